Source: an optimization exercise on an open RTL-to-GDS flow (aim: small area, a short achievable clock period and few clock cycles per item). Production flows keep margins and buffers that such runs may drop. RTL that was checked went through simulation tests only; none was proved equivalent to the original. The runs stand in the order in which they began. Some may have run side by side, so a run need not build on the results above it, and the first need not be the original design. Not every run is shown, and edits may drop behaviour that the tests do not exercise. For runs 3 and 4, only the layout was checked, not whether the RTL still works. Power and IR drop assume default switching activity.

--- design/flow/design.v ---
module hdr_rowdec (
    input  wire        clk,
    input  wire        rst,           
    input  wire        cmd_valid,
    output wire        cmd_ready,
    input  wire [5:0]  cmd_len,       
    input  wire        cmd_first,     
    input  wire        in_valid,
    output wire        in_ready,
    input  wire [7:0]  in_byte,
    output reg         done,          
    output reg  [1:0]  err,           
    output wire        busy,
    input  wire [4:0]  rd_addr,
    output wire [31:0] rd_data
);
    localparam [3:0] S_IDLE = 4'd0, S_PEEK = 4'd1, S_MARK = 4'd2, S_LEG = 4'd3,
                     S_LRUN = 4'd4, S_CTRL = 4'd5, S_RVAL = 4'd6, S_RFILL = 4'd7,
                     S_LIT = 4'd8, S_FIN = 4'd9;
    localparam [1:0] E_OK = 2'd0, E_OVERRUN = 2'd2, E_NOPREV = 2'd3;
    reg [3:0]  state;
    reg [31:0] row [0:31];
    reg [31:0] prevpix;
    reg        prev_valid;
    reg [5:0]  len;
    reg [5:0]  pos;           
    reg [1:0]  plane;
    reg [1:0]  bcnt;          
    reg [23:0] quad;          
    reg        shifted;       
    reg [7:0]  left;          
    reg [7:0]  val;           
    reg [31:0] src;           
    assign cmd_ready = (state == S_IDLE);
    assign busy = (state != S_IDLE);
    assign rd_data = row[rd_addr];
    wire take = in_valid && in_ready;
    assign in_ready = (state == S_MARK) || (state == S_LEG) || (state == S_CTRL) ||
                      (state == S_RVAL) || (state == S_LIT);
    wire [6:0] room = {1'b0, len} - {1'b0, pos};       
    wire [31:0] qpix = {in_byte, quad[23:16], quad[15:8], quad[7:0]};
    wire        is_marker = (quad[7:0] == 8'd1) && (quad[15:8] == 8'd1) && (quad[23:16] == 8'd1);
    always @(posedge clk) begin
        done <= 1'b0;
        if (rst) begin
            state <= S_IDLE;
            prev_valid <= 1'b0;
            err <= E_OK;
        end else begin
            case (state)
                S_IDLE: if (cmd_valid) begin
                    len <= cmd_len;
                    pos <= 6'd0;
                    plane <= 2'd0;
                    bcnt <= 2'd0;
                    shifted <= 1'b0;
                    if (cmd_first) prev_valid <= 1'b0;
                    state <= (cmd_len < 6'd8) ? S_LEG : S_PEEK;
                end
                S_PEEK: if (in_valid) begin
                    state <= (in_byte == 8'h02) ? S_MARK : S_LEG;
                end
                S_MARK: if (take) begin
                    bcnt <= bcnt + 2'd1;
                    if (bcnt != 2'd3) quad <= {in_byte, quad[23:8]};
                    else begin
                        bcnt <= 2'd0;
                        if (quad[15:8] != 8'h02 || quad[23]) begin
                            row[0] <= {in_byte, quad[23:16], quad[15:8], 8'h02};
                            pos <= 6'd1;
                            state <= S_LEG;
                        end else begin
                            state <= S_CTRL;
                        end
                    end
                end
                S_LEG: if (take) begin
                    bcnt <= bcnt + 2'd1;
                    if (bcnt != 2'd3) quad <= {in_byte, quad[23:8]};
                    else if (!is_marker) begin
                        row[pos[4:0]] <= qpix;
                        pos <= pos + 6'd1;
                        shifted <= 1'b0;
                        if (pos + 6'd1 == len) state <= S_FIN;
                    end else begin
                        shifted <= 1'b1;
                        if (in_byte != 8'd0) begin
                            if (shifted || {1'b0, in_byte} > {2'b00, room})
                                begin state <= S_IDLE; done <= 1'b1; err <= E_OVERRUN; prev_valid <= 1'b0; end
                            else if (pos == 6'd0 && !prev_valid)
                                begin state <= S_IDLE; done <= 1'b1; err <= E_NOPREV; prev_valid <= 1'b0; end
                            else begin
                                src <= (pos == 6'd0) ? prevpix : row[pos[4:0] - 5'd1];
                                left <= in_byte;
                                state <= S_LRUN;
                            end
                        end
                    end
                end
                S_LRUN: begin
                    row[pos[4:0]] <= src;
                    pos <= pos + 6'd1;
                    left <= left - 8'd1;
                    if (left == 8'd1) state <= (pos + 6'd1 == len) ? S_FIN : S_LEG;
                end
                S_CTRL: if (take) begin
                    if (in_byte > 8'd128) begin
                        if ({1'b0, in_byte - 8'd128} > {2'b00, room}) begin state <= S_IDLE; done <= 1'b1; err <= E_OVERRUN; prev_valid <= 1'b0; end
                        else begin
                            left <= in_byte - 8'd128;
                            state <= S_RVAL;
                        end
                    end else if ({1'b0, in_byte} > {2'b00, room}) begin
                        begin state <= S_IDLE; done <= 1'b1; err <= E_OVERRUN; prev_valid <= 1'b0; end
                    end else if (in_byte != 8'd0) begin
                        left <= in_byte;
                        state <= S_LIT;
                    end
                end
                S_RVAL: if (take) begin
                    val <= in_byte;
                    state <= S_RFILL;
                end
                S_RFILL: begin
                    case (plane)
                        2'd0: row[pos[4:0]][7:0]   <= val;
                        2'd1: row[pos[4:0]][15:8]  <= val;
                        2'd2: row[pos[4:0]][23:16] <= val;
                        default: row[pos[4:0]][31:24] <= val;
                    endcase
                    pos <= pos + 6'd1;
                    left <= left - 8'd1;
                    if (left == 8'd1) begin
                        state <= S_CTRL;
                        if (pos + 6'd1 == len) begin
                            pos <= 6'd0;
                            plane <= plane + 2'd1;
                            if (plane == 2'd3) state <= S_FIN;
                        end
                    end
                end
                S_LIT: if (take) begin
                    case (plane)
                        2'd0: row[pos[4:0]][7:0]   <= in_byte;
                        2'd1: row[pos[4:0]][15:8]  <= in_byte;
                        2'd2: row[pos[4:0]][23:16] <= in_byte;
                        default: row[pos[4:0]][31:24] <= in_byte;
                    endcase
                    pos <= pos + 6'd1;
                    left <= left - 8'd1;
                    if (left == 8'd1) begin
                        state <= S_CTRL;
                        if (pos + 6'd1 == len) begin
                            pos <= 6'd0;
                            plane <= plane + 2'd1;
                            if (plane == 2'd3) state <= S_FIN;
                        end
                    end
                end
                S_FIN: begin
                    prevpix <= row[len[4:0] - 5'd1];
                    prev_valid <= 1'b1;
                    done <= 1'b1;
                    err <= E_OK;
                    state <= S_IDLE;
                end
                default: state <= S_IDLE;
            endcase
        end
    end
endmodule
--- design/flow/run.sh ---
#!/bin/bash
# synth_recipe.tcl (not shown) runs the flow's synth.tcl, then flattens the netlist and writes it again
# the make line also repeats each setting of config.mk as NAME=value (left out here)
make -C /OpenROAD-flow-scripts/flow DESIGN_CONFIG=/design/flow/config.mk WORK_HOME=/design/flow/orfs CLKGATE_MAP_FILE= SYNTH_SCRIPT=/design/flow/synth_recipe.tcl finish
--- design/flow/config.mk ---
export PLATFORM = sky130hd
export DESIGN_NAME = hdr_rowdec
export DESIGN_NICKNAME = hdr_rowdec
export VERILOG_FILES = /design/flow/design.v
export SDC_FILE = /design/flow/constraint.sdc
export NUM_CORES = 4
export LEC_CHECK = 0
export CAP_MARGIN = 20
export CORE_MARGIN = 2
export CORE_UTILIZATION = 40
export SLEW_MARGIN = 20
--- design/flow/constraint.sdc ---
create_clock -name core_clock -period 10.0 [get_ports {clk}]
set_input_delay 2.0000 -clock core_clock [delete_from_list [all_inputs] [get_ports {clk}]]
set_output_delay 2.0000 -clock core_clock [all_outputs]
set_load 0.01 [all_outputs]
==> results of run 1 <==
-- state kept, by name, summed over array words and instances, names as in the netlist, 2 cells and up --
register,count
len,6
plane,2
src,32
left,8
pos,6
quad,24
prevpix,32
row,1024
state,4
err,2
val,8
bcnt,2
-- area by class of cell --
type	instances	area (um2)
Multi-Input combinational cell	1714	27400
Clock inverter	87	968
Clock buffer	154	3470
Antenna cell	2	5.00
Sequential cell	1153	34500
Fill cell	12900	84800
Inverter	23	86.3
Tap cell	2058	2570
Timing Repair Buffer	234	2050
-- cell usage in the layout (no fill, tap or decap), drive strengths merged, types with 66 or more instances in the layout --
cell / instances
nand2: 85
mux2i: 67
nor2: 119
a21oi: 66
nor3: 104
mux2: 72
clkbuf: 154
buf: 178
edfxtp: 1145
mux4: 960
-- worst min path at each step --
stage | to | slack (ns) | cells after the start
finish | err[0]$_SDFFE_PP0P_ | 0.46 | 2
global route | err[0]$_SDFFE_PP0P_ | 0.48 | 2
CTS | err[0]$_SDFFE_PP0P_ | 0.47 | 2
detailed placement | err[0]$_SDFFE_PP0P_ | 0.46 | 2
global placement | err[0]$_SDFFE_PP0P_ | 0.46 | 2
floorplan | quad[8]$_DFFE_PP_ | 0.44 | 0
-- metrics by stage --
stage | total power [uW] | area (um2) | util, % | setup WS (ns) | instances
after floorplan | 8520 | 62600 | - | 3.87 | 3176
after global placement | 9850 | 66400 | 42.6 | 2.73 | 5177
after detailed placement | 9890 | 66500 | 42.7 | 2.72 | 5180
after CTS | 14900 | 70900 | 45.5 | 2.73 | 5421
after global routing | 15200 | 71100 | 45.6 | 2.62 | 5423
final | 14800 | 71100 | 45.6 | 2.76 | 5425
-- worst min-delay path, delay by kind of cell (launching register included) --
| kind | cells | cell delay, ns |
|---|---|---|
| flops | 1 | 0.31 |
| simple gates | 1 | 0.05 |
| mux | 1 | 0.05 |
-- metal layers --
layer,global-route usage (%),wire length (um),vias up
li1,-,-,14200
met1,33.1,73400,20200
met2,39.9,96500,2761
met3,6.39,21100,476
met4,10.0,8640,6
met5,0.545,141,-
-- kinds of logic after synthesis --
kind of cell,synth area share [%]
flip-flops,55.2
multiplexers,36.9
AND/OR/NAND/NOR,3.21
buffers and inverters,2.12
AO/OA/AOI/OAI,1.65
XOR/XNOR,0.462
adder cells (fa/ha/maj),0.492
-- power by group through the flow --
stage	clock [uW]	combinational, uW	sequential [uW]
6_report	5010	4360	5440
5_1_grt	5250	4550	5440
4_1_cts	5070	4370	5440
3_5_place_dp	0	4350	5540
3_3_place_gp	0	4310	5540
2_1_floorplan	0	3000	5510
==> impl_metrics.env, run 1 <==
export IMPL_drive_above_1_share_pct=45.4
export IMPL_swShare_pct=29.9
export IMPL_worst_path_most_repeated_cell="mux4_2"
export IMPL_crit_start="rd_addr[1]"
export IMPL_rsz0062_at_grt="no"
export IMPL_hold_viol=0
export IMPL_max_freq_mhz=138
export IMPL_crit_type="in2out"
export IMPL_cts_num_sinks=1153
export IMPL_cp_top_family="buffers and inverters"
export IMPL_grt_overflow=0
export IMPL_antenna_found_initial=3
export IMPL_die_area_um2=160000
export IMPL_grt_first_pass_wirelength_um=284000
export IMPL_cp_endpoint="rd_data[27]"
export IMPL_maxCapViolations=0
export IMPL_cts_buffers=131
export IMPL_synth_edf_count=1145
export IMPL_cts_tree="built"
export IMPL_worst_pin_slew_ns=1.20
export IMPL_drt_first_pass_iters=6
export IMPL_r2r_end="row[0][20]$_DFFE_PP_"
export IMPL_postCtsHoldBufs=0
export IMPL_vias=37700
export IMPL_cellPowerDensity_nw_per_um2=208
export IMPL_min_path_type="reg2reg"
export IMPL_worstPathCellList="buf_8 -> buf_4 -> mux4_2 -> mux4_2 -> mux2_2 -> clkdlybuf4s50_1"
export IMPL_p_int_uw=10400
export IMPL_yosys_top_cells_count="edfxtp_1 (1145), mux4_2 (960), clkbuf_1 (141)"
export IMPL_post_cts_resized=0
export IMPL_fin_crit_sh_pct=72.4
export IMPL_status="complete, no violations"
export IMPL_drtIter0Drc=5394
export IMPL_clk_insertion_delay_late_ns=0.79
export IMPL_p_leak_uw=0.0222
export IMPL_worst_path_stages=6
export IMPL_wl_um=200000
export IMPL_worstSetupStartpointType="primary input"
export IMPL_period_minus_slack_ns=7.24
export IMPL_arrival_ns=5.24
export IMPL_cp_required_ns=8.00
export IMPL_synthCells=3176
export IMPL_yosysWarningCount=1
export IMPL_cp_num_buf_inv=3
export IMPL_setup_viol=0
export IMPL_syn_area_um2=62600
export IMPL_worst_path_max_delay_cell="buf_4"
export IMPL_remaining_drc_errors=0
export IMPL_cts_path_max_buffers=3
export IMPL_coreArea_um2=156000
export IMPL_holdWs_ns=0.461
export IMPL_synth_area_leaders="edfxtp_1 (55%), mux4_2 (35%), mux2_2 (1.3%)"
export IMPL_grt_usage_pct=25.1
export IMPL_slowest_delay_ns=0.72
export IMPL_vias_per_cell=6.95
export IMPL_cts_setup_buffers=0
export IMPL_h_tree_depth=4
export IMPL_grt_max_degree=146
export IMPL_cp_end_kind="output pin"
export IMPL_clk_pin_slew_ns=0.05
export IMPL_ys_async_sr_fraction_pct=0
export IMPL_ant_nets=0
export IMPL_synth_nets=3224
export IMPL_dp_hpwl_um=120000
export IMPL_seqPwrFrac_pct=36.7
export IMPL_tns_ns=0
export IMPL_nNetsFinal=3305
export IMPL_yosysTopAreaCellShare_pct=54.9
export IMPL_power_switching_uw=4430
export IMPL_die_w_um=400
export IMPL_num_rows=145
export IMPL_min_from="err[0]$_SDFFE_PP0P_"
export IMPL_synth_flop_cell="edfxtp_1"
export IMPL_post_synth_top_area_cell="edfxtp_1"
export IMPL_area_growth_pct=13.5
export IMPL_yosysMostFrequentCell="edfxtp_1"
export IMPL_comb_power_share_pct=29.5
export IMPL_slew_violations=0
export IMPL_initial_core_util_pct=40.2
export IMPL_r2r_slack_ns=4.85
export IMPL_worstPathMaxFanout=85
export IMPL_synth_cell_types=82
export IMPL_drt_wirelength_per_cell_um=36.8
export IMPL_seq_area_frac_synth_pct=55.2
export IMPL_avgSynthCellArea_um2=19.7
export IMPL_r2r_start="state[1]$_SDFFE_PP0P_"
export IMPL_maxSlewHeadroom_pct=19.9
export IMPL_die_h_um=400
export IMPL_synth_seq_cells=1153
export IMPL_gp_congestion=0.891
export IMPL_fin_skew_ns=0.0382
export IMPL_r2r_cells=8
export IMPL_grt_pass1_vias=37800
export IMPL_ir_worst_vdd_uv=277
export IMPL_cts_root_buf="clkbuf_16"
export IMPL_ios=62
export IMPL_clkPwrFrac_pct=33.8
export IMPL_portBuffers=61
Testbench counts, summed over its fixed seeds: cycles 319,081, rows 2,400.
==> run 2, diff against run 1 <==
==> design/flow/design.v (replaced) <==
module hdr_rowdec (
    input  wire        clk,
    input  wire        rst,           
    input  wire        cmd_valid,
    output wire        cmd_ready,
    input  wire [5:0]  cmd_len,       
    input  wire        cmd_first,     
    input  wire        in_valid,
    output wire        in_ready,
    input  wire [7:0]  in_byte,
    output reg         done,          
    output reg  [1:0]  err,           
    output wire        busy,
    input  wire [4:0]  rd_addr,
    output wire [31:0] rd_data
);
    localparam [2:0] S_IDLE = 3'd0, S_FIRST = 3'd1, S_MARK = 3'd2, S_LEG = 3'd3,
                     S_CTRL = 3'd4, S_RVAL = 3'd5, S_LIT = 3'd6;
    localparam [1:0] E_OK = 2'd0, E_OVERRUN = 2'd2, E_NOPREV = 2'd3;
    reg [2:0]  state;
    reg [31:0] row [0:31];
    reg [31:0] lp;
    reg        prev_valid;
    reg [5:0]  len;
    reg [5:0]  pos;           
    reg [5:0]  tend;          
    reg [1:0]  plane;
    reg [1:0]  bcnt;          
    reg [23:0] quad;          
    reg        shifted;       
    assign cmd_ready = (state == S_IDLE);
    assign busy = (state != S_IDLE);
    assign in_ready = busy;
    assign rd_data = row[rd_addr];
    wire take = in_valid && busy;
    wire [5:0]  room = len - pos;                       
    wire [5:0]  pos1 = pos + 6'd1;
    wire [31:0] qpix = {in_byte, quad[23:16], quad[15:8], quad[7:0]};
    wire        is_marker = (quad[7:0] == 8'd1) && (quad[15:8] == 8'd1) && (quad[23:16] == 8'd1);
    wire        fallback = (quad[15:8] != 8'h02) || quad[23];
    wire [7:0]  rlen = in_byte - 8'd128;
    wire        big = {1'b0, in_byte} > {3'b000, room};        
    wire        rbig = {1'b0, rlen} > {3'b000, room};          
    reg        wr;            
    reg        wrun;          
    reg [5:0]  wend;
    reg        wpix;          
    reg [31:0] wdat;
    always @* begin
        wr = 1'b0;
        wrun = 1'b0;
        wend = tend;
        wpix = 1'b0;
        wdat = {4{in_byte}};
        case (state)
            S_MARK: begin
                wpix = 1'b1;
                wdat = {in_byte, quad[23:16], quad[15:8], 8'h02};
                wr = take && bcnt == 2'd3 && fallback;
            end
            S_LEG: begin
                wpix = 1'b1;
                if (is_marker) begin
                    wdat = lp;
                    wrun = 1'b1;
                    wend = pos + in_byte[5:0];
                    wr = take && bcnt == 2'd3 && in_byte != 8'd0 && !shifted && !big &&
                         (pos != 6'd0 || prev_valid);
                end else begin
                    wdat = qpix;
                    wr = take && bcnt == 2'd3;
                end
            end
            S_RVAL: begin
                wrun = 1'b1;
                wr = take;
            end
            S_LIT: wr = take;
            default: ;
        endcase
    end
    wire [3:0] lanes = wpix ? 4'b1111 : (4'd1 << plane);
    reg  [31:0] wmask;
    integer k;
    always @* begin
        for (k = 0; k < 32; k = k + 1)
            wmask[k] = wr && (wrun ? (k[5:0] >= pos && k[5:0] < wend) : (k[5:0] == pos));
    end
    genvar gk, gb;
    generate
        for (gk = 0; gk < 32; gk = gk + 1) begin : g_row
            for (gb = 0; gb < 4; gb = gb + 1) begin : g_lane
                always @(posedge clk)
                    if (wmask[gk] && lanes[gb]) row[gk][gb*8 +: 8] <= wdat[gb*8 +: 8];
            end
        end
    endgenerate
    always @(posedge clk) begin
        done <= 1'b0;
        if (rst) begin
            state <= S_IDLE;
            prev_valid <= 1'b0;
            err <= E_OK;
        end else begin
            case (state)
                S_IDLE: if (cmd_valid) begin
                    len <= cmd_len;
                    pos <= 6'd0;
                    plane <= 2'd0;
                    bcnt <= 2'd0;
                    shifted <= 1'b0;
                    if (cmd_first) prev_valid <= 1'b0;
                    state <= (cmd_len < 6'd8) ? S_LEG : S_FIRST;
                end
                S_FIRST: if (take) begin
                    quad <= {in_byte, quad[23:8]};
                    bcnt <= 2'd1;
                    state <= (in_byte == 8'h02) ? S_MARK : S_LEG;
                end
                S_MARK: if (take) begin
                    bcnt <= bcnt + 2'd1;
                    if (bcnt != 2'd3) quad <= {in_byte, quad[23:8]};
                    else if (fallback) begin
                        lp <= wdat;
                        pos <= 6'd1;
                        state <= S_LEG;
                    end else begin
                        state <= S_CTRL;
                    end
                end
                S_LEG: if (take) begin
                    bcnt <= bcnt + 2'd1;
                    if (bcnt != 2'd3) quad <= {in_byte, quad[23:8]};
                    else if (!is_marker) begin
                        lp <= qpix;
                        pos <= pos1;
                        shifted <= 1'b0;
                        if (pos1 == len) begin
                            state <= S_IDLE; done <= 1'b1; err <= E_OK; prev_valid <= 1'b1;
                        end
                    end else begin
                        shifted <= 1'b1;
                        if (in_byte != 8'd0) begin
                            if (shifted || big)
                                begin state <= S_IDLE; done <= 1'b1; err <= E_OVERRUN; prev_valid <= 1'b0; end
                            else if (pos == 6'd0 && !prev_valid)
                                begin state <= S_IDLE; done <= 1'b1; err <= E_NOPREV; prev_valid <= 1'b0; end
                            else begin
                                pos <= wend;
                                if (wend == len) begin
                                    state <= S_IDLE; done <= 1'b1; err <= E_OK; prev_valid <= 1'b1;
                                end
                            end
                        end
                    end
                end
                S_CTRL: if (take) begin
                    if (in_byte > 8'd128) begin
                        if (rbig) begin state <= S_IDLE; done <= 1'b1; err <= E_OVERRUN; prev_valid <= 1'b0; end
                        else begin
                            tend <= pos + rlen[5:0];
                            state <= S_RVAL;
                        end
                    end else if (big) begin
                        state <= S_IDLE; done <= 1'b1; err <= E_OVERRUN; prev_valid <= 1'b0;
                    end else if (in_byte != 8'd0) begin
                        tend <= pos + in_byte[5:0];
                        state <= S_LIT;
                    end
                end
                S_RVAL, S_LIT: if (take) begin
                    lp[plane*8 +: 8] <= in_byte;
                    pos <= (state == S_RVAL) ? tend : pos1;
                    if (state == S_RVAL || pos1 == tend) begin
                        state <= S_CTRL;
                        if (tend == len) begin
                            pos <= 6'd0;
                            plane <= plane + 2'd1;
                            if (plane == 2'd3) begin
                                state <= S_IDLE; done <= 1'b1; err <= E_OK; prev_valid <= 1'b1;
                            end
                        end
                    end
                end
                default: state <= S_IDLE;
            endcase
        end
    end
endmodule
==> run 2 against run 1 <==
Against the previous run: design area fell by 28%; power fell by 22%; setup slack got worse by 0.59 ns; die area fell by 29%; sequential power rose by 3%; cell count fell by 17%; wire length fell by 23%; still clean.
==> impl_metrics.env, run 2 <==
export IMPL_cts_root_buf="clkbuf_16"
export IMPL_period_minus_slack_ns=7.83
export IMPL_ios=62
export IMPL_drt_wirelength_per_cell_um=34.2
export IMPL_drt_first_pass_iters=8
export IMPL_cts_buffers=110
export IMPL_dp_hpwl_um=95500
export IMPL_rsz0062_at_grt="no"
export IMPL_nNetsFinal=2994
export IMPL_slowest_delay_ns=0.90
export IMPL_grt_max_degree=34
export IMPL_antenna_found_initial=3
export IMPL_arrival_ns=5.83
export IMPL_cts_path_max_buffers=3
export IMPL_worstSetupStartpointType="primary input"
export IMPL_drtIter0Drc=4855
export IMPL_avgSynthCellArea_um2=15.8
export IMPL_reg_top3="row (1024), lp (32), quad (24)"
export IMPL_initial_core_util_pct=40.4
export IMPL_synth_area_leaders="edfxtp_1 (75%), a22o_1 (3.4%), a221oi_1 (3.3%)"
export IMPL_synth_flop_cell="edfxtp_1"
export IMPL_worst_path_most_repeated_cell="clkdlybuf4s50_1"
export IMPL_synth_seq_cells=1110
export IMPL_cellPowerDensity_nw_per_um2=225
export IMPL_worstPathCellList="clkdlybuf4s50_1 -> nand2b_1 -> nor2_4 -> buf_4 -> a22o_1 -> a221oi_1 -> nand4_1 -> o32a_1 -> clkdlybuf4s50_1"
export IMPL_cp_num_buf_inv=3
export IMPL_cts_num_sinks=1110
export IMPL_grtUsageMet2_pct=41.8
export IMPL_num_rows=121
export IMPL_post_synth_top_area_cell="edfxtp_1"
export IMPL_wl_um=154000
export IMPL_grt_overflow=0
export IMPL_grt_pass1_vias=28200
export IMPL_crit_type="in2out"
export IMPL_post_cts_resized=0
export IMPL_worstPathMaxFanout=15
export IMPL_slew_violations=0
export IMPL_vias_per_cell=6.50
export IMPL_ys_async_sr_fraction_pct=0
export IMPL_die_area_um2=113000
export IMPL_vias=29400
export IMPL_synth_cell_types=93
export IMPL_fin_skew_ns=0.0730
export IMPL_grt_use_met3_pct=6.50
export IMPL_drive_above_1_share_pct=14.5
export IMPL_fin_crit_sh_pct=78.3
export IMPL_worst_path_max_delay_cell="nor2_4"
export IMPL_largest_register_ffs=1024
export IMPL_ir_worst_vdd_uv=190
export IMPL_h_tree_depth=3
export IMPL_die_h_um=336
export IMPL_status="complete, no violations"
export IMPL_portBuffers=61
export IMPL_clk_pin_slew_ns=0.06
export IMPL_maxCapViolations=0
export IMPL_seq_area_frac_synth_pct=75.3
export IMPL_grtUsageMet1_pct=37.1
export IMPL_worst_pin_slew_ns=1.28
export IMPL_die_w_um=336
export IMPL_remaining_drc_errors=0
export IMPL_setup_viol=0
export IMPL_yosysMostFrequentCell="edfxtp_1"
export IMPL_yosys_top_cells_count="edfxtp_1 (1103), nor2_1 (236), a22oi_1 (179)"
export IMPL_postCtsHoldBufs=0
export IMPL_gp_congestion=0.902
export IMPL_register_area_um2=33300
export IMPL_coreArea_um2=109000
export IMPL_final_cell_mix="edfxtp_1 (1103), a22oi_1 (179), nor2_1 (177)"
export IMPL_cp_top_family="buffers and inverters"
export IMPL_yosysWarningCount=2
export IMPL_syn_area_um2=44200
export IMPL_min_path_type="reg2reg"
export IMPL_maxSlewHeadroom_pct=14.7
export IMPL_p_leak_uw=0.0162
export IMPL_synthCells=2794
export IMPL_cp_end_kind="output pin"
export IMPL_synth_edf_count=1103
export IMPL_hold_viol=0
export IMPL_cts_tree="built"
export IMPL_top_register="row"
export IMPL_clk_insertion_delay_late_ns=0.72
export IMPL_cts_setup_buffers=0
export IMPL_multi_input_area_um2=10600
export IMPL_area_growth_pct=16.1
export IMPL_pre_cts_ws_ns=2.31
export IMPL_max_freq_mhz=128
export IMPL_grt_usage_pct=26.8
export IMPL_grt_first_pass_wirelength_um=214000
export IMPL_cp_required_ns=8.00
export IMPL_ant_nets=0
export IMPL_synth_nets=2844
export IMPL_fin_ws_ns=2.17
export IMPL_tns_ns=0
export IMPL_grt_busiest_layer="met2"
export IMPL_fillers=9397
export IMPL_yosysTopAreaCellShare_pct=74.9
export IMPL_antenna_cells=0
export IMPL_final_common_cell="edfxtp_1"
==> run 2: cell count changes after synthesis, sizes merged, moves of 37 or more <==
cell / previous run / this run
mux4: 960 / 0
a22oi: 2 / 179
nor2: 119 / 237
mux2i: 67 / 9
nor3: 104 / 21
buf: 145 / 42
a21oi: 66 / 103
mux2: 72 / 4
edfxtp: 1145 / 1103
a22o: 1 / 172
nand3: 16 / 64
a221oi: 1 / 167
nand4: 4 / 74
==> run 2: final timing paths <==
kind	endpoint	from	depth (start not counted)	slack (ns)
worst max-delay path	rd_data[22]	rd_addr[3]	9	2.17
worst min-delay path	quad[2]$_DFFE_PP_	quad[10]$_DFFE_PP_	0	0.52
worst min register to register	quad[2]$_DFFE_PP_	quad[10]$_DFFE_PP_	0	0.52
worst max register to register	row[21][17]$_DFFE_PP_	pos[2]$_DFFE_PP_	15	2.86
==> run 2: logic make-up after synthesis <==
family                     Yosys count  share of synthesized area [%]
xor gates and xnor gates            32                          0.824
AOI/OAI and AO/OA                  822                           14.4
and+or+nand+nor                    584                           6.39
muxes                               13                          0.340
adders and majority gates           26                          0.770
DFF                               1110                           75.3
buffers and inverters              207                           1.97
==> run 2: metrics by stage <==
step           area (um2)  hold slack [ns]  utilization [%]  instances  power (uW)
2_1_floorplan       44200            0.441                -       2794        6690
3_3_place_gp        47400            0.489             43.3       4294        7300
3_5_place_dp        47500            0.495             43.5       4301        7370
4_1_cts             51200            0.517             46.9       4507       11500
5_1_grt             51300            0.528             47.0       4514       11900
6_report            51300            0.524             47.0       4514       11600
==> run 2: cell type report <==
| cell class | instances | share of cell area [%] |
|---|---|---|
| inverter | 31 | 0.227 |
| clock buffer | 134 | 5.62 |
| multi-input combinational | 1477 | 20.6 |
| sequential | 1110 | 64.8 |
| clock inverter | 72 | 1.55 |
| tap | 1476 | 3.60 |
| timing repair buffer | 214 | 3.60 |
==> run 2: where the power goes <==
group          leakage (uW)  switching [uW]  internal, uW  total, uW
Combinational       0.00448            1200           505       1710
Sequential          0.00998             113          5510       5630
Clock               0.00178            1820          2400       4220
==> run 2: layer usage <==
metal	up-vias	share of wire [%]	wire, um
met2	2153	46	70900
li1	11800	-	-
met3	319	12	18900
met5	-	0	0
met1	15100	39	59600
met4	0	3.2	5000
Testbench counts for the RTL of run 2, summed over its fixed seeds: cycles 150,134, rows 2,400.
==> run 3, diff against run 2 <==
==> design/flow/design.v (replaced) <==
module hdr_rowdec (
    input  wire        clk,
    input  wire        rst,           
    input  wire        cmd_valid,
    output wire        cmd_ready,
    input  wire [5:0]  cmd_len,       
    input  wire        cmd_first,     
    input  wire        in_valid,
    output wire        in_ready,
    input  wire [7:0]  in_byte,
    output reg         done,          
    output reg  [1:0]  err,           
    output wire        busy,
    input  wire [4:0]  rd_addr,
    output wire [31:0] rd_data
);
    localparam [2:0] S_IDLE = 3'd0, S_LEG = 3'd1, S_LO = 3'd2,
                     S_CTRL = 3'd3, S_RVAL = 3'd4, S_LIT = 3'd5;
    localparam [1:0] E_OK = 2'd0, E_OVERRUN = 2'd2, E_NOPREV = 2'd3;
    reg [2:0]  state;
    reg [31:0] row [0:31];
    reg [31:0] lp;
    reg        prev_valid;
    reg [5:0]  len;
    reg [5:0]  pos;           
    reg [5:0]  tend;          
    reg [1:0]  ln;            
    reg        ones;          
    reg        mk;            
    reg        shifted;       
    assign cmd_ready = (state == S_IDLE);
    assign busy = (state != S_IDLE);
    assign in_ready = busy;
    assign rd_data = row[rd_addr];
    wire take = in_valid && busy;
    wire [5:0]  room = len - pos;                       
    wire [5:0]  pos1 = pos + 6'd1;
    wire        pre1 = (ln == 2'd0) || ones;            
    wire        is01 = (in_byte == 8'd1);
    wire        marker = (ln == 2'd3) && ones;          
    wire [7:0]  rlen = in_byte - 8'd128;
    wire        big = {1'b0, in_byte} > {3'b000, room};        
    wire        rbig = {1'b0, rlen} > {3'b000, room};          
    wire [5:0]  lend = pos + in_byte[5:0];                     
    wire        lrun = in_byte != 8'd0 && !shifted && !big && (pos != 6'd0 || prev_valid);
    reg        wr;            
    reg        wrun;          
    reg        wpix;          
    reg [5:0]  wend;
    always @* begin
        wr = 1'b0;
        wrun = 1'b0;
        wpix = 1'b0;
        wend = tend;
        case (state)
            S_LEG: begin
                if (marker) begin
                    wpix = 1'b1;
                    wrun = 1'b1;
                    wend = lend;
                    wr = take && lrun;
                end else
                    wr = take;
            end
            S_RVAL: begin
                wrun = 1'b1;
                wr = take;
            end
            S_LIT: wr = take;
            default: ;
        endcase
    end
    wire [3:0]  lanes = wpix ? 4'b1111 : (4'd1 << ln);
    wire [31:0] wdat = wpix ? lp : {4{in_byte}};
    reg  [31:0] wmask;
    integer k;
    always @* begin
        for (k = 0; k < 32; k = k + 1)
            wmask[k] = wr && (wrun ? (k[5:0] >= pos && k[5:0] < wend) : (k[5:0] == pos));
    end
    genvar gk, gb;
    generate
        for (gk = 0; gk < 32; gk = gk + 1) begin : g_row
            for (gb = 0; gb < 4; gb = gb + 1) begin : g_lane
                always @(posedge clk)
                    if (wmask[gk] && lanes[gb]) row[gk][gb*8 +: 8] <= wdat[gb*8 +: 8];
            end
        end
    endgenerate
    integer b;
    always @(posedge clk) begin
        if (take) begin
            if (state == S_LEG) begin
                for (b = 0; b < 4; b = b + 1) begin
                    if (b == ln && !(pre1 && (is01 || ln == 2'd3)))
                        lp[b*8 +: 8] <= in_byte;
                    else if (b < ln && pre1 && !is01 && !marker)
                        lp[b*8 +: 8] <= 8'd1;
                end
            end else if (state == S_RVAL || state == S_LIT) begin
                lp[ln*8 +: 8] <= in_byte;
            end
        end
    end
    always @(posedge clk) begin
        done <= 1'b0;
        if (rst) begin
            state <= S_IDLE;
            prev_valid <= 1'b0;
            err <= E_OK;
        end else begin
            case (state)
                S_IDLE: if (cmd_valid) begin
                    len <= cmd_len;
                    pos <= 6'd0;
                    ln <= 2'd0;
                    shifted <= 1'b0;
                    mk <= (cmd_len >= 6'd8);
                    if (cmd_first) prev_valid <= 1'b0;
                    state <= S_LEG;
                end
                S_LEG: if (take) begin
                    ln <= ln + 2'd1;
                    ones <= pre1 && is01;
                    if (ln != 2'd2) mk <= mk && (in_byte == 8'h02);
                    else begin
                        mk <= 1'b0;
                        if (mk && !in_byte[7]) state <= S_LO;
                    end
                    if (ln == 2'd3 && !marker) begin
                        pos <= pos1;
                        shifted <= 1'b0;
                        if (pos1 == len) begin
                            state <= S_IDLE; done <= 1'b1; err <= E_OK; prev_valid <= 1'b1;
                        end
                    end else if (marker) begin
                        shifted <= 1'b1;
                        if (in_byte != 8'd0) begin
                            if (shifted || big)
                                begin state <= S_IDLE; done <= 1'b1; err <= E_OVERRUN; prev_valid <= 1'b0; end
                            else if (pos == 6'd0 && !prev_valid)
                                begin state <= S_IDLE; done <= 1'b1; err <= E_NOPREV; prev_valid <= 1'b0; end
                            else begin
                                pos <= lend;
                                if (lend == len) begin
                                    state <= S_IDLE; done <= 1'b1; err <= E_OK; prev_valid <= 1'b1;
                                end
                            end
                        end
                    end
                end
                S_LO: if (take) begin
                    ln <= 2'd0;
                    state <= S_CTRL;
                end
                S_CTRL: if (take) begin
                    if (in_byte > 8'd128) begin
                        if (rbig) begin state <= S_IDLE; done <= 1'b1; err <= E_OVERRUN; prev_valid <= 1'b0; end
                        else begin
                            tend <= pos + rlen[5:0];
                            state <= S_RVAL;
                        end
                    end else if (big) begin
                        state <= S_IDLE; done <= 1'b1; err <= E_OVERRUN; prev_valid <= 1'b0;
                    end else if (in_byte != 8'd0) begin
                        tend <= pos + in_byte[5:0];
                        state <= S_LIT;
                    end
                end
                S_RVAL, S_LIT: if (take) begin
                    pos <= (state == S_RVAL) ? tend : pos1;
                    if (state == S_RVAL || pos1 == tend) begin
                        state <= S_CTRL;
                        if (tend == len) begin
                            pos <= 6'd0;
                            ln <= ln + 2'd1;
                            if (ln == 2'd3) begin
                                state <= S_IDLE; done <= 1'b1; err <= E_OK; prev_valid <= 1'b1;
                            end
                        end
                    end
                end
                default: state <= S_IDLE;
            endcase
        end
    end
endmodule
--- a/design/flow/config.mk
+++ b/design/flow/config.mk
@@ -8,4 +8,5 @@
 export CAP_MARGIN = 20
 export CORE_MARGIN = 2
 export CORE_UTILIZATION = 40
+export SETUP_SLACK_MARGIN = 4
 export SLEW_MARGIN = 20
==> run 3 against run 2 <==
Against the previous run: first-iteration DRC count increased by 5.0%; wire length increased by 3.2%; clock power decreased by 9.7%; sequential cell count decreased by 24; fmax increased by 25%; hold slack got worse by 0.061 ns; critical endpoint is now rd_data[5]; largest power group unchanged.
==> impl_metrics.env, run 3 <==
export IMPL_status="complete, no violations"
export IMPL_final_common_cell="edfxtp_1"
export IMPL_grt_overflow=0
export IMPL_p_leak_uw=0.0171
export IMPL_synth_comb_area_leader="compound AO/OA/AOI/OAI gates"
export IMPL_hold_viol=0
export IMPL_avgSynthCellArea_um2=16.1
export IMPL_grt_pass1_vias=28100
export IMPL_r2r_end="row[5][19]$_DFFE_PP_"
export IMPL_r2r_start="pos[1]$_DFFE_PP_"
export IMPL_wl_um=159000
export IMPL_vias=29500
export IMPL_num_rows=120
export IMPL_drive_above_1_share_pct=25.3
export IMPL_fin_skew_ns=0.0533
export IMPL_cp_required_ns=8.00
export IMPL_gp_congestion=0.901
export IMPL_cp_end_kind="output pin"
export IMPL_cts_num_sinks=1086
export IMPL_synth_mux_area_share_pct=0.198
export IMPL_pre_cts_ws_ns=2.19
export IMPL_die_w_um=332
export IMPL_power_switching_uw=2380
export IMPL_fin_ws_ns=3.75
export IMPL_swShare_pct=24.2
export IMPL_drtIter0Drc=5100
export IMPL_nNetsFinal=3040
export IMPL_cts_tree="built"
export IMPL_synth_cell_types=81
export IMPL_comb_power_share_pct=8.8
export IMPL_rsz0062_at_grt="yes"
export IMPL_reg_top3="row (1024), lp (32)"
export IMPL_worst_path_most_repeated_cell="buf_12"
export IMPL_synth_xor_area_share_pct=0.871
export IMPL_yosysWarningCount=2
export IMPL_h_tree_depth=3
export IMPL_ys_async_sr_fraction_pct=0
export IMPL_die_area_um2=110000
export IMPL_synth_flop_cell="edfxtp_1"
export IMPL_ant_nets=0
export IMPL_area_growth_pct=22.9
export IMPL_cts_buffers=107
export IMPL_ir_worst_vdd_uv=153
export IMPL_final_cell_mix="edfxtp_1 (1079), buf_4 (195), a22o_1 (178)"
export IMPL_antenna_found_initial=4
export IMPL_yosysMostFrequentCell="edfxtp_1"
export IMPL_fin_area_um2=52800
export IMPL_dpl_cell_count=4100
export IMPL_cts_path_max_buffers=3
export IMPL_drt_wirelength_per_cell_um=35.6
export IMPL_synth_nets=2724
export IMPL_seq_area_frac_synth_pct=75.7
export IMPL_portBuffers=61
export IMPL_largest_register_ffs=1024
export IMPL_slew_violations=0
export IMPL_yosys_top_cells_count="edfxtp_1 (1079), nor2_1 (192), a22o_1 (181)"
export IMPL_holdWs_ns=0.463
export IMPL_postCtsHoldBufs=0
export IMPL_max_freq_mhz=160
export IMPL_worst_pin_slew_ns=1.17
export IMPL_synthCells=2674
export IMPL_yosys_area_share_simple_pct=5.74
export IMPL_instances_no_fill=4480
export IMPL_synth_compound_area_share_pct=14.8
export IMPL_hold_path_cell_count=2
export IMPL_worstSetupStartpointType="primary input"
export IMPL_crit_type="in2out"
export IMPL_worst_path_max_delay_cell="o32a_1"
export IMPL_min_from="err[0]$_SDFFE_PP0P_"
export IMPL_synth_area_leaders="edfxtp_1 (75%), a22o_1 (3.7%), a221oi_1 (3.4%)"
export IMPL_tns_ns=0
export IMPL_grt_usage_pct=28.0
export IMPL_yosysTopAreaCellShare_pct=75.4
export IMPL_post_dp_cell_area_um2=46100
export IMPL_ios=62
export IMPL_hold_path_endpoint="err[0]$_SDFFE_PP0P_"
export IMPL_worstPathCellList="buf_12 -> or3b_4 -> buf_6 -> nor2_4 -> clkbuf_16 -> buf_12 -> buf_4 -> a22o_1 -> a221oi_4 -> nand4_1 -> o32a_1 -> buf_2"
export IMPL_die_h_um=332
export IMPL_r2r_slack_ns=4.05
export IMPL_grt_max_degree=56
export IMPL_syn_area_um2=43000
export IMPL_dp_hpwl_um=93100
export IMPL_synthAdderAreaFrac_pct=0.792
export IMPL_seqPwrFrac_pct=52.4
export IMPL_arrival_ns=4.25
export IMPL_p_int_uw=7430
export IMPL_worstPathMaxFanout=7
export IMPL_setup_viol=0
export IMPL_r2r_cells=16
export IMPL_top_register="row"
export IMPL_maxSlewHeadroom_pct=21.9
export IMPL_drt_first_pass_iters=7
export IMPL_maxCapViolations=0
export IMPL_clk_pin_slew_ns=0.06
export IMPL_synth_seq_cells=1086
export IMPL_fin_crit_sh_pct=62.5
export IMPL_initial_core_util_pct=40.3
export IMPL_slowest_delay_ns=0.41
export IMPL_remaining_drc_errors=0
export IMPL_cellPowerDensity_nw_per_um2=186
export IMPL_cts_root_buf="clkbuf_16"
export IMPL_clk_insertion_delay_late_ns=0.72
export IMPL_vias_per_cell=6.58
export IMPL_synth_edf_count=1079
export IMPL_post_synth_top_area_cell="edfxtp_1"
export IMPL_clkPwrFrac_pct=38.8
export IMPL_period_minus_slack_ns=6.25
export IMPL_coreArea_um2=107000
export IMPL_min_path_type="reg2reg"
export IMPL_grt_first_pass_wirelength_um=218000
run 3: cell types whose count changed after synthesis, sizes merged, moves of 9 or more:
cell	change
a21o	+36
a21oi	-11
a22o	+9
a22oi	-20
edfxtp	-24
nand2	-44
nand3	-14
nor2	-43
o21ai	-22
o22ai	+13
xnor2	+12
run 3: critical path: cells and delay by family:
kind	cells	cell delay [ns]
compound gates	3	0.94
buf+inv	6	0.84
simple gates	3	0.45
run 3: what timing repair did:
| item | in CTS | in global routing |
|---|---|---|
| hold endpoints to repair | 0 | 0 |
| pin swaps | 92 | 103 |
| setup buffers | 120 | 53 |
| cloned | 7 | 3 |
| setup endpoints to repair | 369 | 451 |
| resized for setup | 339 | 167 |
run 3: layout make-up:
class	instances	area (um2)
inverters	38	143
fillers	8675	53900
diodes	1	2.50
clock inverters	62	474
well taps	1403	1760
multi-input cells	1388	11300
repair buffers	369	3800
clock buffers	133	2780
flip-flops and latches	1086	32500
run 3: cells by family after synthesis:
family          count (synthesis)
xor+xnor                       37
buf+inv                       203
flops                        1086
simple gates                  495
fa+ha+maj                      26
mux                             8
compound gates                819
run 3: stage by stage:
stage / total power, uW / utilization, %
after floorplan: 5670 / -
after global placement: 5990 / 43.0
final: 9810 / 49.5
after CTS: 9760 / 48.4
after global routing: 10000 / 49.5
after detailed placement: 6010 / 43.2
run 3: power groups by stage:
stage	registers (uW)	clock network, uW	logic, uW
after floorplan	5210	0	461
after global placement	5230	0	756
after detailed placement	5230	0	777
after CTS	5140	3800	817
after global routing	5140	3980	911
final	5140	3810	868
run 3: layer usage:
layer | part of all wire, % | global-route usage (%) | up-vias
met5 | 0.034 | 0 | -
met3 | 14 | 7.96 | 387
li1 | - | - | 11700
met1 | 37 | 37.9 | 15000
met4 | 4.1 | 9.88 | 2
met2 | 45 | 43.3 | 2424
run 3: worst max path at each step:
stage	start	to	slack [ns]	cells past startpoint
2_1_floorplan	rd_addr[2]	rd_data[30]	4.30	8
3_3_place_gp	rd_addr[2]	rd_data[13]	2.22	8
3_5_place_dp	rd_addr[2]	rd_data[20]	2.19	9
4_1_cts	rd_addr[1]	rd_data[5]	3.73	10
5_1_grt	rd_addr[4]	rd_data[4]	3.71	11
6_report	rd_addr[4]	rd_data[5]	3.75	12
==> run 4, diff against run 3 <==
--- a/design/flow/config.mk
+++ b/design/flow/config.mk
@@ -7,6 +7,6 @@
 export LEC_CHECK = 0
 export CAP_MARGIN = 20
 export CORE_MARGIN = 2
-export CORE_UTILIZATION = 40
-export SETUP_SLACK_MARGIN = 4
+export CORE_UTILIZATION = 60
+export SETUP_SLACK_MARGIN = 5
 export SLEW_MARGIN = 20
==> run 4 against run 3 <==
Against the previous run: synthesized cell count stayed put; hold slack worse by 0.0018 ns; setup slack better by 0.15 ns; first-iteration DRC count rose by 23%; clock power up 2%; die area decreased by 33%; register-to-register slack gained 1.0 ns; utilization rose by 26 points; via count grew 5.0%; critical path depth is 1 lower; critical endpoint is now rd_data[31]; highest routed layer unchanged.
==> impl_metrics.env, run 4 <==
export IMPL_cts_buffers=107
export IMPL_top_register="row"
export IMPL_rsz0062_at_grt="yes"
export IMPL_cts_path_max_buffers=3
export IMPL_drive_above_1_share_pct=28.0
export IMPL_postCtsHoldBufs=0
export IMPL_synthAdderAreaFrac_pct=0.792
export IMPL_maxSlewHeadroom_pct=16.6
export IMPL_worstPathMaxFanout=14
export IMPL_die_area_um2=73800
export IMPL_cp_required_ns=8.00
export IMPL_wl_um=166000
export IMPL_grt_first_pass_wirelength_um=225000
export IMPL_max_freq_mhz=164
export IMPL_worst_pin_slew_ns=1.25
export IMPL_vias=31000
export IMPL_fin_crit_sh_pct=61.0
export IMPL_p_leak_uw=0.0176
export IMPL_cts_root_buf="clkbuf_16"
export IMPL_yosys_area_share_simple_pct=5.74
export IMPL_cp_top_family="compound AO/OA/AOI/OAI gates"
export IMPL_r2r_slack_ns=5.09
export IMPL_remaining_drc_errors=0
export IMPL_drtIter0Drc=6252
export IMPL_r2r_end="row[29][23]$_DFFE_PP_"
export IMPL_post_dp_cell_area_um2=45700
export IMPL_gp_congestion=0.928
export IMPL_cp_num_buf_inv=5
export IMPL_yosysMostFrequentCell="edfxtp_1"
export IMPL_synth_edf_count=1079
export IMPL_synthCells=2674
export IMPL_clk_pin_slew_ns=0.06
export IMPL_clkPwrFrac_pct=39.2
export IMPL_seq_area_frac_synth_pct=75.7
export IMPL_synth_mux_area_share_pct=0.198
export IMPL_cellPowerDensity_nw_per_um2=185
export IMPL_power_switching_uw=2390
export IMPL_reg_top3="row (1024), lp (32)"
export IMPL_grt_max_degree=56
export IMPL_ios=62
export IMPL_cp_end_kind="output pin"
export IMPL_yosysTopAreaCellShare_pct=75.4
export IMPL_drt_wirelength_per_cell_um=40.9
export IMPL_cp_endpoint="rd_data[31]"
export IMPL_crit_start="rd_addr[1]"
export IMPL_synth_compound_area_share_pct=14.8
export IMPL_synth_comb_area_leader="compound AO/OA/AOI/OAI gates"
export IMPL_vias_per_cell=7.63
export IMPL_post_synth_top_area_cell="edfxtp_1"
export IMPL_fin_area_um2=53700
export IMPL_r2r_start="len[1]$_DFFE_PP_"
export IMPL_yosys_top_cells_count="edfxtp_1 (1079), nor2_1 (192), a22o_1 (181)"
export IMPL_crit_type="in2out"
export IMPL_fin_skew_ns=0.0345
export IMPL_num_rows=98
export IMPL_area_growth_pct=25.1
export IMPL_h_tree_depth=3
export IMPL_initial_core_util_pct=60.3
export IMPL_ant_nets=0
export IMPL_ir_worst_vdd_uv=162
export IMPL_die_w_um=272
export IMPL_swShare_pct=24.1
export IMPL_slowest_delay_ns=0.37
export IMPL_min_path_type="reg2reg"
export IMPL_worst_path_max_delay_cell="o32a_1"
export IMPL_antenna_found_initial=3
export IMPL_portBuffers=61
export IMPL_fin_ws_ns=3.90
export IMPL_cts_tree="built"
export IMPL_worst_path_most_repeated_cell="buf_12"
export IMPL_worstPathCellList="buf_8 -> or3b_4 -> buf_4 -> nor2_4 -> buf_12 -> buf_12 -> a22o_1 -> a221oi_2 -> nand4_1 -> o32a_1 -> buf_6"
export IMPL_grt_overflow=0
export IMPL_cts_num_sinks=1086
export IMPL_setup_viol=0
export IMPL_grt_usage_pct=44.3
export IMPL_synth_area_leaders="edfxtp_1 (75%), a22o_1 (3.7%), a221oi_1 (3.4%)"
export IMPL_hold_viol=0
export IMPL_avgSynthCellArea_um2=16.1
export IMPL_nNetsFinal=3075
export IMPL_slew_violations=0
export IMPL_synth_cell_types=81
export IMPL_yosysWarningCount=2
export IMPL_ys_async_sr_fraction_pct=0
export IMPL_final_common_cell="edfxtp_1"
export IMPL_dp_hpwl_um=92000
export IMPL_die_h_um=272
export IMPL_largest_register_ffs=1024
export IMPL_total_power_uw=9940
export IMPL_clk_insertion_delay_late_ns=0.70
export IMPL_tns_ns=0
export IMPL_final_cell_mix="edfxtp_1 (1079), buf_4 (188), a22o_1 (174)"
export IMPL_synth_seq_cells=1086
export IMPL_seqPwrFrac_pct=51.6
export IMPL_synth_flop_cell="edfxtp_1"
export IMPL_synth_nets=2724
export IMPL_maxCapViolations=0
export IMPL_pre_cts_ws_ns=2.29
export IMPL_worst_path_stages=11
export IMPL_p_int_uw=7550
export IMPL_worstSetupStartpointType="primary input"
export IMPL_synth_xor_area_share_pct=0.871
export IMPL_grt_pass1_vias=28700
export IMPL_arrival_ns=4.10
export IMPL_r2r_cells=15
export IMPL_status="complete, no violations"
export IMPL_syn_area_um2=43000
export IMPL_coreArea_um2=71200
export IMPL_drt_first_pass_iters=7
export IMPL_period_minus_slack_ns=6.10
export IMPL_comb_power_share_pct=9.2
-- run 4: how the worst min path moves through the flow --
| stage | slack [ns] | depth (start not counted) | start | to |
|---|---|---|---|---|
| 5_1_grt | 0.49 | 2 | err[0]$_SDFFE_PP0P_ | err[0]$_SDFFE_PP0P_ |
| 6_report | 0.46 | 2 | err[0]$_SDFFE_PP0P_ | err[0]$_SDFFE_PP0P_ |
| 3_3_place_gp | 0.45 | 2 | err[0]$_SDFFE_PP0P_ | err[0]$_SDFFE_PP0P_ |
| 4_1_cts | 0.46 | 2 | err[0]$_SDFFE_PP0P_ | err[0]$_SDFFE_PP0P_ |
| 2_1_floorplan | 0.48 | 2 | err[0]$_SDFFE_PP0P_ | err[0]$_SDFFE_PP0P_ |
| 3_5_place_dp | 0.45 | 2 | err[0]$_SDFFE_PP0P_ | err[0]$_SDFFE_PP0P_ |
-- run 4: timing repair --
| action | in CTS | in global routing |
|---|---|---|
| gates cloned | 15 | 2 |
| pin swaps | 153 | 60 |
| setup buffers | 179 | 38 |
| setup endpoints to repair | 1062 | 855 |
| gates resized for setup | 539 | 59 |
-- run 4: power groups by stage --
stage / Sequential (uW) / Combinational (uW) / Clock, uW
2_1_floorplan: 5210 / 476 / 0
3_3_place_gp: 5240 / 741 / 0
3_5_place_dp: 5240 / 758 / 0
4_1_cts: 5140 / 843 / 3850
5_1_grt: 5140 / 943 / 4050
6_report: 5140 / 912 / 3900
-- run 4: cell families (layout without fill, tap and decap cells) --
logic type      after synthesis  after routing
flops                      1086           1086
compound gates              819            819
simple gates                495            501
buf+inv                     203            631
xor+xnor                     37             37
fa+ha+maj                    26             26
mux                           8              9
other cells                   0              3
-- run 4: area by class of cell --
type | count | area [um2]
multi-input cells | 1392 | 11900
inverters | 38 | 143
flip-flops and latches | 1086 | 32500
fillers | 4060 | 17500
clock inverters | 57 | 520
diodes | 3 | 7.51
repair buffers | 400 | 4640
well taps | 950 | 1190
clock buffers | 136 | 2790
-- run 4: through the flow --
stage / std cells / utilization [%] / hold WS [ns]
final: 4062 / 75.4 / 0.461
after global routing: 4059 / 75.4 / 0.490
after CTS: 4014 / 74.3 / 0.464
after detailed placement: 3627 / 64.1 / 0.454
after global placement: 3626 / 64.0 / 0.452
after floorplan: 2674 / - / 0.479
-- run 4: worst min-delay path: cells and delay by family, from the launching register on --
family | cells | cell delay [ns]
simple gates | 1 | 0.05
flops | 1 | 0.31
mux | 1 | 0.05
-- run 4: layer usage --
layer  vias to the layer above  track usage, %  part of all wire (%)  wire [um]
met3                       698            15.0                    15      25800
met4                         6            23.1                   6.5      10800
met2                      3134            66.0                    44      73600
li1                      11800               -                     -          -
met1                     15300            58.3                    34      56000
met5                         -           0.963                 0.075        125
==> run 5, diff against run 4 <==
--- a/design/flow/design.v
+++ b/design/flow/design.v
@@ -31,7 +31,22 @@
     assign cmd_ready = (state == S_IDLE);
     assign busy = (state != S_IDLE);
     assign in_ready = busy;
-    assign rd_data = row[rd_addr];
+    wire [3:0] dlo = 4'd1 << rd_addr[1:0];
+    wire [7:0] dhi = 8'd1 << rd_addr[4:2];
+    reg [31:0] grp [0:7];
+    reg [31:0] rdo;
+    integer r, g;
+    always @* begin
+        for (g = 0; g < 8; g = g + 1) begin
+            grp[g] = 32'd0;
+            for (r = 0; r < 4; r = r + 1)
+                grp[g] = grp[g] | (row[4*g+r] & {32{dlo[r]}});
+        end
+        rdo = 32'd0;
+        for (g = 0; g < 8; g = g + 1)
+            rdo = rdo | (grp[g] & {32{dhi[g]}});
+    end
+    assign rd_data = rdo;
     wire take = in_valid && busy;
     wire [5:0]  room = len - pos;                       
     wire [5:0]  pos1 = pos + 6'd1;
--- a/design/flow/config.mk
+++ b/design/flow/config.mk
@@ -8,5 +8,8 @@
 export CAP_MARGIN = 20
 export CORE_MARGIN = 2
 export CORE_UTILIZATION = 60
+export CTS_BUF_LIST = sky130_fd_sc_hd__clkbuf_8
+export CTS_CLUSTER_DIAMETER = 50
+export CTS_CLUSTER_SIZE = 16
 export SETUP_SLACK_MARGIN = 5
 export SLEW_MARGIN = 20
==> run 5 against run 4 <==
Against the previous run: critical endpoint is now rd_data[5]; first-iteration DRC count decreased by 40%; sequential cell count unchanged; fmax increased by 8.1%; critical path depth decreased by 4; cell count decreased by 9.2%.
==> impl_metrics.env, run 5 <==
export IMPL_status="complete, no violations"
export IMPL_r2r_cells=13
export IMPL_worstSetupStartpointType="primary input"
export IMPL_tns_ns=0
export IMPL_slowest_delay_ns=0.51
export IMPL_portBuffers=61
export IMPL_coreArea_um2=73300
export IMPL_fillers=4495
export IMPL_clk_insertion_delay_late_ns=0.75
export IMPL_max_freq_mhz=177
export IMPL_worstPathCellList="buf_16 -> buf_16 -> buf_12 -> mux4_2 -> a22oi_2 -> nand4_1 -> buf_2"
export IMPL_h_tree_depth=3
export IMPL_cts_num_sinks=1086
export IMPL_yosys_top_cells_count="edfxtp_1 (1079), mux4_2 (256), nor2_1 (140)"
export IMPL_cts_buffers=101
export IMPL_avgSynthCellArea_um2=18.7
export IMPL_rsz0062_at_grt="yes"
export IMPL_r2r_slack_ns=5.28
export IMPL_crit_type="in2out"
export IMPL_final_common_cell="edfxtp_1"
export IMPL_remaining_drc_errors=0
export IMPL_register_area_um2=32500
export IMPL_die_h_um=277
export IMPL_largest_register_ffs=1024
export IMPL_fin_ws_ns=4.36
export IMPL_dpl_cell_count=3340
export IMPL_grt_pass1_vias=24900
export IMPL_reg_top3="row (1024), lp (32)"
export IMPL_drt_first_pass_iters=6
export IMPL_period_minus_slack_ns=5.64
export IMPL_holdWs_ns=0.483
export IMPL_pre_cts_ws_ns=2.99
export IMPL_arrival_ns=3.64
export IMPL_antenna_found_initial=3
export IMPL_p_leak_uw=0.0166
export IMPL_area_growth_pct=18.3
export IMPL_worstPathMaxFanout=8
export IMPL_grt_first_pass_wirelength_um=183000
export IMPL_grt_overflow=0
export IMPL_initial_core_util_pct=60.8
export IMPL_worst_path_most_repeated_cell="buf_16"
export IMPL_ant_nets=0
export IMPL_die_w_um=277
export IMPL_cts_root_buf="clkbuf_8"
export IMPL_maxCapViolations=0
export IMPL_min_path_type="reg2reg"
export IMPL_gp_congestion=0.957
export IMPL_hold_path_endpoint="err[0]$_SDFFE_PP0P_"
export IMPL_cellPowerDensity_nw_per_um2=167
export IMPL_cts_path_max_buffers=3
export IMPL_fin_skew_ns=0.0306
export IMPL_dp_hpwl_um=74900
export IMPL_synthCells=2389
export IMPL_cp_required_ns=8.00
export IMPL_yosysMostFrequentCell="edfxtp_1"
export IMPL_synth_edf_count=1079
export IMPL_yosysTopAreaCellShare_pct=72.6
export IMPL_synth_nets=2439
export IMPL_postCtsHoldBufs=0
export IMPL_instances_no_fill=3687
export IMPL_maxSlewHeadroom_pct=28.1
export IMPL_ys_async_sr_fraction_pct=0
export IMPL_setup_viol=0
export IMPL_die_area_um2=76600
export IMPL_synth_flop_cell="edfxtp_1"
export IMPL_hold_viol=0
export IMPL_drt_wirelength_per_cell_um=35.0
export IMPL_hold_path_cell_count=2
export IMPL_synth_seq_cells=1086
export IMPL_ios=62
export IMPL_seq_area_frac_synth_pct=72.9
export IMPL_r2r_start="pos[3]$_DFFE_PP_"
export IMPL_vias=25800
export IMPL_clk_pin_slew_ns=0.08
export IMPL_grt_usage_pct=33.8
export IMPL_drtIter0Drc=3724
export IMPL_syn_area_um2=44600
export IMPL_vias_per_cell=7.00
export IMPL_slew_violations=0
export IMPL_worst_path_max_delay_cell="mux4_2"
export IMPL_nNetsFinal=2703
export IMPL_worst_pin_slew_ns=1.08
export IMPL_r2r_end="row[29][22]$_DFFE_PP_"
export IMPL_multi_input_area_um2=13000
export IMPL_wl_um=129000
export IMPL_cp_end_kind="output pin"
export IMPL_cts_tree="built"
export IMPL_synth_area_leaders="edfxtp_1 (73%), mux4_2 (13%), a22oi_1 (2.2%)"
export IMPL_fin_crit_sh_pct=56.4
export IMPL_ir_worst_vdd_uv=158
export IMPL_top_register="row"
export IMPL_total_power_uw=8830
export IMPL_drive_above_1_share_pct=36.3
export IMPL_yosysWarningCount=3
export IMPL_synth_cell_types=86
export IMPL_grt_max_degree=44
export IMPL_min_from="err[0]$_SDFFE_PP0P_"
export IMPL_final_cell_mix="edfxtp_1 (1079), mux4_2 (256), buf_4 (126)"
export IMPL_num_rows=99
export IMPL_post_synth_top_area_cell="edfxtp_1"
==> run 5: cell count changes in the layout (fill, tap and decap cells not counted), moves of 78 or more <==
cell,previous run,this run
a22oi_1,151,45
a22oi_2,8,86
mux4_2,0,256
clkbuf_16,108,7
a22o_1,174,29
clkbuf_8,0,103
a221oi_2,125,1
==> run 5: routing by layer <==
layer	global-route usage [%]	part of all wire, %	up-vias
met2	51.4	46	1709
met1	50.7	39	13500
li1	-	-	10400
met4	10.3	3.3	0
met5	0	0	-
met3	6.76	11	232
==> run 5: what timing repair did <==
item | 4_1_cts | 5_1_grt
cloned | 26 | 7
pin swaps | 72 | 54
setup buffers | 92 | 42
setup endpoints to repair | 1057 | 902
resized for setup | 418 | 89
==> run 5: final cells by class <==
class | count | area share (%)
Multi-Input combinational cell | 1139 | 24.6
Timing Repair Buffer | 300 | 7.26
Tap cell | 959 | 2.27
Inverter | 25 | 0.183
Clock inverter | 72 | 1.35
Sequential cell | 1086 | 61.7
Antenna cell | 3 | 0.0142
Clock buffer | 103 | 2.69
==> run 5: metrics by stage <==
stage	utilization (%)	instance area [um2]
3_5_place_dp	63.6	46600
2_1_floorplan	-	45000
3_3_place_gp	63.5	46600
6_report	71.9	52800
5_1_grt	71.9	52800
4_1_cts	70.5	51700
==> run 5: worst max path at each step <==
stage                           from           to  slack, ns
after CTS                 rd_addr[0]   rd_data[5]       4.33
after global routing      rd_addr[0]   rd_data[2]       4.35
after global placement    rd_addr[0]  rd_data[25]       3.00
after detailed placement  rd_addr[0]  rd_data[25]       2.99
after floorplan           rd_addr[0]  rd_data[11]       4.71
final                     rd_addr[0]   rd_data[5]       4.36
==> run 5: cell families (layout without fill, tap and decap cells) <==
| group | Yosys count | in the layout | share of synthesized area [%] |
|---|---|---|---|
| flops | 1086 | 1086 | 72.9 |
| other cells | 0 | 3 | 0 |
| xor+xnor | 39 | 39 | 0.889 |
| simple gates | 464 | 464 | 5.19 |
| mux | 265 | 265 | 13.1 |
| compound gates | 345 | 345 | 5.55 |
| fa+ha+maj | 26 | 26 | 0.763 |
| buf+inv | 164 | 500 | 1.55 |
==> run 5: power by group <==
group	internal, uW	switching, uW
Sequential	5060	22.5
Clock	1190	1620
Combinational	361	579
==> run 5: critical path, delay by kind of cell <==
family | cells | cell delay, ns
compound gates | 1 | 0.27
buf+inv | 4 | 0.62
mux | 1 | 0.51
simple gates | 1 | 0.23
Testbench counts for the RTL of run 5, summed over its fixed seeds: cycles 150,134, rows 2,400.
==> run 6, diff against run 5 <==
--- a/design/flow/config.mk
+++ b/design/flow/config.mk
@@ -8,8 +8,8 @@
 export CAP_MARGIN = 20
 export CORE_MARGIN = 2
 export CORE_UTILIZATION = 60
-export CTS_BUF_LIST = sky130_fd_sc_hd__clkbuf_8
-export CTS_CLUSTER_DIAMETER = 50
-export CTS_CLUSTER_SIZE = 16
+export CTS_BUF_LIST = sky130_fd_sc_hd__clkbuf_8 sky130_fd_sc_hd__clkbuf_16
+export CTS_CLUSTER_DIAMETER = 60
+export CTS_CLUSTER_SIZE = 20
 export SETUP_SLACK_MARGIN = 5
 export SLEW_MARGIN = 20
==> run 6 against run 5 <==
Against the previous run: sequential share of layout area fell by 0.57 points; wire length fell by 0.75%; register-to-register slack got worse by 0.03 ns; via count fell by 0.30%; clock skew fell by 0.0010 ns; critical path depth rose by 1; synthesized cell count did not move; non-clock buffer count rose by 35; critical path type unchanged; highest routed layer unchanged.
==> impl_metrics.env, run 6 <==
export IMPL_drtIter0Drc=3812
export IMPL_crit_type="in2out"
export IMPL_clk_pin_slew_ns=0.07
export IMPL_area_growth_pct=19.4
export IMPL_r2r_end="row[28][21]$_DFFE_PP_"
export IMPL_seq_area_frac_synth_pct=72.9
export IMPL_drt_first_pass_iters=6
export IMPL_ir_worst_vdd_uv=178
export IMPL_die_area_um2=76600
export IMPL_final_cell_mix="edfxtp_1 (1079), mux4_2 (256), buf_4 (158)"
export IMPL_yosysMostFrequentCell="edfxtp_1"
export IMPL_fin_crit_sh_pct=56.9
export IMPL_p_leak_uw=0.0168
export IMPL_die_w_um=277
export IMPL_drt_wirelength_per_cell_um=35.1
export IMPL_worstPathMaxFanout=7
export IMPL_grt_first_pass_wirelength_um=184000
export IMPL_total_power_uw=9050
export IMPL_maxCapViolations=0
export IMPL_maxSlewHeadroom_pct=24.4
export IMPL_synth_area_leaders="edfxtp_1 (73%), mux4_2 (13%), a22oi_1 (2.2%)"
export IMPL_rsz0062_at_grt="yes"
export IMPL_yosys_top_cells_count="edfxtp_1 (1079), mux4_2 (256), nor2_1 (140)"
export IMPL_clk_insertion_delay_late_ns=0.66
export IMPL_synthCells=2389
export IMPL_yosysWarningCount=3
export IMPL_worst_pin_slew_ns=1.13
export IMPL_nNetsFinal=2709
export IMPL_status="complete, no violations"
export IMPL_synth_flop_cell="edfxtp_1"
export IMPL_hold_path_cell_count=2
export IMPL_antenna_cells=0
export IMPL_fin_area_um2=53300
export IMPL_tns_ns=0
export IMPL_min_path_type="reg2reg"
export IMPL_grt_pass1_vias=25000
export IMPL_fin_skew_ns=0.0295
export IMPL_vias=25700
export IMPL_yosysTopAreaCellShare_pct=72.6
export IMPL_h_tree_depth=3
export IMPL_avgSynthCellArea_um2=18.7
export IMPL_ys_async_sr_fraction_pct=0
export IMPL_coreArea_um2=73300
export IMPL_vias_per_cell=7.04
export IMPL_reg_top3="row (1024), lp (32)"
export IMPL_largest_register_ffs=1024
export IMPL_grt_max_degree=44
export IMPL_grt_usage_pct=33.9
export IMPL_r2r_slack_ns=5.25
export IMPL_antenna_found_initial=1
export IMPL_ant_nets=0
export IMPL_initial_core_util_pct=60.8
export IMPL_period_minus_slack_ns=5.69
export IMPL_slew_violations=0
export IMPL_die_h_um=277
export IMPL_portBuffers=61
export IMPL_dpl_cell_count=3340
export IMPL_cellPowerDensity_nw_per_um2=170
export IMPL_instances_no_fill=3652
export IMPL_synth_edf_count=1079
export IMPL_postCtsHoldBufs=0
export IMPL_arrival_ns=3.69
export IMPL_top_register="row"
export IMPL_drive_above_1_share_pct=35.6
export IMPL_r2r_start="pos[2]$_DFFE_PP_"
export IMPL_max_freq_mhz=176
export IMPL_dp_hpwl_um=74900
export IMPL_cts_root_buf="clkbuf_16"
export IMPL_min_from="err[0]$_SDFFE_PP0P_"
export IMPL_cts_path_max_buffers=3
export IMPL_final_core_util_pct=72.6
export IMPL_hold_path_endpoint="err[0]$_SDFFE_PP0P_"
export IMPL_cp_required_ns=8.00
export IMPL_num_rows=99
export IMPL_cp_end_kind="output pin"
export IMPL_gp_congestion=0.957
export IMPL_grt_overflow=0
export IMPL_syn_area_um2=44600
export IMPL_final_common_cell="edfxtp_1"
export IMPL_remaining_drc_errors=0
export IMPL_wl_um=128000
export IMPL_setup_viol=0
export IMPL_post_dp_cell_area_um2=46600
export IMPL_r2r_cells=15
export IMPL_worstSetupStartpointType="primary input"
export IMPL_ios=62
export IMPL_cts_num_sinks=1086
export IMPL_synth_nets=2439
export IMPL_post_synth_top_area_cell="edfxtp_1"
export IMPL_cts_buffers=72
export IMPL_hold_viol=0
export IMPL_synth_seq_cells=1086
export IMPL_synth_cell_types=86
export IMPL_cts_tree="built"
==> run 6: cell counts after synthesis <==
Identical to the previous run, type by type.
==> run 6: per-stage QoR <==
stage	hold slack, ns	setup slack [ns]
6_report	0.481	4.31
5_1_grt	0.499	4.32
4_1_cts	0.487	4.34
3_5_place_dp	0.469	2.99
3_3_place_gp	0.464	3.00
2_1_floorplan	0.495	4.71
==> run 6: layout make-up <==
type,count,area (um2)
Clock buffer,75,1880
Clock inverter,33,383
Fill cell,4413,20100
Inverter,25,96.3
Multi-Input combinational cell,1139,13100
Sequential cell,1086,32500
Tap cell,959,1200
Timing Repair Buffer,335,4050
==> run 6: logic make-up after synthesis <==
group	Yosys count	share of synthesized area [%]
muxes	265	13.1
AOI/OAI and AO/OA	345	5.55
DFF	1086	72.9
buffers and inverters	164	1.55
and+or+nand+nor	464	5.19
adders and majority gates	26	0.763
xor gates and xnor gates	39	0.889
==> run 6: how the worst max path moves through the flow <==
stage	start	to	depth (start not counted)
final	rd_addr[0]	rd_data[10]	8
after global routing	rd_addr[0]	rd_data[9]	8
after CTS	rd_addr[0]	rd_data[22]	6
after detailed placement	rd_addr[0]	rd_data[25]	6
after global placement	rd_addr[0]	rd_data[25]	6
after floorplan	rd_addr[0]	rd_data[11]	6
==> run 6: report_power, final <==
| part | switching (uW) | internal, uW | leakage, uW |
|---|---|---|---|
| Clock | 1550 | 1480 | 0.00113 |
| Combinational | 581 | 366 | 0.00587 |
| Sequential | 22.5 | 5060 | 0.00977 |
==> run 6: worst max-delay path, cell delays in order <==
cell,delay [ns]
buf_16,0.16
buf_12,0.15
buf_16,0.14
buf_12,0.14
mux4_2,0.55
a22oi_2,0.15
nand4_1,0.15
buf_2,0.20
==> run 6: what timing repair did <==
item	in CTS	in global routing
setup buffers	115	58
pin swaps	104	37
resized for setup	501	58
setup endpoints to repair	1060	891
cloned	27	1
==> run 6: layer usage <==
layer | vias to the layer above | share of wire, % | global-route usage, %
met3 | 242 | 11 | 6.42
met5 | - | 0 | 0
li1 | 10400 | - | -
met2 | 1689 | 46 | 51.8
met4 | 0 | 3.8 | 11.1
met1 | 13400 | 39 | 50.4
==> run 7, diff against run 6 <==
==> design/flow/config.mk (replaced) <==
export PLATFORM = sky130hd
export DESIGN_NAME = hdr_rowdec
export DESIGN_NICKNAME = hdr_rowdec
export VERILOG_FILES = /design/flow/design.v
export SDC_FILE = /design/flow/constraint.sdc
export NUM_CORES = 4
export LEC_CHECK = 0
export CAP_MARGIN = 20
export CORE_MARGIN = 2
export CORE_UTILIZATION = 65
export CTS_BUF_LIST = sky130_fd_sc_hd__clkbuf_8
export CTS_CLUSTER_DIAMETER = 50
export CTS_CLUSTER_SIZE = 16
export SETUP_SLACK_MARGIN = 5
export SLEW_MARGIN = 20
==> run 7 against run 6 <==
Against the previous run: hold slack better by 0.0031 ns; largest cell class unchanged; global-route usage is 4.1 points higher; first-iteration DRC count rose by 17%; design area fell by 0.62%; critical endpoint is now rd_data[17]; still clean on timing, DRC and antenna; power decreased by 2.0%.
==> impl_metrics.env, run 7 <==
export IMPL_status="complete, no violations"
export IMPL_wl_um=133000
export IMPL_post_dp_cell_area_um2=46600
export IMPL_yosysWarningCount=3
export IMPL_maxCapViolations=0
export IMPL_post_synth_top_area_cell="edfxtp_1"
export IMPL_fin_area_um2=52900
export IMPL_cts_tree="built"
export IMPL_yosysMostFrequentCell="edfxtp_1"
export IMPL_largest_register_ffs=1024
export IMPL_avgSynthCellArea_um2=18.7
export IMPL_cts_root_buf="clkbuf_8"
export IMPL_hold_path_cell_count=2
export IMPL_cts_buffers=98
export IMPL_cts_num_sinks=1086
export IMPL_cp_num_buf_inv=5
export IMPL_die_w_um=266
export IMPL_worstPathCellList="buf_16 -> buf_16 -> buf_12 -> buf_16 -> mux4_2 -> a22oi_2 -> nand4_1 -> buf_2"
export IMPL_ant_nets=0
export IMPL_drtIter0Drc=4473
export IMPL_ios=62
export IMPL_synth_area_leaders="edfxtp_1 (73%), mux4_2 (13%), a22oi_1 (2.2%)"
export IMPL_synth_flop_cell="edfxtp_1"
export IMPL_hold_viol=0
export IMPL_r2r_cells=17
export IMPL_vias=26700
export IMPL_yosys_top_cells_count="edfxtp_1 (1079), mux4_2 (256), nor2_1 (140)"
export IMPL_grt_usage_pct=38.0
export IMPL_clk_insertion_delay_late_ns=0.78
export IMPL_holdWs_ns=0.484
export IMPL_vias_per_cell=7.40
export IMPL_reg_top3="row (1024), lp (32)"
export IMPL_r2r_start="pos[1]$_DFFE_PP_"
export IMPL_fillers=3665
export IMPL_worst_path_most_repeated_cell="buf_16"
export IMPL_synthCells=2389
export IMPL_nNetsFinal=2710
export IMPL_yosysTopAreaCellShare_pct=72.6
export IMPL_min_from="err[0]$_SDFFE_PP0P_"
export IMPL_synth_edf_count=1079
export IMPL_top_register="row"
export IMPL_fin_crit_sh_pct=56.5
export IMPL_max_freq_mhz=177
export IMPL_arrival_ns=3.65
export IMPL_grt_first_pass_wirelength_um=186000
export IMPL_tns_ns=0
export IMPL_final_common_cell="edfxtp_1"
export IMPL_cellPowerDensity_nw_per_um2=168
export IMPL_p_leak_uw=0.0167
export IMPL_r2r_slack_ns=5.15
export IMPL_area_growth_pct=18.6
export IMPL_die_area_um2=70800
export IMPL_h_tree_depth=3
export IMPL_drt_wirelength_per_cell_um=36.7
export IMPL_crit_type="in2out"
export IMPL_dp_hpwl_um=72900
export IMPL_seq_area_frac_synth_pct=72.9
export IMPL_pre_cts_ws_ns=2.95
export IMPL_r2r_end="row[4][12]$_DFFE_PP_"
export IMPL_cp_required_ns=8.00
export IMPL_grt_max_degree=48
export IMPL_maxSlewHeadroom_pct=14.2
export IMPL_initial_core_util_pct=65.4
export IMPL_min_path_type="reg2reg"
export IMPL_portBuffers=61
export IMPL_period_minus_slack_ns=5.65
export IMPL_worst_pin_slew_ns=1.28
export IMPL_slowest_delay_ns=0.52
export IMPL_rsz0062_at_grt="yes"
export IMPL_die_h_um=266
export IMPL_cts_path_max_buffers=3
export IMPL_num_rows=96
export IMPL_fin_skew_ns=0.0551
export IMPL_ir_worst_vdd_uv=136
export IMPL_synth_cell_types=86
export IMPL_drt_first_pass_iters=8
export IMPL_ys_async_sr_fraction_pct=0
export IMPL_worstPathMaxFanout=9
export IMPL_gp_congestion=0.970
export IMPL_final_cell_mix="edfxtp_1 (1079), mux4_2 (256), buf_4 (127)"
export IMPL_synth_seq_cells=1086
export IMPL_grt_pass1_vias=25600
export IMPL_grt_overflow=0
export IMPL_hold_path_endpoint="err[0]$_SDFFE_PP0P_"
export IMPL_clk_pin_slew_ns=0.09
export IMPL_drive_above_1_share_pct=35.8
export IMPL_slew_violations=0
export IMPL_worst_path_max_delay_cell="mux4_2"
export IMPL_setup_viol=0
export IMPL_cp_top_family="buffers and inverters"
export IMPL_synth_nets=2439
export IMPL_coreArea_um2=68200
export IMPL_fin_ws_ns=4.35
export IMPL_postCtsHoldBufs=0
export IMPL_syn_area_um2=44600
export IMPL_remaining_drc_errors=0
export IMPL_cp_end_kind="output pin"
export IMPL_worstSetupStartpointType="primary input"
export IMPL_antenna_found_initial=1
[run 7: cell type report]
class / instances / area, um2 / share of cell area, %
Tap cell: 882 / 1100 / 2.09
Multi-Input combinational cell: 1140 / 12900 / 24.4
Inverter: 25 / 100 / 0.189
Antenna cell: 1 / 2.50 / 0.00473
Timing Repair Buffer: 309 / 4120 / 7.79
Clock buffer: 98 / 1350 / 2.55
Sequential cell: 1086 / 32500 / 61.5
Clock inverter: 68 / 778 / 1.47
[run 7: stage by stage]
step	cells	power, uW	util [%]
final	3609	8870	77.6
after CTS	3575	8830	76.5
after global placement	3268	5910	68.3
after detailed placement	3272	5930	68.4
after global routing	3609	9070	77.6
after floorplan	2389	5660	-
[run 7: per-layer routing]
| metal | routed length (um) | global-route usage (%) | part of all wire (%) |
|---|---|---|---|
| met5 | 0 | 0 | 0 |
| met4 | 5790 | 14.3 | 4.4 |
| met3 | 15700 | 7.42 | 12 |
| met2 | 61500 | 57.6 | 46 |
| met1 | 49500 | 56.2 | 37 |
[run 7: cells by family after synthesis]
group	synth area share, %
AOI/OAI and AO/OA	5.55
xor gates and xnor gates	0.889
adders and majority gates	0.763
buffers and inverters	1.55
DFF	72.9
muxes	13.1
and+or+nand+nor	5.19
[run 7: worst max path at each step]
stage                          start           to  slack, ns  cells after the start
after global routing      rd_addr[0]  rd_data[17]       4.32                      8
after global placement    rd_addr[0]  rd_data[25]       2.94                      6
final                     rd_addr[0]  rd_data[17]       4.35                      8
after CTS                 rd_addr[0]  rd_data[22]       4.38                      6
after floorplan           rd_addr[0]  rd_data[11]       4.71                      6
after detailed placement  rd_addr[0]  rd_data[27]       2.95                      6
[run 7: power breakdown]
| group | leakage (uW) | internal (uW) | switching (uW) |
|---|---|---|---|
| Sequential | 0.00977 | 5060 | 22.2 |
| Clock | 0.00109 | 1240 | 1600 |
| Combinational | 0.00585 | 367 | 578 |
| Total | 0.0167 | 6670 | 2200 |
[run 7: tightest hold or removal path, cell delays in order (launching register included)]
cell and delay (ns):
dfxtp_1 0.32, nand2b_1 0.06, mux2i_1 0.06
[run 7: timing repair]
action | 4_1_cts | 5_1_grt
endpoints found under the setup margin | 1060 | 888
cloned | 38 | 3
setup buffers | 99 | 28
gates resized for setup | 431 | 84
pin swaps | 84 | 38
==> run 8, diff against run 7 <==
--- a/design/flow/design.v
+++ b/design/flow/design.v
@@ -48,15 +48,20 @@
     end
     assign rd_data = rdo;
     wire take = in_valid && busy;
-    wire [5:0]  room = len - pos;                       
-    wire [5:0]  pos1 = pos + 6'd1;
     wire        pre1 = (ln == 2'd0) || ones;            
     wire        is01 = (in_byte == 8'd1);
     wire        marker = (ln == 2'd3) && ones;          
-    wire [7:0]  rlen = in_byte - 8'd128;
-    wire        big = {1'b0, in_byte} > {3'b000, room};        
-    wire        rbig = {1'b0, rlen} > {3'b000, room};          
-    wire [5:0]  lend = pos + in_byte[5:0];                     
+    wire        crun = in_byte > 8'd128;                
+    reg  [7:0]  nadd;
+    always @* begin
+        if (state == S_CTRL) nadd = crun ? {1'b0, in_byte[6:0]} : in_byte;
+        else if (state == S_LEG && marker) nadd = in_byte;
+        else nadd = 8'd1;
+    end
+    wire [8:0]  sum = {3'b000, pos} + {1'b0, nadd};
+    wire [5:0]  lend = sum[5:0];
+    wire        big = sum > {3'b000, len};                  
+    wire        atend = sum == {3'b000, len};               
     wire        lrun = in_byte != 8'd0 && !shifted && !big && (pos != 6'd0 || prev_valid);
     reg        wr;            
     reg        wrun;          
@@ -72,7 +77,7 @@
                 if (marker) begin
                     wpix = 1'b1;
                     wrun = 1'b1;
-                    wend = lend;
+                    wend = pos + in_byte[5:0];
                     wr = take && lrun;
                 end else
                     wr = take;
@@ -143,9 +148,9 @@
                         if (mk && !in_byte[7]) state <= S_LO;
                     end
                     if (ln == 2'd3 && !marker) begin
-                        pos <= pos1;
+                        pos <= lend;
                         shifted <= 1'b0;
-                        if (pos1 == len) begin
+                        if (atend) begin
                             state <= S_IDLE; done <= 1'b1; err <= E_OK; prev_valid <= 1'b1;
                         end
                     end else if (marker) begin
@@ -157,7 +162,7 @@
                                 begin state <= S_IDLE; done <= 1'b1; err <= E_NOPREV; prev_valid <= 1'b0; end
                             else begin
                                 pos <= lend;
-                                if (lend == len) begin
+                                if (atend) begin
                                     state <= S_IDLE; done <= 1'b1; err <= E_OK; prev_valid <= 1'b1;
                                 end
                             end
@@ -169,22 +174,22 @@
                     state <= S_CTRL;
                 end
                 S_CTRL: if (take) begin
-                    if (in_byte > 8'd128) begin
-                        if (rbig) begin state <= S_IDLE; done <= 1'b1; err <= E_OVERRUN; prev_valid <= 1'b0; end
+                    if (crun) begin
+                        if (big) begin state <= S_IDLE; done <= 1'b1; err <= E_OVERRUN; prev_valid <= 1'b0; end
                         else begin
-                            tend <= pos + rlen[5:0];
+                            tend <= lend;
                             state <= S_RVAL;
                         end
                     end else if (big) begin
                         state <= S_IDLE; done <= 1'b1; err <= E_OVERRUN; prev_valid <= 1'b0;
                     end else if (in_byte != 8'd0) begin
-                        tend <= pos + in_byte[5:0];
+                        tend <= lend;
                         state <= S_LIT;
                     end
                 end
                 S_RVAL, S_LIT: if (take) begin
-                    pos <= (state == S_RVAL) ? tend : pos1;
-                    if (state == S_RVAL || pos1 == tend) begin
+                    pos <= (state == S_RVAL) ? tend : lend;
+                    if (state == S_RVAL || lend == tend) begin
                         state <= S_CTRL;
                         if (tend == len) begin
                             pos <= 6'd0;
--- a/design/flow/config.mk
+++ b/design/flow/config.mk
@@ -7,7 +7,7 @@
 export LEC_CHECK = 0
 export CAP_MARGIN = 20
 export CORE_MARGIN = 2
-export CORE_UTILIZATION = 65
+export CORE_UTILIZATION = 60
 export CTS_BUF_LIST = sky130_fd_sc_hd__clkbuf_8
 export CTS_CLUSTER_DIAMETER = 50
 export CTS_CLUSTER_SIZE = 16
==> run 8 against run 7 <==
Against the previous run: clock power rose by 2%; still clean; clock skew is 0.00085 ns higher; register-to-register slack got worse by 0.23 ns; design area is 3.4% higher; first-iteration DRC count down 16%; hold slack better by 0.030 ns; global-route usage shrank 3.0 points; die area increased by 7.2%; critical path depth unchanged; synthesized cell count decreased by 2.5%; highest routed layer unchanged; critical endpoint is now rd_data[19]; area after synthesis decreased by 0.92%.
==> impl_metrics.env, run 8 <==
export IMPL_status="complete, no violations"
export IMPL_yosysMostFrequentCell="edfxtp_1"
export IMPL_ir_worst_vdd_uv=141
export IMPL_drt_first_pass_iters=7
export IMPL_wl_um=131000
export IMPL_cellPowerDensity_nw_per_um2=167
export IMPL_drtIter0Drc=3775
export IMPL_ios=62
export IMPL_grt_overflow=0
export IMPL_grt_pass1_vias=25200
export IMPL_ys_async_sr_fraction_pct=0
export IMPL_grt_usage_pct=35.1
export IMPL_drive_above_1_share_pct=40.5
export IMPL_post_synth_top_area_cell="edfxtp_1"
export IMPL_maxCapViolations=0
export IMPL_vias_per_cell=7.04
export IMPL_pre_cts_ws_ns=2.35
export IMPL_coreArea_um2=73000
export IMPL_reg_top3="row (1024), lp (32)"
export IMPL_avgSynthCellArea_um2=19.0
export IMPL_remaining_drc_errors=0
export IMPL_synth_seq_cells=1086
export IMPL_maxSlewHeadroom_pct=17.6
export IMPL_drt_wirelength_per_cell_um=35.2
export IMPL_fin_skew_ns=0.0559
export IMPL_dp_hpwl_um=73100
export IMPL_crit_type="in2out"
export IMPL_hold_viol=0
export IMPL_fin_crit_sh_pct=57.3
export IMPL_yosys_top_cells_count="edfxtp_1 (1079), mux4_2 (256), nor2_1 (142)"
export IMPL_fin_ws_ns=4.27
export IMPL_grt_max_degree=61
export IMPL_h_tree_depth=3
export IMPL_die_area_um2=75900
export IMPL_final_common_cell="edfxtp_1"
export IMPL_clk_insertion_delay_late_ns=0.77
export IMPL_final_cell_mix="edfxtp_1 (1079), mux4_2 (256), buf_4 (128)"
export IMPL_top_register="row"
export IMPL_synth_cell_types=74
export IMPL_max_freq_mhz=175
export IMPL_rsz0062_at_grt="yes"
export IMPL_slew_violations=0
export IMPL_synth_flop_cell="edfxtp_1"
export IMPL_synth_nets=2378
export IMPL_yosysTopAreaCellShare_pct=73.3
export IMPL_area_growth_pct=23.8
export IMPL_setup_viol=0
export IMPL_arrival_ns=3.73
export IMPL_cp_required_ns=8.00
export IMPL_die_w_um=275
export IMPL_p_leak_uw=0.0176
export IMPL_largest_register_ffs=1024
export IMPL_cts_root_buf="clkbuf_8"
export IMPL_cts_tree="built"
export IMPL_die_h_um=275
export IMPL_cts_buffers=98
export IMPL_synth_area_leaders="edfxtp_1 (73%), mux4_2 (13%), a22oi_1 (2.2%)"
export IMPL_syn_area_um2=44200
export IMPL_postCtsHoldBufs=0
export IMPL_nNetsFinal=2730
export IMPL_num_rows=99
export IMPL_cts_path_max_buffers=3
export IMPL_clk_pin_slew_ns=0.09
export IMPL_cts_num_sinks=1086
export IMPL_min_path_type="reg2reg"
export IMPL_worstSetupStartpointType="primary input"
export IMPL_grt_first_pass_wirelength_um=185000
export IMPL_seq_area_frac_synth_pct=73.6
export IMPL_tns_ns=0
export IMPL_ant_nets=0
export IMPL_cp_end_kind="output pin"
export IMPL_gp_congestion=0.929
export IMPL_vias=26100
export IMPL_period_minus_slack_ns=5.73
export IMPL_portBuffers=61
export IMPL_synth_edf_count=1079
export IMPL_yosysWarningCount=3
export IMPL_worstPathMaxFanout=8
export IMPL_worst_pin_slew_ns=1.24
export IMPL_antenna_found_initial=1
export IMPL_synthCells=2329
export IMPL_initial_core_util_pct=60.6
==> run 8: cell type report <==
type / instances / area (um2)
sequential: 1086 / 32500
timing repair buffer: 394 / 5350
clock inverter: 72 / 832
antenna: 3 / 7.51
tap: 959 / 1200
fill: 4072 / 18200
multi-input combinational: 1078 / 13400
inverter: 23 / 86.3
clock buffer: 98 / 1350
==> run 8: cells by family (layout without fill, tap and decap cells) <==
group / Yosys count / count (layout) / synth area share, %
AO/OA/AOI/OAI: 348 / 348 / 5.69
multiplexers: 267 / 267 / 13.3
adder cells (fa/ha/maj): 25 / 25 / 0.742
buffers and inverters: 168 / 587 / 1.50
flip-flops: 1086 / 1086 / 73.6
XOR/XNOR: 19 / 19 / 0.408
AND/OR/NAND/NOR: 416 / 419 / 4.74
other: 0 / 3 / 0
==> run 8: per-layer routing <==
| layer | track usage, % | up-vias | part of all wire, % |
|---|---|---|---|
| li1 | - | 10400 | - |
| met1 | 51.0 | 13600 | 39 |
| met2 | 52.8 | 1782 | 46 |
| met3 | 8.33 | 288 | 11 |
| met4 | 12.8 | 0 | 4.4 |
| met5 | 0 | - | 0 |
==> run 8: worst paths after layout <==
kind                         start                    to  slack [ns]  cells after the start
max reg2reg  state[1]$_SDFFE_PP0P_  row[8][15]$_DFFE_PP_        4.92                     24
min            err[1]$_SDFFE_PP0P_   err[1]$_SDFFE_PP0P_        0.51                      2
min reg2reg    err[1]$_SDFFE_PP0P_   err[1]$_SDFFE_PP0P_        0.51                      2
max                     rd_addr[0]           rd_data[19]        4.27                      8
==> run 8: stage by stage <==
| step | cells | utilization [%] | total power [uW] | hold WS (ns) | cell area (um2) |
|---|---|---|---|---|---|
| after global routing | 3712 | 75.0 | 9380 | 0.573 | 54700 |
| after global placement | 3279 | 64.8 | 6110 | 0.490 | 47300 |
| after detailed placement | 3279 | 64.9 | 6120 | 0.502 | 47300 |
| final | 3713 | 75.0 | 9130 | 0.514 | 54700 |
| after floorplan | 2329 | - | 5770 | 0.514 | 45800 |
| after CTS | 3661 | 73.8 | 9100 | 0.517 | 53800 |
==> run 8: worst max-delay path, cell delays in order <==
cell	delay, ns
buf_16	0.15
buf_8	0.14
buf_16	0.15
buf_4	0.12
mux4_2	0.50
a22oi_2	0.27
nand4_1	0.19
buf_2	0.19
==> run 8: power by group <==
group / total, uW / switching (uW) / internal (uW)
combinational: 1120 / 700 / 420
sequential: 5120 / 29.2 / 5090
clock: 2900 / 1590 / 1310
==> run 8: timing repair <==
action,CTS,global route
pin swaps,164,131
setup endpoints to repair,1083,1057
resized for setup,452,91
gates cloned,40,6
setup buffers,172,42
Testbench counts for the RTL of run 8, summed over its fixed seeds: cycles 150,134, rows 2,400.
==> run 9, diff against run 8 <==
--- a/design/flow/design.v
+++ b/design/flow/design.v
@@ -33,35 +33,28 @@
     assign in_ready = busy;
     wire [3:0] dlo = 4'd1 << rd_addr[1:0];
     wire [7:0] dhi = 8'd1 << rd_addr[4:2];
-    reg [31:0] grp [0:7];
-    reg [31:0] rdo;
-    integer r, g;
-    always @* begin
-        for (g = 0; g < 8; g = g + 1) begin
-            grp[g] = 32'd0;
-            for (r = 0; r < 4; r = r + 1)
-                grp[g] = grp[g] | (row[4*g+r] & {32{dlo[r]}});
-        end
-        rdo = 32'd0;
-        for (g = 0; g < 8; g = g + 1)
-            rdo = rdo | (grp[g] & {32{dhi[g]}});
-    end
-    assign rd_data = rdo;
+    wire [255:0] grp;
+    genvar gg;
+    generate
+        for (gg = 0; gg < 8; gg = gg + 1) begin : g_grp
+            hdr_rowdec_ao4 u_ao4 (
+                .s(dlo),
+                .d({row[4*gg+3], row[4*gg+2], row[4*gg+1], row[4*gg]}),
+                .y(grp[32*gg +: 32])
+            );
+        end
+    endgenerate
+    hdr_rowdec_ao8 u_ao8 (.s(dhi), .d(grp), .y(rd_data));
     wire take = in_valid && busy;
+    wire [5:0]  room = len - pos;                       
+    wire [5:0]  pos1 = pos + 6'd1;
     wire        pre1 = (ln == 2'd0) || ones;            
     wire        is01 = (in_byte == 8'd1);
     wire        marker = (ln == 2'd3) && ones;          
-    wire        crun = in_byte > 8'd128;                
-    reg  [7:0]  nadd;
-    always @* begin
-        if (state == S_CTRL) nadd = crun ? {1'b0, in_byte[6:0]} : in_byte;
-        else if (state == S_LEG && marker) nadd = in_byte;
-        else nadd = 8'd1;
-    end
-    wire [8:0]  sum = {3'b000, pos} + {1'b0, nadd};
-    wire [5:0]  lend = sum[5:0];
-    wire        big = sum > {3'b000, len};                  
-    wire        atend = sum == {3'b000, len};               
+    wire [7:0]  rlen = in_byte - 8'd128;
+    wire        big = {1'b0, in_byte} > {3'b000, room};        
+    wire        rbig = {1'b0, rlen} > {3'b000, room};          
+    wire [5:0]  lend = pos + in_byte[5:0];                     
     wire        lrun = in_byte != 8'd0 && !shifted && !big && (pos != 6'd0 || prev_valid);
     reg        wr;            
     reg        wrun;          
@@ -77,7 +70,7 @@
                 if (marker) begin
                     wpix = 1'b1;
                     wrun = 1'b1;
-                    wend = pos + in_byte[5:0];
+                    wend = lend;
                     wr = take && lrun;
                 end else
                     wr = take;
@@ -148,9 +141,9 @@
                         if (mk && !in_byte[7]) state <= S_LO;
                     end
                     if (ln == 2'd3 && !marker) begin
-                        pos <= lend;
+                        pos <= pos1;
                         shifted <= 1'b0;
-                        if (atend) begin
+                        if (pos1 == len) begin
                             state <= S_IDLE; done <= 1'b1; err <= E_OK; prev_valid <= 1'b1;
                         end
                     end else if (marker) begin
@@ -162,7 +155,7 @@
                                 begin state <= S_IDLE; done <= 1'b1; err <= E_NOPREV; prev_valid <= 1'b0; end
                             else begin
                                 pos <= lend;
-                                if (atend) begin
+                                if (lend == len) begin
                                     state <= S_IDLE; done <= 1'b1; err <= E_OK; prev_valid <= 1'b1;
                                 end
                             end
@@ -174,22 +167,22 @@
                     state <= S_CTRL;
                 end
                 S_CTRL: if (take) begin
-                    if (crun) begin
-                        if (big) begin state <= S_IDLE; done <= 1'b1; err <= E_OVERRUN; prev_valid <= 1'b0; end
+                    if (in_byte > 8'd128) begin
+                        if (rbig) begin state <= S_IDLE; done <= 1'b1; err <= E_OVERRUN; prev_valid <= 1'b0; end
                         else begin
-                            tend <= lend;
+                            tend <= pos + rlen[5:0];
                             state <= S_RVAL;
                         end
                     end else if (big) begin
                         state <= S_IDLE; done <= 1'b1; err <= E_OVERRUN; prev_valid <= 1'b0;
                     end else if (in_byte != 8'd0) begin
-                        tend <= lend;
+                        tend <= pos + in_byte[5:0];
                         state <= S_LIT;
                     end
                 end
                 S_RVAL, S_LIT: if (take) begin
-                    pos <= (state == S_RVAL) ? tend : lend;
-                    if (state == S_RVAL || lend == tend) begin
+                    pos <= (state == S_RVAL) ? tend : pos1;
+                    if (state == S_RVAL || pos1 == tend) begin
                         state <= S_CTRL;
                         if (tend == len) begin
                             pos <= 6'd0;
@@ -205,3 +198,23 @@
         end
     end
 endmodule
+module hdr_rowdec_ao4 (
+    input  wire [3:0]   s,
+    input  wire [127:0] d,
+    output wire [31:0]  y
+);
+    assign y = (d[31:0] & {32{s[0]}}) | (d[63:32] & {32{s[1]}}) |
+               (d[95:64] & {32{s[2]}}) | (d[127:96] & {32{s[3]}});
+endmodule
+module hdr_rowdec_ao8 (
+    input  wire [7:0]   s,
+    input  wire [255:0] d,
+    output reg  [31:0]  y
+);
+    integer i;
+    always @* begin
+        y = 32'd0;
+        for (i = 0; i < 8; i = i + 1)
+            y = y | (d[32*i +: 32] & {32{s[i]}});
+    end
+endmodule
--- a/design/flow/config.mk
+++ b/design/flow/config.mk
@@ -13,3 +13,4 @@
 export CTS_CLUSTER_SIZE = 16
 export SETUP_SLACK_MARGIN = 5
 export SLEW_MARGIN = 20
+export SYNTH_HIERARCHICAL = 1
==> run 9 against run 8 <==
Against the previous run: still clean; setup slack got worse by 0.13 ns; die area shrank 0.26%; fmax down 2.3%; wire length up 4.0%; sequential share of layout area is 3.2 points higher; clock-buffer cell count rose by 3; combinational power is 14% lower; via count rose by 11%; area after synthesis shrank 0.26%; clock power shrank 7%; highest routed layer is now met5.
==> impl_metrics.env, run 9 <==
export IMPL_status="complete, no violations"
export IMPL_post_synth_top_area_cell="edfxtp_1"
export IMPL_cts_buffers=99
export IMPL_vias=29100
export IMPL_cp_end_kind="output pin"
export IMPL_grt_max_degree=56
export IMPL_grt_first_pass_wirelength_um=192000
export IMPL_final_cell_mix="edfxtp_1 (1079), a22oi_1 (429), nand2_1 (302)"
export IMPL_worstPathMaxFanout=7
export IMPL_antenna_found_initial=2
export IMPL_hold_path_cell_count=2
export IMPL_clk_pin_slew_ns=0.10
export IMPL_postCtsHoldBufs=0
export IMPL_clkPwrFrac_pct=31.0
export IMPL_comb_power_share_pct=11.0
export IMPL_hold_path_endpoint="err[1]$_SDFFE_PP0P_"
export IMPL_top_register="row"
export IMPL_synth_seq_cells=1086
export IMPL_fin_crit_sh_pct=58.6
export IMPL_seqPwrFrac_pct=58.0
export IMPL_worstSetupStartpointType="primary input"
export IMPL_syn_area_um2=44100
export IMPL_yosys_top_cells_count="edfxtp_1 (1079), a22oi_1 (641), nand2_1 (313)"
export IMPL_area_growth_pct=17.7
export IMPL_crit_type="in2out"
export IMPL_synth_edf_count=1079
export IMPL_yosysMostFrequentCell="edfxtp_1"
export IMPL_grt_pass1_vias=27400
export IMPL_remaining_drc_errors=0
export IMPL_register_area_um2=32500
export IMPL_wl_um=136000
export IMPL_swShare_pct=26.0
export IMPL_holdWs_ns=0.526
export IMPL_worst_pin_slew_ns=1.16
export IMPL_drive_above_1_share_pct=25.9
export IMPL_die_h_um=275
export IMPL_drtIter0Drc=4392
export IMPL_final_core_util_pct=71.3
export IMPL_arrival_ns=3.86
export IMPL_max_freq_mhz=171
export IMPL_synth_area_leaders="edfxtp_1 (73%), a22oi_1 (11%), nand2_1 (2.7%)"
export IMPL_cts_path_max_buffers=3
export IMPL_setup_viol=0
export IMPL_grt_usage_pct=35.6
export IMPL_r2r_start="pos[2]$_DFFE_PP_"
export IMPL_tns_ns=0
export IMPL_min_from="err[1]$_SDFFE_PP0P_"
export IMPL_ys_async_sr_fraction_pct=0
export IMPL_final_common_cell="edfxtp_1"
export IMPL_multi_input_area_um2=12400
export IMPL_ir_worst_vdd_uv=166
export IMPL_period_minus_slack_ns=5.86
export IMPL_power_switching_uw=2270
export IMPL_num_rows=99
export IMPL_dp_hpwl_um=75600
export IMPL_min_path_type="reg2reg"
export IMPL_gp_congestion=0.933
export IMPL_synth_nets=2955
export IMPL_die_area_um2=75700
export IMPL_drt_wirelength_per_cell_um=32.9
export IMPL_rsz0062_at_grt="yes"
export IMPL_reg_top3="row (1024), lp (32)"
export IMPL_p_leak_uw=0.0168
export IMPL_cellPowerDensity_nw_per_um2=168
export IMPL_fillers=4710
export IMPL_synth_cell_types=79
export IMPL_yosysWarningCount=9
export IMPL_r2r_end="row[1][14]$_DFFE_PP_"
export IMPL_fin_skew_ns=0.0477
export IMPL_clk_insertion_delay_late_ns=0.75
export IMPL_synth_flop_cell="edfxtp_1"
export IMPL_seq_area_frac_synth_pct=73.8
export IMPL_nNetsFinal=3144
export IMPL_h_tree_depth=3
export IMPL_avgSynthCellArea_um2=15.2
export IMPL_coreArea_um2=72800
export IMPL_cts_num_sinks=1086
export IMPL_maxCapViolations=0
export IMPL_cp_required_ns=8.00
export IMPL_maxSlewHeadroom_pct=22.7
export IMPL_vias_per_cell=7.03
export IMPL_hold_viol=0
export IMPL_yosysTopAreaCellShare_pct=73.5
export IMPL_cts_tree="built"
export IMPL_p_int_uw=6470
export IMPL_ios=62
export IMPL_ant_nets=0
export IMPL_grt_overflow=0
export IMPL_initial_core_util_pct=60.5
export IMPL_slew_violations=0
export IMPL_portBuffers=61
export IMPL_r2r_slack_ns=5.19
export IMPL_r2r_cells=16
export IMPL_cts_root_buf="clkbuf_8"
export IMPL_die_w_um=275
export IMPL_drt_first_pass_iters=6
export IMPL_synthCells=2905
export IMPL_largest_register_ffs=1024
==> run 9: logic make-up (layout without fill, tap and decap cells) <==
logic type               Yosys count  after routing  share of synthesized area, %
AO/OA/AOI/OAI                    877            877                          14.7
XOR/XNOR                          33             33                         0.812
adder cells (fa/ha/maj)           26             26                         0.772
buffers and inverters            203            463                          3.06
flip-flops                      1086           1086                          73.8
multiplexers                       8              8                         0.187
other                              0              1                             0
AND/OR/NAND/NOR                  672            677                          6.67
==> run 9: worst max-delay path, stage by stage <==
cell     delay (ns)
buf_12         0.11
nor2b_4        0.13
buf_12         0.15
buf_16         0.17
buf_12         0.14
buf_16         0.14
a22oi_2        0.15
nand2_1        0.08
a22oi_2        0.28
nand4_1        0.26
buf_2          0.22
==> run 9: timing repair <==
action	in CTS	in global routing
setup endpoints to repair	1056	947
resized for setup	623	97
pin swaps	155	101
cloned	41	7
setup buffers	65	26
==> run 9: cell type report <==
cell class / instances / share of cell area, %
sequential: 1086 / 62.7
multi-input combinational: 1621 / 23.9
timing repair buffer: 260 / 7.04
clock buffer: 101 / 2.68
tap: 959 / 2.31
clock inverter: 76 / 1.20
inverter: 26 / 0.188
antenna: 1 / 0.00482
==> run 9: metal layers <==
metal	global-route usage, %	vias up	part of all wire (%)	wire (um)
met5	0	-	0.0096	13
met3	6.90	338	12	15700
li1	-	12100	-	-
met2	54.9	1987	46	62100
met4	13.8	2	4.7	6400
met1	50.9	14700	38	51700
==> run 9: per-module statistics from Yosys (local to each module, per instance) <==
module	cells inside	flops+latches
hdr_rowdec	1857	1086
hdr_rowdec_ao8	184	0
hdr_rowdec_ao4	108	0
==> run 9: worst max-delay path by stage <==
| stage | from | slack (ns) | to | cells past startpoint |
|---|---|---|---|---|
| after floorplan | rd_addr[1] | 4.69 | rd_data[30] | 6 |
| after global placement | rd_addr[1] | 2.74 | rd_data[18] | 8 |
| after detailed placement | rd_addr[0] | 2.71 | rd_data[18] | 8 |
| after CTS | rd_addr[1] | 4.21 | rd_data[16] | 11 |
| after global routing | rd_addr[1] | 4.14 | rd_data[11] | 10 |
| final | rd_addr[1] | 4.14 | rd_data[20] | 11 |
==> run 9: power groups by stage <==
stage / Sequential (uW) / Clock [uW] / Combinational (uW)
floorplan: 5170 / 0 / 466
global placement: 5180 / 0 / 729
detailed placement: 5180 / 0 / 745
CTS: 5080 / 2720 / 898
global route: 5080 / 2890 / 1000
finish: 5080 / 2710 / 960
==> run 9: through the flow <==
step / worst slack (ns) / std cells / total power [uW] / cell area, um2
6_report: 4.14 / 4130 / 8750 / 51900
3_3_place_gp: 2.74 / 3810 / 5910 / 45300
4_1_cts: 4.21 / 4094 / 8690 / 51000
5_1_grt: 4.14 / 4130 / 8980 / 51900
3_5_place_dp: 2.71 / 3811 / 5930 / 45400
2_1_floorplan: 4.69 / 2905 / 5640 / 44100
Testbench counts for the RTL of run 9, summed over its fixed seeds: cycles 150,134, rows 2,400.
==> run 10, diff against run 9 <==
--- a/design/flow/design.v
+++ b/design/flow/design.v
@@ -31,20 +31,21 @@
     assign cmd_ready = (state == S_IDLE);
     assign busy = (state != S_IDLE);
     assign in_ready = busy;
-    wire [3:0] dlo = 4'd1 << rd_addr[1:0];
-    wire [7:0] dhi = 8'd1 << rd_addr[4:2];
-    wire [255:0] grp;
+    wire [7:0] dlo = 8'd1 << rd_addr[2:0];
+    wire [3:0] dhi = 4'd1 << rd_addr[4:3];
+    wire [127:0] grp;
     genvar gg;
     generate
-        for (gg = 0; gg < 8; gg = gg + 1) begin : g_grp
-            hdr_rowdec_ao4 u_ao4 (
+        for (gg = 0; gg < 4; gg = gg + 1) begin : g_grp
+            hdr_rowdec_ao8 u_ao8 (
                 .s(dlo),
-                .d({row[4*gg+3], row[4*gg+2], row[4*gg+1], row[4*gg]}),
+                .d({row[8*gg+7], row[8*gg+6], row[8*gg+5], row[8*gg+4],
+                    row[8*gg+3], row[8*gg+2], row[8*gg+1], row[8*gg]}),
                 .y(grp[32*gg +: 32])
             );
         end
     endgenerate
-    hdr_rowdec_ao8 u_ao8 (.s(dhi), .d(grp), .y(rd_data));
+    hdr_rowdec_ao4 u_ao4 (.s(dhi), .d(grp), .y(rd_data));
     wire take = in_valid && busy;
     wire [5:0]  room = len - pos;                       
     wire [5:0]  pos1 = pos + 6'd1;
==> run 10 against run 9 <==
Against the previous run: power rose by 1.3%; global-route usage rose by 2.3 points; wire length rose by 7.3%; critical path type unchanged; critical endpoint is now rd_data[8]; largest cell class unchanged; highest routed layer unchanged.
==> impl_metrics.env, run 10 <==
export IMPL_met2WireLength_um=66700
export IMPL_cts_buffers=98
export IMPL_drtIter0Drc=5284
export IMPL_synth_cell_types=73
export IMPL_fin_ws_ns=4.19
export IMPL_hold_path_endpoint="prev_valid$_SDFFE_PP0P_"
export IMPL_yosysMostFrequentCell="edfxtp_1"
export IMPL_antenna_found_initial=3
export IMPL_register_area_um2=32500
export IMPL_synth_edf_count=1079
export IMPL_hold_viol=0
export IMPL_final_common_cell="edfxtp_1"
export IMPL_yosys_area_share_simple_pct=6.91
export IMPL_r2r_cells=15
export IMPL_cts_tree="built"
export IMPL_clk_pin_slew_ns=0.09
export IMPL_post_synth_top_area_cell="edfxtp_1"
export IMPL_dpl_cell_count=3663
export IMPL_max_freq_mhz=172
export IMPL_worstPathMaxFanout=11
export IMPL_nNetsFinal=3050
export IMPL_synth_seq_cells=1086
export IMPL_reg_top3="row (1024), lp (32)"
export IMPL_drt_wirelength_per_cell_um=36.3
export IMPL_postCtsHoldBufs=0
export IMPL_instances_no_fill=4015
export IMPL_synth_area_leaders="edfxtp_1 (75%), a22oi_1 (10%), nand4_1 (1.9%)"
export IMPL_grt_max_degree=47
export IMPL_grt_overflow=0
export IMPL_gp_congestion=0.938
export IMPL_die_h_um=272
export IMPL_cp_end_kind="output pin"
export IMPL_grt_first_pass_wirelength_um=199000
export IMPL_arrival_ns=3.81
export IMPL_synth_mux_area_share_pct=0.319
export IMPL_pre_cts_ws_ns=2.44
export IMPL_period_minus_slack_ns=5.81
export IMPL_num_rows=98
export IMPL_synth_comb_area_leader="compound AO/OA/AOI/OAI gates"
export IMPL_synth_flop_cell="edfxtp_1"
export IMPL_top_register="row"
export IMPL_yosysWarningCount=9
export IMPL_rsz0062_at_grt="yes"
export IMPL_die_area_um2=74100
export IMPL_avgSynthCellArea_um2=15.7
export IMPL_drt_first_pass_iters=7
export IMPL_synth_compound_area_share_pct=13.3
export IMPL_slew_violations=0
export IMPL_ir_worst_vdd_uv=132
export IMPL_fin_skew_ns=0.0480
export IMPL_met3_length_um=19000
export IMPL_wl_um=146000
export IMPL_remaining_drc_errors=0
export IMPL_initial_core_util_pct=60.5
export IMPL_fin_crit_sh_pct=58.1
export IMPL_tns_ns=0
export IMPL_r2r_end="row[17][8]$_DFFE_PP_"
export IMPL_hold_path_cell_count=2
export IMPL_maxCapViolations=0
export IMPL_cellPowerDensity_nw_per_um2=170
export IMPL_synthAdderAreaFrac_pct=0.788
export IMPL_yosys_top_cells_count="edfxtp_1 (1079), a22oi_1 (577), nor2_1 (162)"
export IMPL_syn_area_um2=43200
export IMPL_worstSetupStartpointType="primary input"
export IMPL_cts_root_buf="clkbuf_8"
export IMPL_portBuffers=61
export IMPL_clk_insertion_delay_late_ns=0.77
export IMPL_coreArea_um2=71400
export IMPL_drive_above_1_share_pct=26.8
export IMPL_yosysTopAreaCellShare_pct=75.0
export IMPL_cp_required_ns=8.00
export IMPL_synthCells=2748
export IMPL_area_growth_pct=20.6
export IMPL_synth_xor_area_share_pct=0.794
export IMPL_min_path_type="reg2reg"
export IMPL_status="complete, no violations"
export IMPL_maxSlewHeadroom_pct=20.7
export IMPL_seq_area_frac_synth_pct=75.4
export IMPL_topRoutingLayerUsed="met5"
export IMPL_cts_num_sinks=1086
export IMPL_h_tree_depth=3
export IMPL_setup_viol=0
export IMPL_vias_per_cell=7.29
export IMPL_min_from="prev_valid$_SDFFE_PP0P_"
export IMPL_worst_pin_slew_ns=1.19
export IMPL_ios=62
export IMPL_r2r_slack_ns=5.34
export IMPL_r2r_start="pos[3]$_DFFE_PP_"
export IMPL_final_cell_mix="edfxtp_1 (1079), a22oi_1 (409), a22oi_2 (168)"
export IMPL_multi_input_area_um2=11700
export IMPL_synth_nets=2798
export IMPL_cts_path_max_buffers=3
export IMPL_die_w_um=272
export IMPL_wl_met1_um=52500
export IMPL_p_leak_uw=0.0162
export IMPL_vias=29300
export IMPL_largest_register_ffs=1024
export IMPL_crit_type="in2out"
export IMPL_ant_nets=0
export IMPL_grt_usage_pct=37.9
export IMPL_ys_async_sr_fraction_pct=0
export IMPL_fillers=4413
export IMPL_grt_pass1_vias=27500
export IMPL_dp_hpwl_um=76000
[run 10: cells by family (layout without fill, tap and decap cells)]
| family | Yosys count | in the layout |
|---|---|---|
| muxes | 13 | 13 |
| DFF | 1086 | 1086 |
| adders and majority gates | 26 | 26 |
| other | 0 | 5 |
| xor gates and xnor gates | 36 | 36 |
| and+or+nand+nor | 606 | 614 |
| buffers and inverters | 192 | 496 |
| AOI/OAI and AO/OA | 789 | 789 |
[run 10: per-layer routing]
| metal | up-vias | global-route usage, % |
|---|---|---|
| li1 | 11800 | - |
| met1 | 14700 | 52.3 |
| met2 | 2373 | 58.6 |
| met3 | 442 | 8.74 |
| met4 | 2 | 16.6 |
| met5 | - | 0 |
[run 10: worst max-delay path, cell delays in order]
cell and delay (ns):
buf_16 0.13, nor3b_4 0.15, buf_12 0.17, buf_16 0.18, buf_12 0.14, a22oi_2 0.23
nand4_1 0.15, a22oi_2 0.29, nand2_1 0.15, buf_4 0.18
[run 10: per-module statistics from Yosys (local to each module, per instance)]
module          times used  cells inside  flip-flops and latches  cell area (um2)
hdr_rowdec_ao8           4           184                       0             1320
hdr_rowdec_ao4           1           108                       0              706
hdr_rowdec               1          1904                    1086            37200
[run 10: power breakdown]
| group | internal [uW] | switching [uW] |
|---|---|---|
| sequential | 5060 | 18.2 |
| combinational | 301 | 606 |
| clock | 1250 | 1620 |
| total | 6610 | 2250 |
[run 10: how the worst max path moves through the flow]
stage,startpoint,to,slack (ns),depth (start not counted)
3_5_place_dp,rd_addr[1],rd_data[6],2.44,8
2_1_floorplan,rd_addr[1],rd_data[21],4.76,6
6_report,rd_addr[1],rd_data[8],4.19,10
3_3_place_gp,rd_addr[1],rd_data[16],2.52,8
5_1_grt,rd_addr[2],rd_data[24],4.20,10
4_1_cts,rd_addr[2],rd_data[16],4.28,10
[run 10: metrics by stage]
stage	hold slack, ns	total power, uW	util, %	area (um2)
floorplan	0.461	5590	-	43300
global placement	0.483	5860	62.8	44800
finish	0.504	8860	72.9	52100
CTS	0.502	8770	71.1	50800
detailed placement	0.489	5880	62.9	44900
global route	0.558	9050	72.9	52000
[run 10: timing repair]
action,4_1_cts,5_1_grt
setup buffers,93,38
endpoints found under the setup margin,1059,984
gates cloned,39,14
pin swaps,159,75
resized for setup,567,90
[run 10: layout make-up]
cell class,instances,share of cell area [%]
Inverter,25,0.185
Timing Repair Buffer,311,8.40
Clock buffer,100,2.64
Clock inverter,60,1.42
Sequential cell,1086,62.5
Antenna cell,5,0.0240
Tap cell,950,2.28
Multi-Input combinational cell,1478,22.5
Testbench counts for the RTL of run 10, summed over its fixed seeds: cycles 150,134, rows 2,400.

==> re-timing with driven ports <==
The flow's constraints put no driver on any port. The routed layouts listed below were extracted and timed again, unchanged, in two steps. Step 1 assumes that a clkbuf_16 drives the clock port and a buf_2 every other input. Step 2 moves the port delays by t, midway between the first and last clock arrival at a register: inputs arrive t later, outputs are due t later. That takes back most of the time a late clock gives input paths. a / b / c = ideal ports / drivers / drivers and shift; a / b = the first two.
run | t (ns) | setup WS [ns] | slew at the worst register clock pin (ns) | cell pins on the clock port's net
run 1 | 0.847 | 2.760 / 2.715 / 2.715 | 0.07 / 0.07 | 1
run 2 | 0.752 | 2.166 / 2.139 / 2.139 | 0.07 / 0.07 | 1
run 3 | 0.755 | 3.749 / 3.700 / 3.200 | 0.07 / 0.07 | 1
run 4 | 0.752 | 3.901 / 3.759 / 3.759 | 0.07 / 0.07 | 1
run 5 | 0.793 | 4.355 / 3.707 / 3.707 | 0.11 / 0.11 | 1
run 6 | 0.710 | 4.309 / 3.709 / 3.709 | 0.09 / 0.09 | 1
run 7 | 0.809 | 4.350 / 3.685 / 3.685 | 0.11 / 0.11 | 1
run 8 | 0.803 | 4.272 / 3.943 / 3.940 | 0.10 / 0.10 | 1
run 9 | 0.789 | 4.139 / 4.091 / 4.091 | 0.10 / 0.10 | 1
run 10 | 0.814 | 4.189 / 4.058 / 4.058 | 0.10 / 0.10 | 1
After both steps setup and hold are still met in every run listed. For run 7, which loses most, drivers alone change the setup slack by -0.665 ns; drivers and shift together by -0.665 ns.
